Background: an optimization exercise with open tools, aiming at small area and few clock cycles. Do not read the settings as production practice. Where RTL was checked, it was by simulation tests only, not by an equivalence proof against the original. The runs stand in the order in which they began. Some may have run side by side, so a run need not build on the results above it, and the first need not be the original design. The series may have gaps, and a smaller design here may also do less where the tests do not look. The RTL of runs 2, 9 and 12 was laid out without a check of its function. No driver is modelled on the clock port, so clocking that relies on it looks cheaper here than on a real chip.

**design/flow/config.mk**
```make
export PLATFORM = sky130hd
export DESIGN_NAME = beast_deframer
export DESIGN_NICKNAME = beast_deframer
export VERILOG_FILES = /design/flow/design.v
export SDC_FILE = /design/flow/constraint.sdc
export NUM_CORES = 4
export LEC_CHECK = 0
export CAP_MARGIN = 20
export CORE_MARGIN = 2
export CORE_UTILIZATION = 40
export SLEW_MARGIN = 20
```
**design/flow/constraint.sdc**
```tcl
create_clock -name core_clock -period 5.0 [get_ports {clk}]
set_input_delay 1.0000 -clock core_clock [delete_from_list [all_inputs] [get_ports {clk}]]
set_output_delay 1.0000 -clock core_clock [all_outputs]
set_load 0.01 [all_outputs]
```
**design/flow/design.v**
```verilog
module beast_deframer (
    input  wire         clk,
    input  wire         rst,           
    input  wire         in_valid,
    output wire         in_ready,
    input  wire [1:0]   in_kind,       
    input  wire [7:0]   in_data,
    output wire         out_valid,
    input  wire         out_ready,
    output wire [2:0]   out_kind,
    output wire [47:0]  out_ts,
    output wire [7:0]   out_sig,
    output wire [7:0]   out_type,
    output wire [3:0]   out_plen,
    output wire [111:0] out_payload
);
    localparam [1:0] K_BYTE = 2'd0;
    localparam [1:0] K_EOS  = 2'd1;
    localparam [2:0] EV_FRAME       = 3'd0;
    localparam [2:0] EV_LONE_ESCAPE = 3'd1;
    localparam [2:0] EV_UNKNOWN     = 3'd2;
    localparam [2:0] EV_TRUNCATED   = 3'd3;
    localparam [2:0] EV_TRANSPORT   = 3'd4;
    localparam [2:0] EV_END         = 3'd5;
    localparam [2:0] S_AWAIT_ESC = 3'd0;
    localparam [2:0] S_TYPE      = 3'd1;
    localparam [2:0] S_BODY      = 3'd2;
    localparam [2:0] S_BODY_ESC  = 3'd3;
    localparam [2:0] S_END       = 3'd4;
    localparam [7:0] ESC = 8'h1A;
    reg [2:0] st;
    reg [7:0] ftype;
    reg [4:0] cnt;
    reg [7:0] body [0:20];
    reg [1:0] evq_count;
    reg [2:0] evq_kind [0:1];
    reg [7:0] evq_byte [0:1];
    function automatic known_type(input [7:0] t);
        known_type = (t == 8'h31) || (t == 8'h32) || (t == 8'h33);
    endfunction
    function automatic [3:0] plen_of(input [7:0] t);
        case (t)
            8'h31:   plen_of = 4'd2;
            8'h32:   plen_of = 4'd7;
            default: plen_of = 4'd14;
        endcase
    endfunction
    function automatic [4:0] need_of(input [7:0] t);
        need_of = 5'd7 + {1'b0, plen_of(t)};
    endfunction
    wire evq_empty = (evq_count == 2'd0);
    assign in_ready  = evq_empty && (st != S_END) && out_ready;
    assign out_valid = !evq_empty || (st == S_END);
    wire step = in_valid && in_ready;
    wire pop  = out_valid && out_ready && !evq_empty;
    reg  [2:0] st_n;
    reg  [7:0] ftype_n;
    reg  [4:0] cnt_n;
    reg        store;        
    reg  [7:0] store_byte;
    reg  [1:0] n_ev;         
    reg  [2:0] ev0_kind, ev1_kind;
    reg  [7:0] ev0_byte, ev1_byte;
    wire is_byte = (in_kind == K_BYTE);
    wire is_eos  = (in_kind == K_EOS);
    wire is_esc  = is_byte && (in_data == ESC);
    always @* begin
        st_n       = st;
        ftype_n    = ftype;
        cnt_n      = cnt;
        store      = 1'b0;
        store_byte = in_data;
        n_ev       = 2'd0;
        ev0_kind   = EV_FRAME;
        ev0_byte   = 8'h00;
        ev1_kind   = EV_FRAME;
        ev1_byte   = 8'h00;
        if (!is_byte) begin
            cnt_n = 5'd0;
            st_n  = S_END;
            if (is_eos) begin
                if (st != S_AWAIT_ESC) begin
                    n_ev     = 2'd1;
                    ev0_kind = EV_TRUNCATED;
                end
            end else begin
                n_ev     = 2'd1;
                ev0_kind = EV_TRANSPORT;
            end
        end else begin
            case (st)
                S_AWAIT_ESC: begin
                    if (is_esc)
                        st_n = S_TYPE;
                end
                S_TYPE: begin
                    cnt_n = 5'd0;
                    if (known_type(in_data)) begin
                        ftype_n = in_data;
                        st_n    = S_BODY;
                    end else begin
                        n_ev     = 2'd1;
                        ev0_kind = EV_UNKNOWN;
                        ev0_byte = in_data;
                        st_n     = S_AWAIT_ESC;
                    end
                end
                S_BODY: begin
                    if (is_esc)
                        st_n = S_BODY_ESC;
                    else
                        store = 1'b1;
                end
                S_BODY_ESC: begin
                    if (is_esc) begin
                        store = 1'b1;
                    end else begin
                        n_ev     = 2'd1;
                        ev0_kind = EV_LONE_ESCAPE;
                        cnt_n    = 5'd0;
                        if (known_type(in_data)) begin
                            ftype_n = in_data;
                            st_n    = S_BODY;
                        end else begin
                            n_ev     = 2'd2;
                            ev1_kind = EV_UNKNOWN;
                            ev1_byte = in_data;
                            st_n     = S_AWAIT_ESC;
                        end
                    end
                end
                default: ;
            endcase
            if (store) begin
                if (cnt + 5'd1 == need_of(ftype)) begin
                    n_ev     = 2'd1;
                    ev0_kind = EV_FRAME;
                    ev0_byte = ftype;
                    cnt_n    = 5'd0;
                    st_n     = S_AWAIT_ESC;
                end else begin
                    cnt_n = cnt + 5'd1;
                    st_n  = S_BODY;
                end
            end
        end
    end
    always @(posedge clk) begin
        if (rst) begin
            st        <= S_AWAIT_ESC;
            cnt       <= 5'd0;
            evq_count <= 2'd0;
        end else if (step) begin
            st        <= st_n;
            cnt       <= cnt_n;
            evq_count <= n_ev;
        end else if (pop) begin
            evq_count <= evq_count - 2'd1;
        end
    end
    always @(posedge clk) begin
        if (step) begin
            ftype <= ftype_n;
            if (n_ev != 2'd0) begin
                evq_kind[0] <= ev0_kind;
                evq_byte[0] <= ev0_byte;
                evq_kind[1] <= ev1_kind;
                evq_byte[1] <= ev1_byte;
            end
        end else if (pop) begin
            evq_kind[0] <= evq_kind[1];
            evq_byte[0] <= evq_byte[1];
        end
    end
    integer i;
    always @(posedge clk) begin
        if (step && store) begin
            for (i = 0; i < 21; i = i + 1)
                if (cnt == i[4:0])
                    body[i] <= store_byte;
        end
    end
    wire [3:0] plen = plen_of(ftype);
    assign out_kind = evq_empty ? EV_END : evq_kind[0];
    assign out_type = evq_byte[0];
    assign out_plen = plen;
    assign out_sig  = body[6];
    assign out_ts   = {body[0], body[1], body[2], body[3], body[4], body[5]};
    genvar k;
    generate
        for (k = 0; k < 14; k = k + 1) begin : g_payload
            assign out_payload[111 - 8*k -: 8] = (k < plen) ? body[7 + k] : 8'h00;
        end
    endgenerate
endmodule
```
**design/flow/run.sh**
```bash
#!/bin/bash
# synth_recipe.tcl (not shown) runs the flow's synth.tcl, then flattens the netlist and writes it again
# the make line also repeats each setting of config.mk as NAME=value (left out here)
make -C /OpenROAD-flow-scripts/flow DESIGN_CONFIG=/design/flow/config.mk WORK_HOME=/design/flow/orfs CLKGATE_MAP_FILE= SYNTH_SCRIPT=/design/flow/synth_recipe.tcl finish
```
==> results of run 1 <==
==> final cells by class <==
type | instances | area [um2] | share of cell area (%)
clock inverters | 11 | 166 | 1.50
clock buffers | 29 | 577 | 5.19
repair buffers | 214 | 2100 | 18.9
well taps | 265 | 332 | 2.99
flip-flops and latches | 206 | 6090 | 54.8
inverters | 19 | 71.3 | 0.642
multi-input cells | 278 | 1770 | 16.0
==> worst register-to-register path: cells and delay by family, from the launching register on <==
family / cells / cell delay [ns]
AOI/OAI and AO/OA: 1 / 0.36
DFF: 1 / 0.61
and+or+nand+nor: 5 / 2.33
==> metal layers <==
metal / up-vias / share of wire, %
li1: 2340 / -
met1: 2495 / 41
met2: 167 / 51
met3: 31 / 5.9
met4: 0 / 2.5
met5: - / 0
==> registers in the layout (all words and copies together), names as in the netlist <==
signal,count
ftype,8
evq_count,2
cnt,5
evq_byte,16
st,3
body,168
evq_kind,4
==> metrics by stage <==
stage | setup WS, ns | area (um2) | utilization (%)
2_1_floorplan | 1.53 | 8010 | -
3_3_place_gp | 0.663 | 10400 | 52.9
3_5_place_dp | 0.642 | 10400 | 52.9
4_1_cts | 1.06 | 11100 | 56.7
5_1_grt | 0.868 | 11100 | 56.7
6_report | 1.11 | 11100 | 56.7
==> cells in the final DEF (no fill, tap or decap), drive strengths merged, types with 3 or more instances in the layout <==
cell type,n
clkdlybuf4s50,197
edfxtp,196
and2,109
clkbuf,29
nor2,27
nand2,20
inv,19
o21ai,19
buf,17
nor3,14
dfxtp,10
a22oi,9
a21oi,9
clkinv,7
ha,6
nand3,6
nor4,5
nor2b,4
nand2b,4
bufinv,4
or2,3
a31oi,3
xnor2,3
o31ai,3
o211ai,3
nor4b,3
==> cell families (layout without fill, tap and decap cells) <==
kind of cell | count (synthesis) | count (layout)
AND/OR/NAND/NOR | 208 | 208
flip-flops | 206 | 206
AO/OA/AOI/OAI | 59 | 59
buffers and inverters | 41 | 273
adder cells (fa/ha/maj) | 6 | 6
XOR/XNOR | 4 | 4
other | 1 | 1
==> how the worst min path moves through the flow <==
stage,startpoint,to,slack [ns]
2_1_floorplan,cnt[4],cnt[4],0.46
3_3_place_gp,cnt[4],cnt[4],0.48
3_5_place_dp,cnt[4],cnt[4],0.49
4_1_cts,cnt[4],cnt[4],0.50
5_1_grt,cnt[4],cnt[4],0.52
6_report,cnt[4],cnt[4],0.50
==> flow_summary.json, run 1 <==
{
  "track_usage_pct": 18.9,
  "crit_buf_inv": 4,
  "avgSynthCellArea_um2": 15.3,
  "yosysMostFrequentCell": "edfxtp_1",
  "synth.distinct_cells": 54,
  "ant_nets": 0,
  "top_usage_layer": "met2",
  "final-instance-count-excl-fill": 1022,
  "synth-simple-area-share_pct": 15.7,
  "ys_async_sr_fraction_pct": 0,
  "end_kind": "primary output",
  "die_y_um": 146,
  "core_area_um2": 19600,
  "slew_headroom_pct": 50.9,
  "crit_slowest_cell": "clkdlybuf4s50_1",
  "viasPerCell": 4.92,
  "dp.cells": 982,
  "cts_buffers": 22,
  "use_met2_pct": 33.5,
  "root_buffer": "clkbuf_16",
  "fmax_mhz": 257,
  "skew_ns": 0.0119,
  "crit_arrival_ns": 2.89,
  "synth_edf_count": 196,
  "cts-resized-gates": 0,
  "cts_tree": "done",
  "worst_pin_slew_ns": 0.729,
  "period_share_pct": 77.8,
  "synth_top_area_cell": "edfxtp_1",
  "r2r_cells": 6,
  "synth_mux_area_share_pct": 0,
  "crit_fanout": 57,
  "report.final.hold_viol_count": 0,
  "timing.rr.start": "st[1]",
  "antenna_found_initial": 1,
  "syn_area_um2": 8010,
  "ys_top_cells_by_count": "196 x edfxtp_1, 108 x and2_1, 26 x nor2_1",
  "fill_cells": 1605,
  "status": "timing/DRC/antenna clean",
  "grt_max_degree": 58,
  "drtIter0Drc": 391,
  "vias": 5033,
  "critical_path.top_delay_family": "buffers and inverters",
  "wire_per_inst_um": 19.8,
  "grt_pass1_vias": 5112,
  "syn2layout_area_growth_pct": 38.6,
  "rows": 51,
  "hold_path_class": "flop to flop",
  "maxCapViolCount": 0,
  "synthCells": 525,
  "h-tree-depth": 1,
  "synth_compound_area_share_pct": 4.93,
  "grt_pass1_wl_um": 30700,
  "nets": 761,
  "cts_setup_buffers": 0,
  "antenna_cells": 0,
  "max_stage_delay_ns": 0.54,
  "yosysSeqAreaShare_pct": 75.9,
  "layout_min_cycle_time_ns": 3.89,
  "use_met3_pct": 3.29,
  "clock_latency_ns": 0.50,
  "cts_max_path_buffers": 3,
  "cp.required_ns": 4.00,
  "worst_hold_slack_ns": 0.496,
  "path_cells": "and4bb_2, nand4_1, buf_4, inv_1, nor2_2, buf_4, and2_1, clkdlybuf4s50_1",
  "portBuffers": 197,
  "yosys_warnings": 4,
  "rsz0062_at_grt": "false",
  "die_area_um2": 21200,
  "dp_hpwl_um": 13600,
  "synthTopCellsByArea": "edfxtp_1 73%, and2_1 8.4%, dfxtp_1 2.5%, nor2_1 1.2%, ha_1 0.94%",
  "die_x_um": 146,
  "start_kind": "flop",
  "cp-endpoint": "out_payload[53]",
  "tns_ns": 0,
  "use_met1_pct": 23.7,
  "synth_seq_cells": 206,
  "ios": 199,
  "crit_top_cell": "buf_4",
  "cts_sinks": 206,
  "drt-total-wl_um": 20200,
  "setup_viol": 0,
  "slew_violations": 0,
  "yosys_most_used_dff": "edfxtp_1",
  "finalWeightedCongestion": 0.843,
  "start_util_pct": 40.9,
  "synth_xor_area_share_pct": 0.437,
  "crit_type": "flop to primary output",
  "r2r_slack_ns": 1.34,
  "synth.top_cell.area_share_pct": 73.4,
  "drive_gt1_share_pct": 9.11,
  "synthesis.nets": 545,
  "drc": 0,
  "r2r-end": "body[4][3]",
  "synth_comb_area_leader": "simple AND/OR/NAND/NOR gates",
  "dr.pass1.iters": 5,
  "hold_depth": 2,
  "startpoint": "ftype[5]",
  "clk_pin_slew_worst_paths_ns": 0.06,
  "cts_hold_buf": 0,
  "synthAdderAreaFrac_pct": 0.937,
  "overflow": 0,
  "crit_cells": 8
}
Testbench counts, summed over its fixed seeds: cycles 39,791.
Power of run 1 is not shown: the default activity estimate is doubtful for this run.
==> run 2, diff against run 1 <==
==> design/flow/design.v (replaced) <==
module beast_deframer (
    input  wire         clk,
    input  wire         rst,           
    input  wire         in_valid,
    output wire         in_ready,
    input  wire [1:0]   in_kind,       
    input  wire [7:0]   in_data,
    output wire         out_valid,
    input  wire         out_ready,
    output wire [2:0]   out_kind,
    output wire [47:0]  out_ts,
    output wire [7:0]   out_sig,
    output wire [7:0]   out_type,
    output wire [3:0]   out_plen,
    output wire [111:0] out_payload
);
    localparam [2:0] EV_FRAME       = 3'd0;
    localparam [2:0] EV_LONE_ESCAPE = 3'd1;
    localparam [2:0] EV_UNKNOWN     = 3'd2;
    localparam [2:0] EV_TRUNCATED   = 3'd3;
    localparam [2:0] EV_TRANSPORT   = 3'd4;
    localparam [2:0] EV_END         = 3'd5;
    localparam [2:0] S_AWAIT_ESC = 3'd0;
    localparam [2:0] S_TYPE      = 3'd1;
    localparam [2:0] S_BODY      = 3'd2;
    localparam [2:0] S_BODY_ESC  = 3'd3;
    localparam [2:0] S_END       = 3'd4;
    localparam [7:0] ESC = 8'h1A;
    reg  [2:0] st;
    reg  [4:0] cnt;         
    reg  [7:0] tbyte;       
    reg  [7:0] sr [0:20];   
    reg        pend;        
    reg        dbl;         
    reg  [2:0] kind;        
    wire t1 = !tbyte[1];
    wire t2 = tbyte[1] && !tbyte[0];
    wire t3 = tbyte[1] && tbyte[0];
    wire ended = (st == S_END);
    wire pop   = pend && out_ready;
    assign in_ready  = !pend || (out_ready && !dbl);
    assign out_valid = pend || ended;
    wire step = in_valid && in_ready;
    wire is_byte = (in_kind == 2'd0);
    wire is_eos  = (in_kind == 2'd1);
    wire is_esc  = (in_data == ESC);
    wire known   = (in_data[7:2] == 6'b001100) && (in_data[1:0] != 2'b00);
    wire last = t1 ? cnt[3] :
                t2 ? (cnt[3] && cnt[2] && cnt[0]) :
                     (cnt[4] && cnt[2]);
    reg  [2:0] st_n;
    reg        store;
    reg        ld_type;
    reg        ev;
    reg  [2:0] ev_kind;
    reg        ev_dbl;
    reg        clr_cnt;
    always @* begin
        st_n    = st;
        store   = 1'b0;
        ld_type = 1'b0;
        ev      = 1'b0;
        ev_kind = EV_FRAME;
        ev_dbl  = 1'b0;
        clr_cnt = 1'b0;
        if (!is_byte) begin
            st_n = S_END;
            if (is_eos) begin
                if (st != S_AWAIT_ESC && st != S_END) begin
                    ev      = 1'b1;
                    ev_kind = EV_TRUNCATED;
                end
            end else if (st != S_END) begin
                ev      = 1'b1;
                ev_kind = EV_TRANSPORT;
            end
        end else begin
            case (st)
                S_AWAIT_ESC: if (is_esc) st_n = S_TYPE;
                S_TYPE: begin
                    ld_type = 1'b1;
                    clr_cnt = 1'b1;
                    if (known) st_n = S_BODY;
                    else begin
                        ev      = 1'b1;
                        ev_kind = EV_UNKNOWN;
                        st_n    = S_AWAIT_ESC;
                    end
                end
                S_BODY: begin
                    if (is_esc) st_n = S_BODY_ESC;
                    else        store = 1'b1;
                end
                S_BODY_ESC: begin
                    if (is_esc) store = 1'b1;
                    else begin
                        ld_type = 1'b1;
                        clr_cnt = 1'b1;
                        ev      = 1'b1;
                        ev_kind = EV_LONE_ESCAPE;
                        if (known) st_n = S_BODY;
                        else begin
                            ev_dbl = 1'b1;
                            st_n   = S_AWAIT_ESC;
                        end
                    end
                end
                default: ;
            endcase
            if (store) begin
                if (last) begin
                    ev      = 1'b1;
                    ev_kind = EV_FRAME;
                    st_n    = S_AWAIT_ESC;
                end else begin
                    st_n = S_BODY;
                end
            end
        end
    end
    always @(posedge clk) begin
        if (rst) begin
            st   <= S_AWAIT_ESC;
            pend <= 1'b0;
            dbl  <= 1'b0;
        end else begin
            if (step) begin
                st   <= st_n;
                pend <= ev || (pend && !pop);
                dbl  <= ev_dbl;
            end else if (pop) begin
                pend <= dbl;
                dbl  <= 1'b0;
            end
        end
    end
    always @(posedge clk) begin
        if (step && ev)
            kind <= ev_kind;
        else if (pop && dbl)
            kind <= EV_UNKNOWN;
    end
    always @(posedge clk) begin
        if (step && ld_type)
            tbyte <= in_data;
    end
    always @(posedge clk) begin
        if (step && clr_cnt)
            cnt <= 5'd0;
        else if (step && store)
            cnt <= cnt + 5'd1;
    end
    integer i;
    always @(posedge clk) begin
        if (step && store) begin
            for (i = 0; i < 20; i = i + 1)
                sr[i] <= sr[i + 1];
            sr[20] <= t3 ? in_data : 8'h00;
            sr[13] <= t3 ? sr[14] : t2 ? in_data : 8'h00;
            sr[8]  <= t1 ? in_data : sr[9];
        end
    end
    assign out_kind = pend ? kind : EV_END;
    assign out_type = tbyte;
    assign out_plen = {t3, tbyte[1], 1'b1, t2};
    assign out_sig  = sr[6];
    assign out_ts   = {sr[0], sr[1], sr[2], sr[3], sr[4], sr[5]};
    genvar k;
    generate
        for (k = 0; k < 14; k = k + 1) begin : g_payload
            assign out_payload[111 - 8*k -: 8] = sr[7 + k];
        end
    endgenerate
endmodule
==> design/flow/flow/run.sh (new file) <==
#!/bin/bash
# Standard ORFS layout with smaller port buffers and a clock tree without dummy loads.
set -euo pipefail
CTS="-sink_clustering_enable -repair_clock_nets -dont_use_dummy_load"
bash standard.sh \
  "BUFFER_PORTS_ARGS=-buffer_cell sky130_fd_sc_hd__buf_1" \
  "CTS_ARGS=$CTS" \
  finish > standard_flow.log 2>&1
==> design/flow/standard.sh (new file) <==
#!/bin/bash
# synth_recipe.tcl (not shown) runs the flow's synth.tcl, then flattens the netlist and writes it again
# the make line also repeats each setting of config.mk as NAME=value (left out here)
make -C /OpenROAD-flow-scripts/flow DESIGN_CONFIG=/design/flow/config.mk WORK_HOME=/design/flow/orfs CLKGATE_MAP_FILE= SYNTH_SCRIPT=/design/flow/synth_recipe.tcl "${@:-finish}"
removed: design/flow/run.sh
==> run 2 against run 1 <==
Net effect:
- synthesized cell count shrank 37%
- critical path type is now input pin to flop
- largest cell class unchanged
- first-iteration DRC count is 14% lower
- global-route usage shrank 3.1 points
==> flow_summary.json, run 2 <==
{
  "cp-endpoint": "kind[2]",
  "h-tree-depth": 4,
  "maxCapViolCount": 0,
  "r2r_cells": 6,
  "rows": 46,
  "ys_top_cells_by_count": "179 x edfxtp_1, 12 x nor2b_1, 11 x mux2i_1",
  "drive_gt1_share_pct": 7.46,
  "yosys_most_used_dff": "edfxtp_1",
  "clock_latency_ns": 0.42,
  "wire_per_inst_um": 18.3,
  "track_usage_pct": 15.8,
  "worst_pin_slew_ns": 0.946,
  "die_x_um": 132,
  "cp.required_ns": 5.06,
  "grt_pass1_wl_um": 21100,
  "start_util_pct": 41.1,
  "drtIter0Drc": 336,
  "avgSynthCellArea_um2": 19.7,
  "yosysSeqAreaShare_pct": 84.8,
  "synthCells": 333,
  "cts_sinks": 189,
  "startpoint": "in_data[2]",
  "drt-total-wl_um": 13700,
  "fmax_mhz": 359,
  "synth.top_cell.area_share_pct": 81.8,
  "yosysMostFrequentCell": "edfxtp_1",
  "synthesis.nets": 348,
  "cts_max_path_buffers": 2,
  "clk_pin_slew_worst_paths_ns": 0.06,
  "skew_ns": 0.0244,
  "timing.rr.start": "st[1]",
  "synth_seq_cells": 189,
  "finalWeightedCongestion": 0.921,
  "rsz0062_at_grt": "false",
  "start_kind": "input pin",
  "regMostFlops": "sr",
  "period_share_pct": 55.7,
  "grt_max_degree": 173,
  "cts_tree": "done",
  "overflow": 0,
  "ys_async_sr_fraction_pct": 0,
  "slew_headroom_pct": 36.6,
  "largest_reg_flops": 168,
  "crit_cells": 6,
  "final_cell_mix": "197 x buf_1, 179 x edfxtp_1, 17 x clkbuf_16, 12 x nor2b_1, 11 x mux2i_1",
  "r2r-end": "cnt[1]",
  "crit_slowest_cell": "nor4b_2",
  "cts-resized-gates": 0,
  "ios": 199,
  "slew_violations": 0,
  "portBuffers": 197,
  "dp_hpwl_um": 9420,
  "crit_arrival_ns": 2.85,
  "r2r_slack_ns": 2.63,
  "setup_viol": 0,
  "final_common_cell": "buf_1",
  "crit_buf_inv": 1,
  "core_area_um2": 16000,
  "syn_area_um2": 6570,
  "viasPerCell": 4.90,
  "largest_registers": "sr (168), tbyte (8), cnt (5)",
  "drc": 0,
  "synth.distinct_cells": 50,
  "syn2layout_area_growth_pct": 21.7,
  "die_area_um2": 17500,
  "grt_pass1_vias": 3643,
  "hold_path_class": "flop to flop",
  "antenna_found_initial": 0,
  "report.final.hold_viol_count": 0,
  "dr.pass1.iters": 6,
  "status": "timing/DRC/antenna clean",
  "root_buffer": "clkbuf_16",
  "nets": 553,
  "cts_hold_buf": 0,
  "stdcell_area_um2": 8000,
  "crit_fanout": 6,
  "antenna_cells": 0,
  "crit_type": "input pin to flop",
  "fin_util_pct": 50.0,
  "vias": 3683,
  "die_y_um": 132,
  "synth_top_area_cell": "edfxtp_1",
  "layout_min_cycle_time_ns": 2.78,
  "critical_path.top_delay_family": "compound AO/OA/AOI/OAI gates",
  "synth_edf_count": 179,
  "path_cells": "buf_1, nor4b_2, a21boi_2, or2_1, o31a_1, o31ai_1",
  "cts_buffers": 17,
  "synthTopCellsByArea": "edfxtp_1 82%, dfxtp_1 3.0%, mux2i_1 1.7%, mux2_2 1.4%, nor2b_1 1.1%",
  "yosys_warnings": 2,
  "tns_ns": 0,
  "ant_nets": 0,
  "end_kind": "flop",
  "place_area_um2": 7570,
  "cts_setup_buffers": 0,
  "max_stage_delay_ns": 0.48
}
==> run 2: cell types whose count changed after synthesis, sizes merged, moves of 10 or more <==
cell	change
and2	-106
and3	+10
edfxtp	-17
inv	-13
mux2i	+11
nand2	-13
nor2	-16
o21ai	-15
==> run 2: area by class of cell <==
type | instances | area, um2
Timing Repair Buffer | 200 | 774
Tap cell | 216 | 270
Inverter | 6 | 22.5
Fill cell | 1416 | 8000
Clock buffer | 17 | 425
Multi-Input combinational cell | 124 | 931
Sequential cell | 189 | 5580
==> run 2: metrics by stage <==
stage          cells  hold WS, ns  setup WS [ns]
2_1_floorplan    333        0.452          -1.24
3_3_place_gp     735        0.430           1.78
3_5_place_dp     735        0.431           1.72
4_1_cts          752        0.442           2.16
5_1_grt          752        0.452           2.08
6_report         752        0.437           2.22
==> run 2: worst min-delay path by stage <==
stage                         start        end  slack (ns)  cells after the start
after floorplan                 dbl        dbl        0.45                      2
after global placement    sr[16][5]  sr[15][5]        0.43                      0
after detailed placement   sr[3][4]   sr[2][4]        0.43                      0
after CTS                  sr[5][1]   sr[4][1]        0.44                      0
after global routing      sr[10][0]   sr[9][0]        0.45                      0
final                      sr[4][5]   sr[3][5]        0.44                      0
==> run 2: routing by layer <==
| layer | track usage [%] | routed length (um) |
|---|---|---|
| met1 | 21.3 | 6150 |
| met2 | 23.9 | 6290 |
| met3 | 6.04 | 1160 |
| met4 | 4.84 | 124 |
| met5 | 0 | 0 |
==> run 2: kinds of logic (layout without fill, tap and decap cells) <==
| group | Yosys count | count (layout) | share of synthesized area, % |
|---|---|---|---|
| DFF | 189 | 189 | 84.8 |
| and+or+nand+nor | 72 | 72 | 6.95 |
| AOI/OAI and AO/OA | 29 | 29 | 3.24 |
| buffers and inverters | 20 | 223 | 1.43 |
| muxes | 19 | 19 | 3.05 |
| xor gates and xnor gates | 2 | 2 | 0.267 |
| adders and majority gates | 1 | 1 | 0.190 |
| other | 1 | 1 | 0.0571 |
==> run 2: worst reg2reg max path, delay by kind of cell, from the launching register on <==
kind	cells	cell delay (ns)
compound gates	1	0.18
buf+inv	1	0.64
flops	1	0.51
mux	1	0.32
simple gates	3	0.56
Power of run 2 is not shown: the default activity estimate is doubtful for this run.
==> run 3, diff against run 2 <==
==> design/flow/design.v (replaced) <==
module beast_deframer (
    input  wire         clk,
    input  wire         rst,           
    input  wire         in_valid,
    output wire         in_ready,
    input  wire [1:0]   in_kind,       
    input  wire [7:0]   in_data,
    output wire         out_valid,
    input  wire         out_ready,
    output wire [2:0]   out_kind,
    output wire [47:0]  out_ts,
    output wire [7:0]   out_sig,
    output wire [7:0]   out_type,
    output wire [3:0]   out_plen,
    output wire [111:0] out_payload
);
    localparam [2:0] Q_FRAME       = 3'd0;
    localparam [2:0] Q_LONE_ESCAPE = 3'd1;
    localparam [2:0] Q_UNKNOWN     = 3'd2;
    localparam [2:0] Q_TRUNCATED   = 3'd3;
    localparam [2:0] Q_TRANSPORT   = 3'd4;
    localparam [2:0] Q_END         = 3'd5;
    localparam [2:0] Q_LONE_UNK    = 3'd6;    
    localparam [2:0] Q_NONE        = 3'd7;    
    localparam [1:0] S_AWAIT_ESC = 2'd0;
    localparam [1:0] S_TYPE      = 2'd1;
    localparam [1:0] S_BODY      = 2'd2;
    localparam [1:0] S_BODY_ESC  = 2'd3;
    localparam [7:0] ESC = 8'h1A;
    reg  [1:0] st;
    reg  [4:0] cnt;         
    reg  [1:0] ft;          
    reg  [7:0] sr [0:20];   
    reg  [2:0] q;           
    wire t1 = !ft[1];
    wire t2 = ft[1] && !ft[0];
    wire t3 = ft[1] && ft[0];
    wire empty = (q == Q_NONE);
    wire pop   = !empty && out_ready;
    assign in_ready  = empty || (out_ready && q != Q_LONE_UNK);
    assign out_valid = !empty;
    wire step = in_valid && in_ready;
    wire is_byte = (in_kind == 2'd0);
    wire is_eos  = (in_kind == 2'd1);
    wire is_esc  = (in_data == ESC);
    wire known   = (in_data[7:2] == 6'b001100) && (in_data[1:0] != 2'b00);
    wire last = t1 ? cnt[3] :
                t2 ? (cnt[3] && cnt[2] && cnt[0]) :
                     (cnt[4] && cnt[2]);
    reg  [1:0] st_n;
    reg        store;       
    reg        unk;         
    reg        ld_type;
    reg        ev;
    reg  [2:0] ev_q;
    reg        clr_cnt;
    always @* begin
        st_n    = st;
        store   = 1'b0;
        unk     = 1'b0;
        ld_type = 1'b0;
        ev      = 1'b0;
        ev_q    = Q_FRAME;
        clr_cnt = 1'b0;
        if (!is_byte) begin
            ev = 1'b1;
            if (!is_eos)                ev_q = Q_TRANSPORT;
            else if (st != S_AWAIT_ESC) ev_q = Q_TRUNCATED;
            else                        ev_q = Q_END;
        end else begin
            case (st)
                S_AWAIT_ESC: if (is_esc) st_n = S_TYPE;
                S_TYPE: begin
                    clr_cnt = 1'b1;
                    if (known) begin
                        ld_type = 1'b1;
                        st_n    = S_BODY;
                    end else begin
                        unk  = 1'b1;
                        ev   = 1'b1;
                        ev_q = Q_UNKNOWN;
                        st_n = S_AWAIT_ESC;
                    end
                end
                S_BODY: begin
                    if (is_esc) st_n = S_BODY_ESC;
                    else        store = 1'b1;
                end
                default: begin   
                    if (is_esc) store = 1'b1;
                    else begin
                        clr_cnt = 1'b1;
                        ev      = 1'b1;
                        if (known) begin
                            ld_type = 1'b1;
                            ev_q    = Q_LONE_ESCAPE;
                            st_n    = S_BODY;
                        end else begin
                            unk  = 1'b1;
                            ev_q = Q_LONE_UNK;
                            st_n = S_AWAIT_ESC;
                        end
                    end
                end
            endcase
            if (store) begin
                if (last) begin
                    ev   = 1'b1;
                    ev_q = Q_FRAME;
                    st_n = S_AWAIT_ESC;
                end else begin
                    st_n = S_BODY;
                end
            end
        end
    end
    reg [2:0] q_pop;
    always @* begin
        case (q)
            Q_LONE_UNK:                      q_pop = Q_UNKNOWN;
            Q_TRUNCATED, Q_TRANSPORT, Q_END: q_pop = Q_END;
            default:                         q_pop = Q_NONE;
        endcase
    end
    always @(posedge clk) begin
        if (rst) begin
            st <= S_AWAIT_ESC;
            q  <= Q_NONE;
        end else begin
            if (step)
                st <= st_n;
            if (step && ev)
                q <= ev_q;
            else if (pop)
                q <= q_pop;
        end
    end
    always @(posedge clk) begin
        if (step && ld_type)
            ft <= in_data[1:0];
    end
    always @(posedge clk) begin
        if (step && clr_cnt)
            cnt <= 5'd0;
        else if (step && store)
            cnt <= cnt + 5'd1;
    end
    integer i;
    always @(posedge clk) begin
        if (step && (store || unk)) begin
            for (i = 0; i < 20; i = i + 1)
                sr[i] <= sr[i + 1];
            sr[20] <= (t3 || unk) ? in_data : 8'h00;
            sr[13] <= t3 ? sr[14] : t2 ? in_data : 8'h00;
            sr[8]  <= t1 ? in_data : sr[9];
        end
    end
    assign out_kind = (q == Q_LONE_UNK) ? Q_LONE_ESCAPE : q;
    assign out_type = q[1] ? sr[20] : {6'b001100, ft};
    assign out_plen = {t3, ft[1], 1'b1, t2};
    assign out_sig  = sr[6];
    assign out_ts   = {sr[0], sr[1], sr[2], sr[3], sr[4], sr[5]};
    genvar k;
    generate
        for (k = 0; k < 14; k = k + 1) begin : g_payload
            assign out_payload[111 - 8*k -: 8] = sr[7 + k];
        end
    endgenerate
endmodule
==> design/flow/flow/run.sh (replaced) <==
#!/bin/bash
# Standard ORFS layout with the smallest port buffers and a lighter clock tree.
set -euo pipefail
CTS="-sink_clustering_enable -repair_clock_nets -dont_use_dummy_load -buf_list sky130_fd_sc_hd__clkbuf_8 -root_buf sky130_fd_sc_hd__clkbuf_8"
bash standard.sh \
  "BUFFER_PORTS_ARGS=-buffer_cell sky130_fd_sc_hd__buf_1" \
  "CTS_ARGS=$CTS" \
  finish > standard_flow.log 2>&1
==> run 3 against run 2 <==
Net effect:
- sequential share of layout area is 0.83 points lower
- synthesized area is 1.7% lower
- synthesized cell count is 1.5% higher
- non-clock buffer count stayed put
- critical path depth is 1 lower
- still clean on timing, DRC and antenna
- final area is 3.7% lower
- cell count is 1.2% higher
- maximum frequency is 8.4% lower
- register-to-register slack worse by 0.46 ns
- via count is 2.7% higher
==> flow_summary.json, run 3 <==
{
  "status": "timing/DRC/antenna clean",
  "cts_tree": "done",
  "core_area_um2": 15800,
  "final_cell_mix": "197 x buf_1, 170 x edfxtp_1, 17 x clkbuf_8, 12 x nor2_1",
  "maxCapViolCount": 0,
  "drt-total-wl_um": 14300,
  "synthCells": 338,
  "crit_type": "input pin to flop",
  "start_kind": "input pin",
  "portBuffers": 197,
  "regMostFlops": "sr",
  "top_usage_layer": "met2",
  "syn2layout_area_growth_pct": 19.2,
  "overflow": 0,
  "ys_async_sr_fraction_pct": 0,
  "synthTopCellsByArea": "edfxtp_1 79%, dfxtp_1 3.1%, mux2_2 1.7%, mux2i_1 1.7%, ha_1 1.2%",
  "largest_reg_flops": 168,
  "cts_hold_buf": 0,
  "cp.required_ns": 5.05,
  "use_met2_pct": 24.0,
  "period_share_pct": 60.8,
  "ios": 199,
  "vias": 3782,
  "cts_sinks": 180,
  "synth.top_cell.area_share_pct": 79.0,
  "setup_ws_ns": 1.96,
  "use_met3_pct": 6.78,
  "final-instance-count-excl-fill": 761,
  "slew_headroom_pct": 37.7,
  "track_usage_pct": 16.6,
  "root_buffer": "clkbuf_8",
  "rows": 46,
  "largest_registers": "sr (168), cnt (5), q (3)",
  "h-tree-depth": 4,
  "yosys_most_used_dff": "edfxtp_1",
  "crit_slowest_cell": "buf_4",
  "tns_ns": 0,
  "ys_top_cells_by_count": "170 x edfxtp_1, 12 x nor2_1, 11 x and2_1, 11 x mux2i_1",
  "drc": 0,
  "synthesis.nets": 358,
  "crit_fanout": 74,
  "dpl_worst_slack_ns": 1.48,
  "hold_path_class": "flop to flop",
  "setup_viol": 0,
  "die_x_um": 131,
  "clock_latency_ns": 0.45,
  "antenna_found_initial": 0,
  "grt_pass1_wl_um": 20700,
  "avgSynthCellArea_um2": 19.1,
  "report.final.hold_viol_count": 0,
  "crit_buf_inv": 2,
  "crit_arrival_ns": 3.09,
  "cts_buffers": 17,
  "dp_hpwl_um": 10300,
  "antenna_cells": 0,
  "synth_seq_cells": 180,
  "critical_path.top_delay_family": "buffers and inverters",
  "layout_min_cycle_time_ns": 3.04,
  "slew_violations": 0,
  "grt_pass1_vias": 3556,
  "finalWeightedCongestion": 0.847,
  "nets": 567,
  "syn_area_um2": 6460,
  "start_util_pct": 40.8,
  "drtIter0Drc": 291,
  "wire_per_inst_um": 18.8,
  "grt_max_degree": 75,
  "end_kind": "flop",
  "rsz0062_at_grt": "false",
  "viasPerCell": 4.97,
  "clk_pin_slew_worst_paths_ns": 0.08,
  "max_stage_delay_ns": 0.77,
  "drive_gt1_share_pct": 9.54,
  "cts-resized-gates": 0,
  "synth_edf_count": 170,
  "die_area_um2": 17200,
  "yosysMostFrequentCell": "edfxtp_1",
  "ant_nets": 0,
  "fmax_mhz": 329,
  "yosys_warnings": 2,
  "cts_setup_buffers": 0,
  "dp.cells": 744,
  "synth.distinct_cells": 53,
  "skew_ns": 0.0259,
  "cts_max_path_buffers": 2,
  "yosysSeqAreaShare_pct": 82.1,
  "die_y_um": 131,
  "use_met1_pct": 23.2,
  "path_cells": "buf_1, nor4b_4, nand3_2, a31oi_4, buf_4",
  "worst_pin_slew_ns": 0.935,
  "dr.pass1.iters": 4,
  "synth_top_area_cell": "edfxtp_1",
  "final_common_cell": "buf_1"
}
run 3: cell count changes in the layout (fill, tap and decap cells not counted), moves of 6 or more:
| cell | previous run | this run |
|---|---|---|
| and2_1 | 3 | 11 |
| and3_1 | 10 | 0 |
| clkbuf_16 | 17 | 0 |
| clkbuf_8 | 0 | 17 |
| edfxtp_1 | 179 | 170 |
| nand2b_1 | 9 | 3 |
run 3: final timing paths:
check             slack, ns  cells past startpoint       end  startpoint
setup / recovery       1.96                      5  sr[7][1]  in_data[6]
hold / removal         0.43                      0  sr[6][1]    sr[7][1]
setup reg to reg       2.17                      4  sr[7][1]        q[1]
hold reg to reg        0.43                      0  sr[6][1]    sr[7][1]
run 3: metal layers:
| layer | wire length [um] | vias up | share of wire [%] |
|---|---|---|---|
| met3 | 1430 | 11 | 10 |
| met2 | 6190 | 192 | 43 |
| li1 | - | 1713 | - |
| met1 | 6560 | 1866 | 46 |
| met4 | 119 | 0 | 0.83 |
| met5 | 0 | - | 0 |
run 3: kinds of logic (layout without fill, tap and decap cells):
group | Yosys count | count (layout) | synth area share [%]
DFF | 180 | 180 | 82.1
and+or+nand+nor | 63 | 63 | 6.04
AOI/OAI and AO/OA | 45 | 45 | 5.38
muxes | 21 | 21 | 3.45
buffers and inverters | 19 | 226 | 1.38
adders and majority gates | 6 | 6 | 1.16
xor gates and xnor gates | 3 | 3 | 0.407
other | 1 | 1 | 0.0581
run 3: final cells by class:
| cell class | instances | area (um2) |
|---|---|---|
| Fill cell | 1390 | 8130 |
| Sequential cell | 180 | 5310 |
| Multi-Input combinational cell | 139 | 1100 |
| Timing Repair Buffer | 200 | 762 |
| Tap cell | 216 | 270 |
| Clock buffer | 17 | 234 |
| Inverter | 9 | 33.8 |
run 3: through the flow:
stage	hold slack, ns	util (%)	area, um2
floorplan	0.484	-	6490
global placement	0.431	47.2	7470
detailed placement	0.431	47.2	7470
CTS	0.436	48.7	7700
global route	0.459	48.7	7700
finish	0.432	48.7	7700
Testbench counts for the RTL of run 3, summed over its fixed seeds: cycles 37,797.
Power of run 3 is not shown: the default activity estimate is doubtful for this run.
==> run 4, diff against run 3 <==
==> design/flow/flow/run.sh (replaced) <==
#!/bin/bash
# Standard ORFS layout with the smallest port buffers and a lighter clock tree.
set -euo pipefail
CTS="-sink_clustering_enable -repair_clock_nets -dont_use_dummy_load -buf_list {sky130_fd_sc_hd__clkbuf_4 sky130_fd_sc_hd__clkbuf_8} -root_buf sky130_fd_sc_hd__clkbuf_8"
bash standard.sh \
  "BUFFER_PORTS_ARGS=-buffer_cell sky130_fd_sc_hd__buf_1" \
  "CTS_ARGS=$CTS" \
  finish > standard_flow.log 2>&1
--- a/design/flow/config.mk
+++ b/design/flow/config.mk
@@ -5,6 +5,7 @@
 export SDC_FILE = /design/flow/constraint.sdc
 export NUM_CORES = 4
 export LEC_CHECK = 0
+export ABC_CLOCK_PERIOD_IN_PS = 5000
 export CAP_MARGIN = 20
 export CORE_MARGIN = 2
 export CORE_UTILIZATION = 40
==> run 4 against run 3 <==
Net effect:
- via count unchanged
- maximum frequency unchanged
- hold slack stayed put
- sequential cell count unchanged
- count of clock-buffer cells in the layout unchanged
- final area unchanged
- highest routed layer unchanged
- first-iteration DRC count did not move
- sequential share of layout area is the same
- register-to-register slack is essentially flat
==> flow_summary.json, run 4 <==
{
  "grt_max_degree": 75,
  "synth_seq_cells": 180,
  "h-tree-depth": 4,
  "track_usage_pct": 16.6,
  "stdcell_area_um2": 7700,
  "path_cells": "buf_1, nor4b_4, nand3_2, a31oi_4, buf_4",
  "layout_min_cycle_time_ns": 3.04,
  "grt_pass1_wl_um": 20700,
  "slew_violations": 0,
  "crit_cells": 5,
  "timing.rr.start": "q[1]",
  "slew_headroom_pct": 37.7,
  "regMostFlops": "sr",
  "crit_type": "input pin to flop",
  "die_x_um": 131,
  "synthCells": 338,
  "crit_arrival_ns": 3.09,
  "fill_cells": 1390,
  "synthTopCellsByArea": "edfxtp_1 79%, dfxtp_1 3.1%, mux2_2 1.7%, mux2i_1 1.7%, ha_1 1.2%",
  "yosys_most_used_dff": "edfxtp_1",
  "ios": 199,
  "final_common_cell": "buf_1",
  "r2r_cells": 4,
  "report.final.hold_viol_count": 0,
  "min_from": "sr[7][1]",
  "portBuffers": 197,
  "critical_path.top_delay_family": "buffers and inverters",
  "syn2layout_area_growth_pct": 19.2,
  "cts_setup_buffers": 0,
  "yosysSeqAreaShare_pct": 82.1,
  "cts_hold_buf": 0,
  "viasPerCell": 4.97,
  "vias": 3782,
  "start_kind": "input pin",
  "rsz0062_at_grt": "false",
  "crit_slowest_cell": "buf_4",
  "avgSynthCellArea_um2": 19.1,
  "rows": 46,
  "crit_buf_inv": 2,
  "startpoint": "in_data[6]",
  "place_area_um2": 7470,
  "ant_nets": 0,
  "skew_ns": 0.0259,
  "r2r-end": "sr[7][1]",
  "multiInputGateArea_um2": 1100,
  "synth.top_cell.area_share_pct": 79.0,
  "cts_max_path_buffers": 2,
  "r2r_slack_ns": 2.17,
  "dr.pass1.iters": 4,
  "ys_top_cells_by_count": "170 x edfxtp_1, 12 x nor2_1, 11 x and2_1, 11 x mux2i_1",
  "final_cell_mix": "197 x buf_1, 170 x edfxtp_1, 17 x clkbuf_8, 12 x nor2_1",
  "antenna_found_initial": 0,
  "drt-total-wl_um": 14300,
  "root_buffer": "clkbuf_8",
  "drtIter0Drc": 291,
  "grt_pass1_vias": 3556,
  "maxCapViolCount": 0,
  "cp-endpoint": "sr[7][1]",
  "nets": 567,
  "crit_fanout": 74,
  "finalWeightedCongestion": 0.847,
  "drive_gt1_share_pct": 9.54,
  "dp.cells": 744,
  "start_util_pct": 40.8,
  "largest_registers": "sr (168), cnt (5), q (3)",
  "ys_async_sr_fraction_pct": 0,
  "synth_top_area_cell": "edfxtp_1",
  "overflow": 0,
  "synthesis.nets": 358,
  "synth_edf_count": 170,
  "regArea_um2": 5310,
  "core_area_um2": 15800,
  "final-instance-count-excl-fill": 761,
  "yosys_warnings": 2,
  "hold_path_class": "flop to flop",
  "dp_hpwl_um": 10300,
  "synth.distinct_cells": 53,
  "max_stage_delay_ns": 0.77,
  "cp.required_ns": 5.05,
  "tns_ns": 0,
  "end_kind": "flop",
  "worst_pin_slew_ns": 0.935,
  "clk_pin_slew_worst_paths_ns": 0.08,
  "largest_reg_flops": 168,
  "yosysMostFrequentCell": "edfxtp_1",
  "cts_tree": "done",
  "cts_buffers": 17,
  "status": "timing/DRC/antenna clean",
  "period_share_pct": 60.8,
  "syn_area_um2": 6460,
  "cts_sinks": 180,
  "die_area_um2": 17200,
  "antenna_cells": 0,
  "clock_latency_ns": 0.45,
  "wire_per_inst_um": 18.8,
  "drc": 0,
  "setup_viol": 0,
  "cts-resized-gates": 0,
  "die_y_um": 131,
  "fmax_mhz": 329
}
[run 4: cell counts after synthesis]
Identical to the previous run, type by type.
[run 4: kinds of logic after synthesis]
group | after synthesis | synth area share, %
fa+ha+maj | 6 | 1.16
buf+inv | 19 | 1.38
mux | 21 | 3.45
compound gates | 45 | 5.38
xor+xnor | 3 | 0.407
simple gates | 63 | 6.04
flops | 180 | 82.1
other cells | 1 | 0.0581
[run 4: cell type report]
| class | instances | share of cell area, % |
|---|---|---|
| Timing Repair Buffer | 200 | 9.89 |
| Inverter | 9 | 0.439 |
| Tap cell | 216 | 3.51 |
| Clock buffer | 17 | 3.04 |
| Multi-Input combinational cell | 139 | 14.2 |
| Sequential cell | 180 | 68.9 |
[run 4: worst min-delay path by stage]
stage	depth (start not counted)	slack, ns	endpoint
5_1_grt	0	0.46	sr[4][3]
3_5_place_dp	0	0.43	sr[9][1]
3_3_place_gp	0	0.43	sr[10][5]
6_report	0	0.43	sr[6][1]
2_1_floorplan	2	0.48	cnt[4]
4_1_cts	0	0.44	sr[4][3]
[run 4: stage by stage]
step	worst slack, ns	hold WS (ns)	utilization, %
final	1.96	0.432	48.7
after global placement	1.65	0.431	47.2
after detailed placement	1.48	0.431	47.2
after CTS	1.97	0.436	48.7
after global routing	1.81	0.459	48.7
after floorplan	-0.0402	0.484	-
[run 4: per-layer routing]
layer	global-route usage [%]	share of wire, %	vias to the layer above
li1	-	-	1713
met1	23.2	46	1866
met5	0	0	-
met3	6.78	10	11
met2	24.0	43	192
met4	4.88	0.83	0
Power of run 4 is not shown: the default activity estimate is doubtful for this run.
==> run 5, diff against run 4 <==
==> design/flow/flow/run.sh (replaced) <==
#!/bin/bash
# Standard ORFS layout with the smallest port buffers and a lighter clock tree.
set -euo pipefail
CTS="-sink_clustering_enable -repair_clock_nets -dont_use_dummy_load -buf_list sky130_fd_sc_hd__clkbuf_8 -root_buf sky130_fd_sc_hd__clkbuf_8 -sink_clustering_size 25 -sink_clustering_max_diameter 100"
bash standard.sh \
  "BUFFER_PORTS_ARGS=-buffer_cell sky130_fd_sc_hd__buf_1" \
  "CTS_ARGS=$CTS" \
  finish > standard_flow.log 2>&1
--- a/design/flow/config.mk
+++ b/design/flow/config.mk
@@ -5,6 +5,7 @@
 export SDC_FILE = /design/flow/constraint.sdc
 export NUM_CORES = 4
 export LEC_CHECK = 0
+export ABC_AREA = 1
 export ABC_CLOCK_PERIOD_IN_PS = 5000
 export CAP_MARGIN = 20
 export CORE_MARGIN = 2
==> run 5 against run 4 <==
Net effect:
- highest routed layer unchanged
- sequential share of layout area increased by 0.17 points
- die area is 0.43% lower
- clock skew decreased by 0.00061 ns
- core utilization down 0.12 points
==> flow_summary.json, run 5 <==
{
  "synth.top_cell.area_share_pct": 79.4,
  "tns_ns": 0,
  "r2r-end": "sr[10][5]",
  "portBuffers": 197,
  "cts_max_path_buffers": 2,
  "die_x_um": 131,
  "vias": 3863,
  "yosys_most_used_dff": "edfxtp_1",
  "regMostFlops": "sr",
  "nets": 636,
  "cts_tree": "done",
  "antenna_found_initial": 0,
  "viasPerCell": 4.65,
  "clk_pin_slew_worst_paths_ns": 0.08,
  "avgSynthCellArea_um2": 15.9,
  "worst_pin_slew_ns": 0.997,
  "grt_pass1_vias": 3516,
  "drt-total-wl_um": 13300,
  "root_buffer": "clkbuf_8",
  "clock_latency_ns": 0.45,
  "largest_reg_flops": 168,
  "yosys_warnings": 2,
  "slew_headroom_pct": 33.5,
  "drive_gt1_share_pct": 9.93,
  "timing.rr.start": "q[1]",
  "rsz0062_at_grt": "false",
  "finalWeightedCongestion": 0.913,
  "cts_setup_buffers": 0,
  "ant_nets": 0,
  "layout_min_cycle_time_ns": 2.84,
  "rows": 46,
  "r2r_cells": 9,
  "drc": 0,
  "synth_top_area_cell": "edfxtp_1",
  "die_area_um2": 17100,
  "core_area_um2": 15800,
  "multiInputGateArea_um2": 917,
  "ys_async_sr_fraction_pct": 0,
  "start_util_pct": 40.6,
  "syn2layout_area_growth_pct": 19.5,
  "dr.pass1.iters": 4,
  "synthesis.nets": 424,
  "dp_hpwl_um": 9780,
  "final_cell_mix": "197 x buf_1, 170 x edfxtp_1, 69 x nand2_1, 32 x inv_1, 20 x o21ai_0",
  "start_kind": "flop",
  "syn_area_um2": 6430,
  "die_y_um": 131,
  "cp.required_ns": 4.00,
  "crit_fanout": 19,
  "min_to": "sr[11][2]",
  "r2r_slack_ns": 2.33,
  "h-tree-depth": 4,
  "largest_registers": "sr (168), cnt (5), q (3)",
  "cts_hold_buf": 0,
  "wire_per_inst_um": 16.1,
  "grt_pass1_wl_um": 19000,
  "grt_max_degree": 87,
  "yosysSeqAreaShare_pct": 82.5,
  "min_from": "sr[12][2]",
  "fill_cells": 1402,
  "status": "timing/DRC/antenna clean",
  "slew_violations": 0,
  "synth.distinct_cells": 31,
  "cts_buffers": 17,
  "track_usage_pct": 15.3,
  "period_share_pct": 56.8,
  "regArea_um2": 5310,
  "drtIter0Drc": 193,
  "skew_ns": 0.0253,
  "report.final.hold_viol_count": 0,
  "crit_type": "flop to primary output",
  "ios": 199,
  "overflow": 0,
  "hold_depth": 0,
  "final_common_cell": "buf_1",
  "startpoint": "ft[1]",
  "synth_edf_count": 170,
  "final-instance-count-excl-fill": 830,
  "synthCells": 404,
  "hold_path_class": "flop to flop",
  "synth_seq_cells": 180,
  "end_kind": "primary output",
  "synthTopCellsByArea": "edfxtp_1 79%, nand2_1 4.0%, dfxtp_1 3.1%, inv_1 1.9%, o21ai_0 1.6%",
  "cts-resized-gates": 0,
  "yosysMostFrequentCell": "edfxtp_1",
  "crit_arrival_ns": 1.84,
  "fmax_mhz": 352,
  "setup_viol": 0,
  "worst_hold_slack_ns": 0.437,
  "antenna_cells": 0,
  "cts_sinks": 180,
  "dp.cells": 812,
  "maxCapViolCount": 0,
  "ys_top_cells_by_count": "170 x edfxtp_1, 69 x nand2_1, 32 x inv_1"
}
## run 5: cell types whose count changed after synthesis, moves of 8 or more
cell     previous run  this run
and2_1             11         0
inv_1               9        32
inv_2               0        13
mux2_2             10         0
mux2i_1            11         0
nand2_1             6        69
nand2_2             0         8
nand3_1             3        13
nor2b_1             9         0
o21ai_0             4        21
## run 5: metal layers
metal	GRT usage (%)	routed length [um]	vias to the layer above
li1	-	-	1815
met1	20.3	5980	1853
met2	23.3	6120	175
met3	4.64	965	20
met4	6.76	265	0
met5	0	0	-
## run 5: logic make-up after synthesis
group	synth area share, %
AO/OA/AOI/OAI	3.17
XOR/XNOR	0.272
adder cells (fa/ha/maj)	1.17
buffers and inverters	3.42
flip-flops	82.5
other	0.0583
AND/OR/NAND/NOR	9.42
## run 5: layout make-up
cell class / instances / share of cell area, %
clock buffers: 17 / 3.05
inverters: 46 / 2.28
multi-input cells: 171 / 11.9
flip-flops and latches: 180 / 69.0
well taps: 216 / 3.52
repair buffers: 200 / 10.2
## run 5: per-stage QoR
| step | util [%] | instance area [um2] | worst slack, ns |
|---|---|---|---|
| after CTS | 48.4 | 7660 | 2.12 |
| final | 48.5 | 7680 | 2.16 |
| after global routing | 48.5 | 7680 | 2.04 |
| after detailed placement | 46.9 | 7420 | 1.73 |
| after global placement | 46.9 | 7420 | 1.80 |
| after floorplan | - | 6440 | 0.209 |
## run 5: worst max-delay path, cell delays in order, from the launching register on
cell	delay [ns]
edfxtp_1	0.86
inv_2	0.14
nor2_2	0.18
buf_1	0.21
## run 5: worst max-delay path by stage
stage | endpoint | cells past startpoint | slack (ns)
4_1_cts | out_plen[0] | 3 | 2.12
3_3_place_gp | sr[6][7] | 10 | 1.80
5_1_grt | out_type[1] | 3 | 2.04
6_report | out_plen[0] | 3 | 2.16
3_5_place_dp | sr[1][2] | 10 | 1.73
2_1_floorplan | sr[0][0] | 7 | 0.21
Power of run 5 is not shown: the default activity estimate is doubtful for this run.
==> run 6, diff against run 5 <==
==> design/flow/design.v (replaced) <==
module beast_deframer (
    input  wire         clk,
    input  wire         rst,           
    input  wire         in_valid,
    output wire         in_ready,
    input  wire [1:0]   in_kind,       
    input  wire [7:0]   in_data,
    output wire         out_valid,
    input  wire         out_ready,
    output wire [2:0]   out_kind,
    output wire [47:0]  out_ts,
    output wire [7:0]   out_sig,
    output wire [7:0]   out_type,
    output wire [3:0]   out_plen,
    output wire [111:0] out_payload
);
    localparam [2:0] Q_FRAME       = 3'd0;
    localparam [2:0] Q_LONE_ESCAPE = 3'd1;
    localparam [2:0] Q_UNKNOWN     = 3'd2;
    localparam [2:0] Q_TRUNCATED   = 3'd3;
    localparam [2:0] Q_TRANSPORT   = 3'd4;
    localparam [2:0] Q_END         = 3'd5;
    localparam [2:0] Q_LONE_UNK    = 3'd6;    
    localparam [2:0] Q_NONE        = 3'd7;    
    reg  [1:0] st;
    reg  [4:0] cnt;         
    reg  [1:0] ft;          
    reg  [7:0] sr [0:20];   
    reg  [2:0] q;           
    wire t1 = !ft[1];
    wire t2 = ft[1] && !ft[0];
    wire t3 = ft[1] && ft[0];
    localparam [4:0] CNT0 = 5'b01010;
    wire [4:0] cnt_inc = {cnt[3:0], cnt[4] ^ cnt[2]};
    wire last = t1 ? (cnt[4] && cnt[1]) :
                t2 ? (cnt[4] && cnt[0]) :
                     (cnt[4] && cnt[3] && !cnt[2] && !cnt[0]);
    wire empty = (q == Q_NONE);
    wire pop   = !empty && out_ready;
    assign in_ready  = empty || (out_ready && q != Q_LONE_UNK);
    assign out_valid = !empty;
    wire step = in_valid && in_ready;
    wire is_byte = (in_kind == 2'd0);
    wire is_eos  = (in_kind == 2'd1);
    wire esc     = (in_data == 8'h1A);
    wire known   = (in_data[7:2] == 6'b001100) && (in_data[1] || in_data[0]);
    wire typepos = st[0] && !(st[1] && esc);        
    wire store   = st[1] && (st[0] == esc);         
    wire unk     = typepos && !known;               
    wire frame   = store && last;
    wire [1:0] st_n;
    assign st_n[0] = !st[0] && esc;
    assign st_n[1] = (typepos && known) || (store && !last) || (st[1] && !st[0] && esc);
    reg [2:0] ev_q;         
    always @* begin
        if (!is_byte)
            ev_q = !is_eos ? Q_TRANSPORT : (st != 2'b00) ? Q_TRUNCATED : Q_END;
        else if (frame)
            ev_q = Q_FRAME;
        else if (typepos && st[1])
            ev_q = known ? Q_LONE_ESCAPE : Q_LONE_UNK;
        else if (typepos && !known)
            ev_q = Q_UNKNOWN;
        else
            ev_q = Q_NONE;
    end
    reg [2:0] q_pop;        
    always @* begin
        case (q)
            Q_LONE_UNK:                      q_pop = Q_UNKNOWN;
            Q_TRUNCATED, Q_TRANSPORT, Q_END: q_pop = Q_END;
            default:                         q_pop = Q_NONE;
        endcase
    end
    always @(posedge clk) begin
        if (rst) begin
            st <= 2'b00;
            q  <= Q_NONE;
        end else if (step) begin
            st <= st_n;
            q  <= ev_q;
        end else if (pop) begin
            q  <= q_pop;
        end
    end
    always @(posedge clk) begin
        if (step && is_byte && typepos && known)
            ft <= in_data[1:0];
    end
    always @(posedge clk) begin
        if (step && is_byte && (typepos || store))
            cnt <= typepos ? CNT0 : cnt_inc;
    end
    integer i;
    always @(posedge clk) begin
        if (step && is_byte && (store || unk)) begin
            for (i = 0; i < 20; i = i + 1)
                sr[i] <= sr[i + 1];
            sr[20] <= (t3 || unk) ? in_data : 8'h00;
            sr[13] <= t3 ? sr[14] : t2 ? in_data : 8'h00;
            sr[8]  <= t1 ? in_data : sr[9];
        end
    end
    assign out_kind = (q == Q_LONE_UNK) ? Q_LONE_ESCAPE : q;
    assign out_type = q[1] ? sr[20] : {6'b001100, ft};
    assign out_plen = {t3, ft[1], 1'b1, t2};
    assign out_sig  = sr[6];
    assign out_ts   = {sr[0], sr[1], sr[2], sr[3], sr[4], sr[5]};
    genvar k;
    generate
        for (k = 0; k < 14; k = k + 1) begin : g_payload
            assign out_payload[111 - 8*k -: 8] = sr[7 + k];
        end
    endgenerate
endmodule
==> design/flow/flow/run.sh (replaced) <==
#!/bin/bash
# Standard ORFS layout with the smallest port buffers and a lighter clock tree.
set -euo pipefail
CTS="-sink_clustering_enable -repair_clock_nets -dont_use_dummy_load -buf_list sky130_fd_sc_hd__clkbuf_8 -root_buf sky130_fd_sc_hd__clkbuf_8 -sink_clustering_size 30 -sink_clustering_max_diameter 60"
bash standard.sh \
  "BUFFER_PORTS_ARGS=-buffer_cell sky130_fd_sc_hd__buf_1" \
  "CTS_ARGS=$CTS" \
  finish > standard_flow.log 2>&1
--- a/design/flow/config.mk
+++ b/design/flow/config.mk
@@ -6,8 +6,7 @@
 export NUM_CORES = 4
 export LEC_CHECK = 0
 export ABC_AREA = 1
-export ABC_CLOCK_PERIOD_IN_PS = 5000
 export CAP_MARGIN = 20
 export CORE_MARGIN = 2
-export CORE_UTILIZATION = 40
+export CORE_UTILIZATION = 70
 export SLEW_MARGIN = 20
==> run 6 against run 5 <==
Net effect:
- non-clock buffer count down 1
- synthesized cell count fell by 7.7%
- cell count fell by 17%
- worst setup slack got worse by 0.099 ns
- sequential cell count did not move
- core utilization rose by 36 points
- clock skew grew 0.0052 ns
- hold slack worse by 0.0048 ns
- largest cell class unchanged
- highest routed layer unchanged
==> flow_summary.json, run 6 <==
{
  "tns_ns": 0,
  "final_cell_mix": "197 x buf_1, 175 x edfxtp_1, 65 x nand2_1, 34 x inv_1, 25 x nor2_1",
  "ant_nets": 0,
  "cts_max_path_buffers": 2,
  "grt_pass1_vias": 3520,
  "hold_path_class": "flop to flop",
  "fill_cells": 432,
  "clk_pin_slew_worst_paths_ns": 0.09,
  "r2r-end": "sr[5][3]",
  "place_area_um2": 7090,
  "start_util_pct": 72.0,
  "synth_edf_count": 175,
  "largest_registers": "sr (168), cnt (5), q (3)",
  "regMostFlops": "sr",
  "cts_tree": "done",
  "synth.distinct_cells": 29,
  "period_share_pct": 58.8,
  "max_stage_delay_ns": 0.79,
  "r2r_cells": 9,
  "ys_top_cells_by_count": "175 x edfxtp_1, 65 x nand2_1, 34 x inv_1",
  "core_area_um2": 8680,
  "crit_slowest_cell": "buf_4",
  "dr_wl_met2_um": 6600,
  "rsz0062_at_grt": "false",
  "synthCells": 373,
  "fmax_mhz": 340,
  "critical_path.top_delay_family": "buffers and inverters",
  "start_kind": "input pin",
  "status": "timing/DRC/antenna clean",
  "slew_headroom_pct": 32.4,
  "wire_per_inst_um": 18.6,
  "synth_top_area_cell": "edfxtp_1",
  "slew_violations": 0,
  "dr.pass1.iters": 5,
  "clock_latency_ns": 0.43,
  "wl_met3_um": 1310,
  "maxCapViolCount": 0,
  "multiInputGateArea_um2": 703,
  "layout_min_cycle_time_ns": 2.94,
  "drt-met1-wl_um": 4700,
  "antenna_cells": 0,
  "crit_type": "input pin to flop",
  "grt_max_degree": 86,
  "track_usage_pct": 27.1,
  "crit_top_cell": "nand2_1",
  "cts-resized-gates": 0,
  "yosys_most_used_dff": "edfxtp_1",
  "skew_ns": 0.0306,
  "crit_cells": 9,
  "synthTopCellsByArea": "edfxtp_1 84%, nand2_1 3.9%, inv_1 2.0%, dfxtp_1 1.6%, o21ai_0 1.6%",
  "die_y_um": 98.5,
  "die_area_um2": 9700,
  "cts_hold_buf": 0,
  "yosys_warnings": 2,
  "worst_pin_slew_ns": 1.01,
  "r2r_slack_ns": 2.35,
  "final_common_cell": "buf_1",
  "viasPerCell": 5.46,
  "cts_buffers": 17,
  "overflow": 0,
  "synth.top_cell.area_share_pct": 84.1,
  "cp.required_ns": 5.02,
  "syn_area_um2": 6250,
  "crit_fanout": 85,
  "cp-endpoint": "sr[5][3]",
  "die_x_um": 98.5,
  "end_kind": "flop",
  "h-tree-depth": 4,
  "portBuffers": 197,
  "vias": 3761,
  "rows": 34,
  "final-instance-count-excl-fill": 689,
  "avgSynthCellArea_um2": 16.7,
  "timing.rr.start": "q[1]",
  "dp.cells": 672,
  "yosysMostFrequentCell": "edfxtp_1",
  "startpoint": "in_data[0]",
  "cts_setup_buffers": 0,
  "drt-total-wl_um": 12800,
  "syn2layout_area_growth_pct": 17.2,
  "synth_seq_cells": 180,
  "synthesis.nets": 387,
  "antenna_found_initial": 0,
  "crit_buf_inv": 3,
  "setup_viol": 0,
  "cts_sinks": 180,
  "report.final.hold_viol_count": 0,
  "drc": 0,
  "regArea_um2": 5360,
  "ys_async_sr_fraction_pct": 0,
  "root_buffer": "clkbuf_8",
  "dp_hpwl_um": 9120,
  "grt_pass1_wl_um": 19400,
  "drive_gt1_share_pct": 6.02,
  "finalWeightedCongestion": 1.01,
  "path_cells": "buf_1, inv_1, nand2_1, nor2_2, nand2_1, a21oi_1, nand2_1, a21oi_4, buf_4",
  "ios": 199,
  "stdcell_area_um2": 7320,
  "top_layer": "met4",
  "nets": 597,
  "drtIter0Drc": 287,
  "largest_reg_flops": 168,
  "crit_arrival_ns": 2.96,
  "yosysSeqAreaShare_pct": 85.7
}
## run 6: cell types whose count changed in the layout (fill, tap and decap cells not counted), sizes merged, moves of 2 or more
cell	change
nand2	-12
inv	-11
nand3	-7
ha	-6
dfxtp	-5
edfxtp	+5
nor2	+5
o21ai	-4
clkinv	+2
nand3b	+2
## run 6: how the worst min path moves through the flow
stage,from,endpoint,slack [ns],cells after the start
6_report,sr[4][4],sr[3][4],0.43,0
5_1_grt,sr[4][4],sr[3][4],0.42,0
4_1_cts,sr[4][4],sr[3][4],0.43,0
3_5_place_dp,sr[4][6],sr[3][6],0.43,0
3_3_place_gp,sr[18][5],sr[17][5],0.43,0
2_1_floorplan,sr[1][0],sr[0][0],0.50,0
## run 6: per-stage QoR
stage	hold slack (ns)	util (%)	setup WS, ns
after floorplan	0.499	-	0.0319
after global placement	0.427	81.7	1.83
after detailed placement	0.430	81.7	1.69
after CTS	0.430	84.4	2.12
after global routing	0.424	84.4	1.87
final	0.433	84.4	2.06
## run 6: cell type report
| type | count | area share (%) |
|---|---|---|
| multi-input combinational | 148 | 9.60 |
| inverter | 37 | 1.95 |
| tap | 108 | 1.84 |
| sequential | 180 | 73.1 |
| timing repair buffer | 199 | 10.3 |
| clock buffer | 17 | 3.19 |
## run 6: kinds of logic after synthesis
family,share of synthesized area (%)
other,0.0600
AO/OA/AOI/OAI,3.02
flip-flops,85.7
buffers and inverters,3.20
AND/OR/NAND/NOR,7.99
## run 6: per-layer routing
metal	up-vias	global-route usage, %
met5	-	0
met4	0	8.54
met3	22	8.94
met2	240	44.2
met1	1777	35.7
li1	1722	-
Testbench counts for the RTL of run 6, summed over its fixed seeds: cycles 37,797.
Power of run 6 is not shown: the default activity estimate is doubtful for this run.
==> run 7, diff against run 6 <==
==> design/flow/flow/run.sh (replaced) <==
#!/bin/bash
# Standard ORFS layout with the smallest port buffers, a clock tree without dummy
# loads, and the clock tree's buffers downsized after CTS as far as the clock-pin
# slew allows (flow/downsize_clk.tcl, run as ORFS's POST_CTS_TCL hook).
set -euo pipefail
CTS="-sink_clustering_enable -repair_clock_nets -dont_use_dummy_load"
CTS="$CTS -buf_list sky130_fd_sc_hd__clkbuf_8 -root_buf sky130_fd_sc_hd__clkbuf_8"
bash standard.sh \
  "BUFFER_PORTS_ARGS=-buffer_cell sky130_fd_sc_hd__buf_1" \
  "CTS_ARGS=$CTS" \
  "POST_CTS_TCL=$PWD/flow/downsize_clk.tcl" \
  finish > standard_flow.log 2>&1
==> design/flow/flow/downsize_clk.tcl (new file) <==
set clk_slew_limit 0.115
proc clk_pin_slew_max {} {
  set mx 0
  foreach p [get_pins -hierarchical */CLK] {
    set s [get_property $p slew_max]
    if {$s > $mx} { set mx $s }
  }
  return $mx
}
set sizes {sky130_fd_sc_hd__clkbuf_1 sky130_fd_sc_hd__clkbuf_2 sky130_fd_sc_hd__clkbuf_4 sky130_fd_sc_hd__clkbuf_8 sky130_fd_sc_hd__clkbuf_16}
estimate_parasitics -placement
set bound [expr max($clk_slew_limit, [clk_pin_slew_max])]
set bufs {}
foreach inst [get_cells *] {
  set m [get_property $inst ref_name]
  if {[lsearch $sizes $m] >= 0} { lappend bufs $inst }
}
foreach inst $bufs {
  set orig [get_property $inst ref_name]
  set best $orig
  foreach m $sizes {
    if {$m == $orig} break
    replace_cell $inst [get_lib_cells */$m]
    estimate_parasitics -placement
    if {[clk_pin_slew_max] <= $bound} { set best $m; break }
  }
  replace_cell $inst [get_lib_cells */$best]
  puts "clock buffer [get_full_name $inst]: $orig -> $best"
}
estimate_parasitics -placement
puts "clock-pin slew after downsizing: [clk_pin_slew_max]"
--- a/design/flow/config.mk
+++ b/design/flow/config.mk
@@ -8,5 +8,5 @@
 export ABC_AREA = 1
 export CAP_MARGIN = 20
 export CORE_MARGIN = 2
-export CORE_UTILIZATION = 70
+export CORE_UTILIZATION = 80
 export SLEW_MARGIN = 20
==> run 7 against run 6 <==
Net effect:
- the run now fails in 4_1_cts
- synthesized area unchanged
- synthesized cell count unchanged
==> flow_summary.json, run 7 <==
{
  "yosysSeqAreaShare_pct": 85.7,
  "avgSynthCellArea_um2": 16.7,
  "synth_seq_cells": 180,
  "status": "did not finish",
  "finalWeightedCongestion": 0.856,
  "die_y_um": 92.4,
  "synthCells": 373,
  "yosys_most_used_dff": "edfxtp_1",
  "synth.distinct_cells": 29,
  "ys_top_cells_by_count": "175 x edfxtp_1, 65 x nand2_1, 34 x inv_1",
  "dp_hpwl_um": 12600,
  "synth_top_area_cell": "edfxtp_1",
  "dpl_worst_slack_ns": 1.82,
  "start_util_pct": 81.7,
  "die_x_um": 92.4,
  "rows": 32,
  "failed_stage": "4_1_cts",
  "synthTopCellsByArea": "edfxtp_1 84%, nand2_1 3.9%, inv_1 2.0%, dfxtp_1 1.6%, o21ai_0 1.6%",
  "synthesis.nets": 387,
  "tool.error": "[ERROR DPL-0033] detailed placement checks failed during check placement.",
  "ys_async_sr_fraction_pct": 0,
  "cts_sinks": 180,
  "syn_area_um2": 6250,
  "ios": 199,
  "synth.top_cell.area_share_pct": 84.1,
  "yosys_warnings": 2,
  "yosysMostFrequentCell": "edfxtp_1",
  "portBuffers": 197,
  "synth_edf_count": 175
}
-- run 7: cell counts after synthesis --
No cell type changed its count.
-- run 7: per-stage QoR --
step | cells | area, um2 | hold slack, ns
floorplan | 373 | 6260 | 0.499
global placement | 666 | 7110 | 0.428
detailed placement | 666 | 7110 | 0.433
-- run 7: logic make-up after synthesis --
| logic type | Yosys count | share of synthesized area [%] |
|---|---|---|
| simple gates | 114 | 7.99 |
| compound gates | 33 | 3.02 |
| buf+inv | 45 | 3.20 |
| flops | 180 | 85.7 |
| other cells | 1 | 0.0600 |
-- run 7: worst max-delay path by stage --
stage,slack (ns),to,from
after floorplan,0.03,sr[0][0],in_data[7]
after global placement,2.12,sr[17][7],in_data[7]
after detailed placement,1.82,sr[2][3],in_data[2]
==> run 8, diff against run 7 <==
--- a/design/flow/config.mk
+++ b/design/flow/config.mk
@@ -8,5 +8,5 @@
 export ABC_AREA = 1
 export CAP_MARGIN = 20
 export CORE_MARGIN = 2
-export CORE_UTILIZATION = 80
+export CORE_UTILIZATION = 70
 export SLEW_MARGIN = 20
==> run 8 against run 7 <==
Net effect:
- the run now finishes clean
- synthesized area did not move
- synthesized cell count did not move
==> flow_summary.json, run 8 <==
{
  "cts_tree": "done",
  "die_x_um": 98.5,
  "crit_arrival_ns": 2.97,
  "drive_gt1_share_pct": 6.02,
  "worst_pin_slew_ns": 1.01,
  "drc": 0,
  "track_usage_pct": 27.1,
  "place_area_um2": 7090,
  "drtIter0Drc": 292,
  "synth_top_area_cell": "edfxtp_1",
  "drt-total-wl_um": 12900,
  "syn2layout_area_growth_pct": 16.1,
  "final_common_cell": "buf_1",
  "maxCapViolCount": 0,
  "grt_pass1_wl_um": 19400,
  "layout_min_cycle_time_ns": 2.95,
  "use_met3_pct": 8.94,
  "synthTopCellsByArea": "edfxtp_1 84%, nand2_1 3.9%, inv_1 2.0%, dfxtp_1 1.6%, o21ai_0 1.6%",
  "end_kind": "flop",
  "die_area_um2": 9700,
  "use_met2_pct": 44.3,
  "die_y_um": 98.5,
  "status": "timing/DRC/antenna clean",
  "cts_sinks": 180,
  "hold_path_class": "flop to flop",
  "clk_pin_slew_worst_paths_ns": 0.11,
  "ios": 199,
  "vias": 3790,
  "core_area_um2": 8680,
  "tns_ns": 0,
  "dp_hpwl_um": 9120,
  "nets": 597,
  "yosys_warnings": 2,
  "syn_area_um2": 6250,
  "cp.required_ns": 5.02,
  "top_usage_layer": "met2",
  "ant_nets": 0,
  "portBuffers": 197,
  "viasPerCell": 5.50,
  "final_cell_mix": "197 x buf_1, 175 x edfxtp_1, 65 x nand2_1, 34 x inv_1, 25 x nor2_1",
  "grt_max_degree": 86,
  "rows": 34,
  "slew_violations": 0,
  "ys_async_sr_fraction_pct": 0,
  "rsz0062_at_grt": "false",
  "fmax_mhz": 339,
  "largest_reg_flops": 168,
  "use_met1_pct": 35.6,
  "stdcell_area_um2": 7250,
  "synthesis.nets": 387,
  "largest_registers": "sr (168), cnt (5), q (3)",
  "synth_seq_cells": 180,
  "overflow": 0,
  "crit_type": "input pin to flop",
  "setup_viol": 0,
  "slew_headroom_pct": 32.9,
  "grt_pass1_vias": 3521,
  "setup_ws_ns": 2.05,
  "synthCells": 373,
  "synth.top_cell.area_share_pct": 84.1,
  "final-instance-count-excl-fill": 689,
  "dpl_worst_slack_ns": 1.69,
  "dp.cells": 672,
  "yosysSeqAreaShare_pct": 85.7,
  "antenna_found_initial": 0,
  "yosys_most_used_dff": "edfxtp_1",
  "synth_edf_count": 175,
  "yosysMostFrequentCell": "edfxtp_1",
  "avgSynthCellArea_um2": 16.7,
  "synth.distinct_cells": 29,
  "start_util_pct": 72.0,
  "clock_latency_ns": 0.42,
  "finalWeightedCongestion": 1.01,
  "start_kind": "input pin",
  "crit_fanout": 85,
  "ys_top_cells_by_count": "175 x edfxtp_1, 65 x nand2_1, 34 x inv_1",
  "antenna_cells": 0,
  "regMostFlops": "sr",
  "report.final.hold_viol_count": 0,
  "dr.pass1.iters": 7,
  "skew_ns": 0.0461,
  "wire_per_inst_um": 18.7,
  "period_share_pct": 59.0
}
[run 8: area by class of cell]
class	instances	area, um2
flip-flops and latches	180	5360
fillers	446	1430
repair buffers	199	754
multi-input cells	148	703
clock buffers	17	163
inverters	37	143
well taps	108	135
[run 8: path summary, 6_finish.rpt]
kind                    to  depth (start not counted)  slack, ns       start
setup reg to reg  sr[1][0]                          9       2.34        q[1]
hold reg to reg   sr[5][2]                          0       0.43    sr[6][2]
hold / removal    sr[5][2]                          0       0.43    sr[6][2]
setup / recovery  sr[1][0]                          9       2.05  in_data[6]
[run 8: through the flow]
step	hold WS (ns)	util, %
finish	0.426	83.6
global route	0.425	83.6
detailed placement	0.430	81.7
global placement	0.427	81.7
floorplan	0.499	-
[run 8: logic make-up (layout without fill, tap and decap cells)]
logic type	count (synthesis)	in the layout	synth area share (%)
flops	180	180	85.7
buf+inv	45	253	3.20
compound gates	33	33	3.02
other cells	1	1	0.0600
simple gates	114	114	7.99
[run 8: critical path: stages]
cell and delay, ns:
buf_1 0.07, inv_1 0.11, nand2_2 0.10, nor2_1 0.25, nand2_1 0.12, a21oi_1 0.20, nand2_1 0.14, a21oi_4 0.15
buf_4 0.80
[run 8: metal layers]
| metal | wire length [um] | vias to the layer above | part of all wire [%] |
|---|---|---|---|
| met1 | 4740 | 1803 | 37 |
| met3 | 1250 | 22 | 9.7 |
| li1 | - | 1725 | - |
| met4 | 216 | 0 | 1.7 |
| met5 | 0 | - | 0 |
| met2 | 6670 | 240 | 52 |
Power of run 8 is not shown: the default activity estimate is doubtful for this run.
==> run 9, diff against run 8 <==
==> design/flow/design.v (replaced) <==
module beast_deframer (
    input  wire         clk,
    input  wire         rst,           
    input  wire         in_valid,
    output wire         in_ready,
    input  wire [1:0]   in_kind,       
    input  wire [7:0]   in_data,
    output wire         out_valid,
    input  wire         out_ready,
    output wire [2:0]   out_kind,
    output wire [47:0]  out_ts,
    output wire [7:0]   out_sig,
    output wire [7:0]   out_type,
    output wire [3:0]   out_plen,
    output wire [111:0] out_payload
);
    localparam [2:0] EV_FRAME       = 3'd0;
    localparam [2:0] EV_LONE_ESCAPE = 3'd1;
    localparam [2:0] EV_UNKNOWN     = 3'd2;
    localparam [2:0] EV_TRUNCATED   = 3'd3;
    localparam [2:0] EV_TRANSPORT   = 3'd4;
    localparam [2:0] EV_END         = 3'd5;
    reg  [1:0] st;
    reg  [4:0] cnt;         
    reg  [1:0] ft;          
    reg  [7:0] sr [0:20];   
    reg        ov;          
    reg  [2:0] ok;          
    reg        od;          
    wire t1 = !ft[1];
    wire t2 = ft[1] && !ft[0];
    wire t3 = ft[1] && ft[0];
    localparam [4:0] CNT0 = 5'b01010;
    wire [4:0] cnt_inc = {cnt[3:0], cnt[4] ^ cnt[2]};
    wire last = t1 ? (cnt[4] && cnt[1]) :
                t2 ? (cnt[4] && cnt[0]) :
                     (cnt[4] && cnt[3] && !cnt[2] && !cnt[0]);
    wire pop = ov && out_ready;
    assign in_ready  = !ov || (out_ready && !od);
    assign out_valid = ov;
    wire step = in_valid && in_ready;
    wire is_byte = (in_kind == 2'd0);
    wire is_eos  = (in_kind == 2'd1);
    wire esc     = (in_data == 8'h1A);
    wire known   = (in_data[7:2] == 6'b001100) && (in_data[1] || in_data[0]);
    wire typepos = st[0] && !(st[1] && esc);        
    wire store   = st[1] && (st[0] == esc);         
    wire unk     = typepos && !known;               
    wire frame   = store && last;
    wire [1:0] st_n;
    assign st_n[0] = !st[0] && esc;
    assign st_n[1] = (typepos && known) || (store && !last) || (st[1] && !st[0] && esc);
    reg       ev;           
    reg [2:0] ev_k;
    always @* begin
        ev   = 1'b1;
        ev_k = EV_FRAME;
        if (!is_byte)
            ev_k = !is_eos ? EV_TRANSPORT : (st != 2'b00) ? EV_TRUNCATED : EV_END;
        else if (frame)
            ev_k = EV_FRAME;
        else if (typepos && st[1])
            ev_k = EV_LONE_ESCAPE;
        else if (typepos && !known)
            ev_k = EV_UNKNOWN;
        else
            ev = 1'b0;
    end
    wire ev_d = is_byte && typepos && st[1] && !known;
    wire ended = ok[2] || (ok[1] && ok[0]);
    always @(posedge clk) begin
        if (rst) begin
            st <= 2'b00;
            ov <= 1'b0;
            od <= 1'b0;
        end else if (step) begin
            st <= st_n;
            ov <= ev;
            od <= ev_d;
        end else if (pop) begin
            ov <= od || ended;
            od <= 1'b0;
        end
    end
    always @(posedge clk) begin
        if (step)
            ok <= ev_k;
        else if (pop)
            ok <= od ? EV_UNKNOWN : EV_END;
    end
    always @(posedge clk) begin
        if (step && is_byte && typepos && known)
            ft <= in_data[1:0];
    end
    always @(posedge clk) begin
        if (step && is_byte && (typepos || store))
            cnt <= typepos ? CNT0 : cnt_inc;
    end
    integer i;
    always @(posedge clk) begin
        if (step && is_byte && (store || unk)) begin
            for (i = 0; i < 20; i = i + 1)
                sr[i] <= sr[i + 1];
            sr[20] <= (t3 || unk) ? in_data : 8'h00;
            sr[13] <= t3 ? sr[14] : t2 ? in_data : 8'h00;
            sr[8]  <= t1 ? in_data : sr[9];
        end
    end
    assign out_kind = ok;
    assign out_type = ok[1] ? sr[20] : {6'b001100, ft};
    assign out_plen = {t3, ft[1], 1'b1, t2};
    assign out_sig  = sr[6];
    assign out_ts   = {sr[0], sr[1], sr[2], sr[3], sr[4], sr[5]};
    genvar k;
    generate
        for (k = 0; k < 14; k = k + 1) begin : g_payload
            assign out_payload[111 - 8*k -: 8] = sr[7 + k];
        end
    endgenerate
endmodule
==> run 9 against run 8 <==
Net effect:
- still clean on timing, DRC and antenna
- via count decreased by 0.98%
- die area decreased by 0.27%
- wire length decreased by 1.4%
- non-clock buffer count unchanged
- clock skew decreased by 0.0013 ns
- critical path type is now flop to primary output
==> flow_summary.json, run 9 <==
{
  "synth_top_area_cell": "edfxtp_1",
  "synth_seq_cells": 182,
  "die_area_um2": 9670,
  "clk_pin_slew_worst_paths_ns": 0.11,
  "synth.top_cell.area_share_pct": 85.8,
  "dp_hpwl_um": 9150,
  "tns_ns": 0,
  "cts_sinks": 182,
  "crit_fanout": 19,
  "portBuffers": 197,
  "drt-total-wl_um": 12700,
  "ys_async_sr_fraction_pct": 0,
  "yosys_warnings": 2,
  "ys_top_cells_by_count": "178 x edfxtp_1, 50 x nand2_1, 25 x inv_1",
  "largest_registers": "sr (168), cnt (5), ok (3)",
  "rsz0062_at_grt": "false",
  "worst_pin_slew_ns": 0.684,
  "viasPerCell": 5.61,
  "skew_ns": 0.0448,
  "antenna_cells": 0,
  "wire_per_inst_um": 19.0,
  "period_share_pct": 60.1,
  "setup_viol": 0,
  "regMostFlops": "sr",
  "final_cell_mix": "197 x buf_1, 178 x edfxtp_1, 50 x nand2_1, 25 x inv_1, 20 x o21ai_0",
  "status": "timing/DRC/antenna clean",
  "antenna_found_initial": 0,
  "synth.distinct_cells": 28,
  "min_to": "sr[5][6]",
  "top_layer": "met4",
  "largest_reg_flops": 168,
  "drc": 0,
  "track_usage_pct": 26.5,
  "r2r_slack_ns": 2.85,
  "grt_pass1_wl_um": 18800,
  "end_kind": "primary output",
  "ios": 199,
  "cts_tree": "done",
  "slew_violations": 0,
  "synthesis.nets": 366,
  "grt_pass1_vias": 3479,
  "syn_area_um2": 6230,
  "overflow": 0,
  "grt_max_degree": 112,
  "crit_arrival_ns": 2.01,
  "clock_latency_ns": 0.55,
  "drtIter0Drc": 341,
  "drive_gt1_share_pct": 9.63,
  "crit_type": "flop to primary output",
  "die_x_um": 98.3,
  "ant_nets": 0,
  "syn2layout_area_growth_pct": 16.5,
  "report.final.hold_viol_count": 0,
  "vias": 3753,
  "final_common_cell": "buf_1",
  "nets": 577,
  "layout_min_cycle_time_ns": 3.01,
  "maxCapViolCount": 0,
  "dr_wl_met2_um": 6340,
  "start_util_pct": 71.8,
  "slew_headroom_pct": 54.4,
  "wl_met3_um": 1240,
  "die_y_um": 98.3,
  "synth_edf_count": 178,
  "start_kind": "flop",
  "synthTopCellsByArea": "edfxtp_1 86%, nand2_1 3.0%, o21ai_0 1.6%, inv_1 1.5%, dfxtp_1 1.3%",
  "hold_path_class": "flop to flop",
  "r2r-end": "sr[6][3]",
  "fmax_mhz": 333,
  "drt-met1-wl_um": 4750,
  "min_from": "sr[6][6]",
  "synthCells": 352,
  "rows": 34,
  "yosys_most_used_dff": "edfxtp_1",
  "yosysMostFrequentCell": "edfxtp_1",
  "avgSynthCellArea_um2": 17.7,
  "r2r_cells": 5,
  "dr.pass1.iters": 6,
  "yosysSeqAreaShare_pct": 87.1,
  "cp.required_ns": 4.00,
  "finalWeightedCongestion": 0.950,
  "hold_depth": 0,
  "timing.rr.start": "st[0]",
  "core_area_um2": 8680
}
run 9: cell count changes after synthesis, moves of 5 or more:
cell	change
inv_2	+9
nor2_1	-12
inv_1	-9
nand2_2	+5
nor2_2	+8
nand2_1	-15
run 9: logic make-up after synthesis:
group | share of synthesized area, %
AO/OA/AOI/OAI | 2.69
buffers and inverters | 2.99
flip-flops | 87.1
multiplexers | 0.181
other | 0.0602
AND/OR/NAND/NOR | 6.99
run 9: metal layers:
metal / vias up / GRT usage [%]
met3: 31 / 7.23
met5: - / 0
met4: 0 / 12.5
li1: 1661 / -
met1: 1801 / 35.1
met2: 260 / 41.9
run 9: worst max-delay path by stage:
stage / from / endpoint / depth (start not counted)
2_1_floorplan: in_data[0] / sr[0][0] / 8
3_3_place_gp: in_data[2] / sr[0][4] / 9
5_1_grt: ft[1] / out_plen[3] / 3
3_5_place_dp: in_data[0] / sr[0][4] / 9
6_report: ft[1] / out_plen[3] / 3
run 9: worst max-delay path, stage by stage, from the launching register on:
cell and delay, ns:
edfxtp_1 0.67, nand2_1 0.24, clkinv_1 0.31, buf_1 0.23
run 9: cell type report:
| type | count | area (um2) |
|---|---|---|
| Inverter | 36 | 138 |
| Multi-Input combinational cell | 127 | 629 |
| Sequential cell | 182 | 5430 |
| Timing Repair Buffer | 199 | 767 |
| Fill cell | 444 | 1420 |
| Tap cell | 108 | 135 |
| Clock buffer | 17 | 163 |
run 9: through the flow:
stage	hold slack [ns]	utilization, %	worst slack (ns)	area, um2	cells
after floorplan	0.492	-	0.225	6240	352
after global placement	0.427	81.7	2.14	7090	652
after detailed placement	0.431	81.7	2.02	7090	652
after global routing	0.441	83.6	1.87	7260	669
final	0.429	83.6	1.99	7260	669
Power of run 9 is not shown: the default activity estimate is doubtful for this run.
==> run 10, diff against run 9 <==
==> design/flow/design.v (replaced) <==
module beast_deframer (
    input  wire         clk,
    input  wire         rst,           
    input  wire         in_valid,
    output wire         in_ready,
    input  wire [1:0]   in_kind,       
    input  wire [7:0]   in_data,
    output wire         out_valid,
    input  wire         out_ready,
    output wire [2:0]   out_kind,
    output wire [47:0]  out_ts,
    output wire [7:0]   out_sig,
    output wire [7:0]   out_type,
    output wire [3:0]   out_plen,
    output wire [111:0] out_payload
);
    localparam [2:0] Q_FRAME       = 3'd0;
    localparam [2:0] Q_LONE_ESCAPE = 3'd1;
    localparam [2:0] Q_UNKNOWN     = 3'd2;
    localparam [2:0] Q_TRUNCATED   = 3'd3;
    localparam [2:0] Q_TRANSPORT   = 3'd4;
    localparam [2:0] Q_END         = 3'd5;
    localparam [2:0] Q_LONE_UNK    = 3'd7;    
    localparam [2:0] Q_NONE        = 3'd6;    
    reg  [1:0] st;
    reg  [4:0] cnt;         
    reg  [1:0] ft;          
    reg  [7:0] sr [0:20];   
    reg  [2:0] q;           
    wire t1 = !ft[1];
    wire t2 = ft[1] && !ft[0];
    wire t3 = ft[1] && ft[0];
    localparam [4:0] CNT0 = 5'b01010;
    wire [4:0] cnt_inc = {cnt[3:0], cnt[4] ^ cnt[2]};
    wire last = t1 ? (cnt[4] && cnt[1]) :
                t2 ? (cnt[4] && cnt[0]) :
                     (cnt[4] && cnt[3] && !cnt[2] && !cnt[0]);
    wire empty = (q == Q_NONE);
    wire pop   = !empty && out_ready;
    assign in_ready  = empty || (out_ready && q != Q_LONE_UNK);
    assign out_valid = !empty;
    wire step = in_valid && in_ready;
    wire is_byte = (in_kind == 2'd0);
    wire is_eos  = (in_kind == 2'd1);
    wire esc     = (in_data == 8'h1A);
    wire known   = (in_data[7:2] == 6'b001100) && (in_data[1] || in_data[0]);
    wire typepos = st[0] && !(st[1] && esc);        
    wire store   = st[1] && (st[0] == esc);         
    wire unk     = typepos && !known;               
    wire frame   = store && last;
    wire [1:0] st_n;
    assign st_n[0] = !st[0] && esc;
    assign st_n[1] = (typepos && known) || (store && !last) || (st[1] && !st[0] && esc);
    reg [2:0] ev_q;         
    always @* begin
        if (!is_byte)
            ev_q = !is_eos ? Q_TRANSPORT : (st != 2'b00) ? Q_TRUNCATED : Q_END;
        else if (frame)
            ev_q = Q_FRAME;
        else if (typepos && st[1])
            ev_q = known ? Q_LONE_ESCAPE : Q_LONE_UNK;
        else if (typepos && !known)
            ev_q = Q_UNKNOWN;
        else
            ev_q = Q_NONE;
    end
    reg [2:0] q_pop;        
    always @* begin
        case (q)
            Q_LONE_UNK:                      q_pop = Q_UNKNOWN;
            Q_TRUNCATED, Q_TRANSPORT, Q_END: q_pop = Q_END;
            default:                         q_pop = Q_NONE;
        endcase
    end
    always @(posedge clk) begin
        if (rst) begin
            st <= 2'b00;
            q  <= Q_NONE;
        end else if (step) begin
            st <= st_n;
            q  <= ev_q;
        end else if (pop) begin
            q  <= q_pop;
        end
    end
    always @(posedge clk) begin
        if (step && typepos && known)
            ft <= in_data[1:0];
    end
    always @(posedge clk) begin
        if (step && (typepos || store))
            cnt <= typepos ? CNT0 : cnt_inc;
    end
    integer i;
    always @(posedge clk) begin
        if (step && (store || unk)) begin
            for (i = 0; i < 20; i = i + 1)
                sr[i] <= sr[i + 1];
            sr[20] <= (t3 || unk) ? in_data : 8'h00;
            sr[13] <= t3 ? sr[14] : t2 ? in_data : 8'h00;
            sr[8]  <= t1 ? in_data : sr[9];
        end
    end
    assign out_kind = (q == Q_LONE_UNK) ? Q_LONE_ESCAPE : q;
    assign out_type = q[1] ? sr[20] : {6'b001100, ft};
    assign out_plen = {t3, ft[1], 1'b1, t2};
    assign out_sig  = sr[6];
    assign out_ts   = {sr[0], sr[1], sr[2], sr[3], sr[4], sr[5]};
    genvar k;
    generate
        for (k = 0; k < 14; k = k + 1) begin : g_payload
            assign out_payload[111 - 8*k -: 8] = sr[7 + k];
        end
    endgenerate
endmodule
==> run 10 against run 9 <==
Net effect:
- maximum frequency shrank 2.5%
- first-iteration DRC count shrank 28%
- non-clock buffer count is the same
- synthesized cell count grew 2.0%
- wire length shrank 0.28%
- final area shrank 1.4%
- sequential cell count shrank 2
- via count grew 0.51%
- worst setup slack lost 0.078 ns
- register-to-register slack lost 0.26 ns
- largest cell class unchanged
==> flow_summary.json, run 10 <==
{
  "status": "timing/DRC/antenna clean",
  "die_area_um2": 9530,
  "largest_reg_flops": 168,
  "core_area_um2": 8590,
  "drt-total-wl_um": 12700,
  "vias": 3772,
  "synthesis.nets": 373,
  "fill_cells": 451,
  "layout_min_cycle_time_ns": 3.08,
  "syn2layout_area_growth_pct": 16.6,
  "rsz0062_at_grt": "false",
  "final_common_cell": "buf_1",
  "path_cells": "nand2_1, clkinv_1, buf_1",
  "multiInputGateArea_um2": 606,
  "synth_seq_cells": 180,
  "overflow": 0,
  "regMostFlops": "sr",
  "tns_ns": 0,
  "start_util_pct": 71.4,
  "hold_path_class": "flop to flop",
  "rows": 34,
  "nets": 582,
  "synthCells": 359,
  "top_usage_layer": "met2",
  "synth.top_cell.area_share_pct": 85.6,
  "setup_viol": 0,
  "use_met2_pct": 41.4,
  "ant_nets": 0,
  "avgSynthCellArea_um2": 17.1,
  "fmax_mhz": 324,
  "ios": 199,
  "period_share_pct": 61.7,
  "largest_registers": "sr (168), cnt (5), q (3)",
  "regArea_um2": 5360,
  "report.final.hold_viol_count": 0,
  "die_y_um": 97.6,
  "grt_max_degree": 138,
  "slew_headroom_pct": 54.6,
  "finalWeightedCongestion": 0.916,
  "crit_slowest_cell": "edfxtp_1",
  "yosysSeqAreaShare_pct": 87.2,
  "crit_fanout": 19,
  "grt_pass1_wl_um": 18500,
  "ys_top_cells_by_count": "175 x edfxtp_1, 59 x nand2_1, 31 x inv_1",
  "cts_sinks": 180,
  "drc": 0,
  "end_kind": "primary output",
  "yosysMostFrequentCell": "edfxtp_1",
  "antenna_found_initial": 0,
  "final_cell_mix": "197 x buf_1, 175 x edfxtp_1, 59 x nand2_1, 31 x inv_1, 26 x nor2_1",
  "synthTopCellsByArea": "edfxtp_1 86%, nand2_1 3.6%, inv_1 1.9%, dfxtp_1 1.6%, nor2_1 1.6%",
  "dr.pass1.iters": 6,
  "clk_pin_slew_worst_paths_ns": 0.11,
  "worst_pin_slew_ns": 0.680,
  "wire_per_inst_um": 18.8,
  "yosys_warnings": 2,
  "synth_top_area_cell": "edfxtp_1",
  "slew_violations": 0,
  "drive_gt1_share_pct": 5.30,
  "antenna_cells": 0,
  "crit_type": "flop to primary output",
  "synth_edf_count": 175,
  "die_x_um": 97.6,
  "ys_async_sr_fraction_pct": 0,
  "dp_hpwl_um": 8920,
  "yosys_most_used_dff": "edfxtp_1",
  "use_met1_pct": 35.9,
  "setup_ws_ns": 1.92,
  "grt_pass1_vias": 3467,
  "viasPerCell": 5.60,
  "syn_area_um2": 6140,
  "clock_latency_ns": 0.71,
  "use_met3_pct": 7.27,
  "track_usage_pct": 26.4,
  "cts_tree": "done",
  "dpl_worst_slack_ns": 2.00,
  "crit_arrival_ns": 2.08,
  "drtIter0Drc": 246,
  "maxCapViolCount": 0,
  "skew_ns": 0.0565,
  "synth.distinct_cells": 25,
  "cp.required_ns": 4.00,
  "start_kind": "flop",
  "portBuffers": 197,
  "max_stage_delay_ns": 0.66
}
[run 10: final timing paths]
path / from / endpoint / slack [ns] / depth (start not counted)
worst max register to register: q[1] / sr[10][3] / 2.59 / 7
worst min register to register: sr[19][0] / sr[18][0] / 0.42 / 0
worst max-delay path: ft[1] / out_plen[3] / 1.92 / 3
worst min-delay path: sr[19][0] / sr[18][0] / 0.42 / 0
[run 10: worst max-delay path: cells and delay by family (launching register included)]
| kind | cells | cell delay (ns) |
|---|---|---|
| DFF | 1 | 0.66 |
| buffers and inverters | 2 | 0.52 |
| and+or+nand+nor | 1 | 0.22 |
[run 10: routing by layer]
metal	share of wire, %	wire length [um]
met4	2.4	298
met3	9.9	1250
met5	0	0
met1	38	4770
met2	50	6350
[run 10: final cells by class]
cell class                      count  share of cell area [%]
Sequential cell                   180                    74.8
Timing Repair Buffer              199                    10.7
Multi-Input combinational cell    134                    8.46
Clock buffer                       17                    2.24
Inverter                           36                    1.89
Tap cell                          108                    1.89
[run 10: per-stage QoR]
step	hold WS (ns)	cell area [um2]	util, %	cells
finish	0.422	7160	83.3	674
global route	0.436	7160	83.3	674
detailed placement	0.430	7000	81.4	657
global placement	0.430	7000	81.4	657
floorplan	0.498	6150	-	359
[run 10: logic make-up (layout without fill, tap and decap cells)]
logic type	after synthesis	after routing	synth area share, %
compound gates	31	31	2.73
flops	180	180	87.2
other cells	1	1	0.0611
buf+inv	45	252	3.08
simple gates	101	101	6.71
mux	1	1	0.183
Testbench counts for the RTL of run 10, summed over its fixed seeds: cycles 37,797.
Power of run 10 is not shown: the default activity estimate is doubtful for this run.
==> run 11, diff against run 10 <==
--- a/design/flow/config.mk
+++ b/design/flow/config.mk
@@ -8,5 +8,5 @@
 export ABC_AREA = 1
 export CAP_MARGIN = 20
 export CORE_MARGIN = 2
-export CORE_UTILIZATION = 70
+export CORE_UTILIZATION = 75
 export SLEW_MARGIN = 20
==> run 11 against run 10 <==
Net effect:
- the run now fails in 3_5_place_dp
- synthesized cell count is the same
- synthesized area unchanged
==> flow_summary.json, run 11 <==
{
  "die_y_um": 94.5,
  "ys_top_cells_by_count": "175 x edfxtp_1, 59 x nand2_1, 31 x inv_1",
  "yosys_warnings": 2,
  "status": "did not finish",
  "syn_area_um2": 6140,
  "yosys_most_used_dff": "edfxtp_1",
  "portBuffers": 197,
  "synthCells": 359,
  "dp_hpwl_um": 12000,
  "rows": 32,
  "synth.top_cell.area_share_pct": 85.6,
  "synthesis.nets": 373,
  "failed_stage": "3_5_place_dp",
  "tool.error": "[ERROR DPL-0033] detailed placement checks failed during check placement.",
  "ys_async_sr_fraction_pct": 0,
  "synth_edf_count": 175,
  "yosysMostFrequentCell": "edfxtp_1",
  "synth_seq_cells": 180,
  "synth_top_area_cell": "edfxtp_1",
  "synthTopCellsByArea": "edfxtp_1 86%, nand2_1 3.6%, inv_1 1.9%, dfxtp_1 1.6%, nor2_1 1.6%",
  "avgSynthCellArea_um2": 17.1,
  "finalWeightedCongestion": 0.956,
  "yosysSeqAreaShare_pct": 87.2,
  "start_util_pct": 78.2,
  "die_x_um": 94.5,
  "ios": 199,
  "synth.distinct_cells": 25
}
run 11: how the worst max path moves through the flow:
stage	startpoint	endpoint	slack (ns)	cells past startpoint
global placement	in_data[6]	sr[1][3]	2.15	9
floorplan	in_data[7]	sr[0][0]	0.14	8
run 11: per-stage QoR:
step           worst slack, ns  hold slack (ns)
2_1_floorplan            0.139            0.498
3_3_place_gp              2.15            0.426
run 11: cell families after synthesis:
logic type / count (synthesis) / share of synthesized area, %
compound gates: 31 / 2.73
buf+inv: 45 / 3.08
flops: 180 / 87.2
mux: 1 / 0.183
other cells: 1 / 0.0611
simple gates: 101 / 6.71
==> run 12, diff against run 11 <==
--- a/design/flow/design.v
+++ b/design/flow/design.v
@@ -84,7 +84,7 @@
         end
     end
     always @(posedge clk) begin
-        if (step && typepos && known)
+        if (step && typepos)
             ft <= in_data[1:0];
     end
     always @(posedge clk) begin
@@ -102,7 +102,7 @@
         end
     end
     assign out_kind = (q == Q_LONE_UNK) ? Q_LONE_ESCAPE : q;
-    assign out_type = q[1] ? sr[20] : {6'b001100, ft};
+    assign out_type = {q[1] ? sr[20][7:2] : 6'b001100, ft};
     assign out_plen = {t3, ft[1], 1'b1, t2};
     assign out_sig  = sr[6];
     assign out_ts   = {sr[0], sr[1], sr[2], sr[3], sr[4], sr[5]};
--- a/design/flow/config.mk
+++ b/design/flow/config.mk
@@ -8,5 +8,5 @@
 export ABC_AREA = 1
 export CAP_MARGIN = 20
 export CORE_MARGIN = 2
-export CORE_UTILIZATION = 75
+export CORE_UTILIZATION = 70
 export SLEW_MARGIN = 20
==> run 12 against run 11 <==
Net effect:
- now clean on timing, DRC and antenna
- synthesized cell count is 1.4% lower
- synthesized area is 0.26% higher
==> flow_summary.json, run 12 <==
{
  "fmax_mhz": 325,
  "slew_headroom_pct": 51.2,
  "drtIter0Drc": 303,
  "synthTopCellsByArea": "edfxtp_1 85%, nand2_1 3.5%, inv_1 1.9%, dfxtp_1 1.6%, o21ai_0 1.5%",
  "drc": 0,
  "cts_tree": "done",
  "slew_violations": 0,
  "skew_ns": 0.0403,
  "top_layer": "met4",
  "hold_path_class": "flop to flop",
  "start_util_pct": 71.3,
  "layout_min_cycle_time_ns": 3.08,
  "die_area_um2": 9560,
  "regArea_um2": 5360,
  "nets": 577,
  "grt_pass1_wl_um": 17800,
  "largest_reg_flops": 168,
  "yosysMostFrequentCell": "edfxtp_1",
  "yosys_warnings": 2,
  "rsz0062_at_grt": "false",
  "crit_type": "flop to primary output",
  "fill_cells": 436,
  "clk_pin_slew_worst_paths_ns": 0.11,
  "core_area_um2": 8640,
  "maxCapViolCount": 0,
  "vias": 3611,
  "syn2layout_area_growth_pct": 16.8,
  "finalWeightedCongestion": 0.916,
  "overflow": 0,
  "ys_top_cells_by_count": "175 x edfxtp_1, 57 x nand2_1, 31 x inv_1",
  "yosys_most_used_dff": "edfxtp_1",
  "period_share_pct": 61.6,
  "synthesis.nets": 368,
  "synth_edf_count": 175,
  "report.final.hold_viol_count": 0,
  "synth.distinct_cells": 31,
  "dr_wl_met2_um": 5930,
  "portBuffers": 197,
  "synth.top_cell.area_share_pct": 85.4,
  "dr.pass1.iters": 5,
  "cts_sinks": 180,
  "drt-total-wl_um": 11700,
  "track_usage_pct": 25.0,
  "rows": 34,
  "wl_met3_um": 997,
  "end_kind": "primary output",
  "drive_gt1_share_pct": 5.70,
  "ios": 199,
  "fin_util_pct": 83.2,
  "crit_arrival_ns": 2.08,
  "wire_per_inst_um": 17.5,
  "antenna_cells": 0,
  "tns_ns": 0,
  "final_cell_mix": "197 x buf_1, 175 x edfxtp_1, 57 x nand2_1, 31 x inv_1, 21 x nor2_1",
  "die_y_um": 97.8,
  "status": "timing/DRC/antenna clean",
  "synthCells": 354,
  "grt_max_degree": 107,
  "antenna_found_initial": 0,
  "viasPerCell": 5.40,
  "multiInputGateArea_um2": 622,
  "largest_registers": "sr (168), cnt (5), q (3)",
  "dp_hpwl_um": 8170,
  "clock_latency_ns": 0.70,
  "setup_viol": 0,
  "drt-met1-wl_um": 4550,
  "worst_pin_slew_ns": 0.732,
  "start_kind": "flop",
  "die_x_um": 97.8,
  "syn_area_um2": 6150,
  "ant_nets": 0,
  "synth_top_area_cell": "edfxtp_1",
  "crit_fanout": 20,
  "yosysSeqAreaShare_pct": 87.0,
  "avgSynthCellArea_um2": 17.4,
  "cp.required_ns": 4.00,
  "regMostFlops": "sr",
  "synth_seq_cells": 180,
  "ys_async_sr_fraction_pct": 0,
  "final_common_cell": "buf_1",
  "grt_pass1_vias": 3332
}
## run 12: cell types whose count changed after synthesis, moves of 2 or more
cell     change
nor2_1       -5
inv_2        -2
nand3_1      -2
nand2_1      -2
## run 12: metrics by stage
stage | area, um2 | setup slack (ns) | instances | hold WS [ns]
2_1_floorplan | 6170 | 0.157 | 354 | 0.498
3_3_place_gp | 7010 | 2.07 | 652 | 0.427
3_5_place_dp | 7010 | 1.98 | 652 | 0.432
5_1_grt | 7190 | 1.77 | 669 | 0.445
6_report | 7190 | 1.92 | 669 | 0.433
## run 12: cell type report
class	instances	share of cell area, %
clock buffer	17	2.44
inverter	35	1.86
multi-input combinational	130	8.65
sequential	180	74.5
tap	108	1.88
timing repair buffer	199	10.7
## run 12: metal layers
metal	vias up	GRT usage, %
met5	-	0
met1	1724	33.7
li1	1663	-
met4	0	10.4
met2	202	39.3
met3	22	7.59
## run 12: worst max-delay path, stage by stage (launching register included)
cell and delay (ns):
edfxtp_1 0.68, nand2_1 0.21, clkinv_1 0.27, buf_1 0.21
## run 12: kinds of logic after synthesis
group / Yosys count / share of synthesized area (%)
other: 1 / 0.0609
DFF: 180 / 87.0
AOI/OAI and AO/OA: 33 / 2.91
and+or+nand+nor: 96 / 6.95
buffers and inverters: 44 / 3.07
## run 12: final timing paths
path / start / endpoint / slack [ns] / cells past startpoint
min: sr[5][5] / sr[4][5] / 0.43 / 0
min reg2reg: sr[5][5] / sr[4][5] / 0.43 / 0
max reg2reg: st[0] / sr[18][2] / 2.84 / 5
max: ft[1] / out_plen[3] / 1.92 / 3
Power of run 12 is not shown: the default activity estimate is doubtful for this run.

==> separate check: timing with driven ports <==
The results above use ideal ports. As a check the final layouts listed here were re-extracted and re-timed, cells and wires unchanged.
Step 1 sets driving cells, clkbuf_16 on the clock port and buf_2 on the other inputs (assumed; they add their load-dependent delay and slew).
Step 2 times the ports against the registers' clock, not the clock port: input delays grow and output delays shrink by t, the midpoint of the rising clock arrivals with the driver on.
Slacks: ideal / step 1 / step 2; pairs: ideal / step 1.
| run | t (ns) | setup WS [ns] | worst data-port slew with drivers (ns) |
|---|---|---|---|
| run 1 | 0.537 | 1.109 / 1.067 / 0.617 | 0.04 |
| run 2 | 0.450 | 2.217 / 2.230 / 1.780 | 0.04 |
| run 3 | 0.472 | 1.962 / 1.972 / 1.500 | 0.04 |
| run 4 | 0.472 | 1.962 / 1.972 / 1.500 | 0.04 |
| run 5 | 0.472 | 2.161 / 2.124 / 1.771 | 0.03 |
| run 6 | 0.452 | 2.061 / 2.075 / 1.624 | 0.05 |
| run 8 | 0.431 | 2.048 / 2.051 / 1.620 | 0.05 |
| run 9 | 0.566 | 1.995 / 1.960 / 1.918 | 0.03 |
| run 10 | 0.711 | 1.917 / 1.886 / 1.878 | 0.03 |
| run 12 | 0.712 | 1.920 / 1.889 / 1.936 | 0.06 |
After both steps every run listed still meets setup and hold. For run 1, which loses most, drivers alone change the setup slack by -0.042 ns; drivers and shift together by -0.492 ns.
